This is an optimization exercise on Yosys and OpenROAD, whose aim is small area, a short achievable clock period and few clock cycles, not a production implementation.
Function was checked by simulation only, so behaviour that the tests miss may differ from the original.
Order is by start time. A run may have started before the one above it ended, and the first run may already hold edits.
Some runs may be left out. An edit can pass the tests and still lose a function that they never use.
Power figures rest on the tool's default switching activity, not on a simulated workload.

File: flow/config.mk
export PLATFORM = sky130hd
export DESIGN_NAME = psr_final
export DESIGN_NICKNAME = psr_final
export VERILOG_FILES = /design/flow/design.v
export SDC_FILE = /design/flow/constraint.sdc
export NUM_CORES = 4
export LEC_CHECK = 0
export CAP_MARGIN = 20
export CORE_MARGIN = 2
export CORE_UTILIZATION = 40
export SLEW_MARGIN = 20
File: flow/constraint.sdc
create_clock -name core_clock -period 15.0 [get_ports {clk}]
set_input_delay 3.0000 -clock core_clock [delete_from_list [all_inputs] [get_ports {clk}]]
set_output_delay 3.0000 -clock core_clock [all_outputs]
set_load 0.01 [all_outputs]
File: flow/design.v
module psr_final (
    input  wire        clk,
    input  wire        rst,
    input  wire        in_valid,
    output wire        in_ready,
    input  wire [1:0]  in_op,
    input  wire [1:0]  in_row,
    input  wire [31:0] in_data,
    output reg         out_valid,
    output reg         out_found,
    output reg  [7:0]  out_k5,
    output reg  [7:0]  out_sum0,
    output reg  [7:0]  out_sum1,
    output reg  [7:0]  out_sum2
);
    localparam OP_CLEAR  = 2'd0;
    localparam OP_FOLD   = 2'd1;
    localparam OP_TSUM   = 2'd2;
    localparam OP_SEARCH = 2'd3;
    reg [7:0] td_rom   [0:255];
    reg [7:0] imix_rom [0:255];
    initial begin
        $readmemh("psr_td.hex", td_rom);
        $readmemh("psr_imix.hex", imix_rom);
    end
    reg [255:0] v8_0, v8_1, v8_2;
    reg [7:0]   k4;
    reg rdy;
    assign in_ready = rdy;
    reg        s0_v;
    reg [1:0]  s0_op;
    reg [1:0]  s0_row;
    reg [7:0]  s0_y;
    reg [4:0]  s0_j;
    reg [7:0]  s0_b;
    always @(posedge clk) begin
        s0_v   <= in_valid && rdy && !rst;
        s0_op  <= in_op;
        s0_row <= in_row;
        s0_y   <= in_data[23:16];
        s0_j   <= in_data[12:8];
        s0_b   <= in_data[7:0];
    end
    always @(posedge clk)
        if (s0_v && s0_op == OP_CLEAR)
            k4 <= s0_b;
    wire [4:0] jj = s0_j ^ k4[7:3];
    wire [7:0] bm0 = k4[0] ? {s0_b[6], s0_b[7], s0_b[4], s0_b[5], s0_b[2], s0_b[3], s0_b[0], s0_b[1]} : s0_b;
    wire [7:0] bm1 = k4[1] ? {bm0[5:4], bm0[7:6], bm0[1:0], bm0[3:2]} : bm0;
    wire [7:0] bm2 = k4[2] ? {bm1[3:0], bm1[7:4]} : bm1;
    reg        s1_clr;
    reg [2:0]  s1_sel;
    reg [7:0]  s1_m;
    reg [63:0] s1_z;
    integer p;
    always @(posedge clk) begin
        s1_clr <= s0_v && s0_op == OP_CLEAR && !rst;
        s1_sel[0] <= s0_v && s0_op == OP_FOLD && s0_row == 2'd0 && !rst;
        s1_sel[1] <= s0_v && s0_op == OP_FOLD && s0_row == 2'd1 && !rst;
        s1_sel[2] <= s0_v && s0_op == OP_FOLD && s0_row == 2'd2 && !rst;
        s1_m <= bm2;
        for (p = 0; p < 8; p = p + 1)
            s1_z[8*p +: 8] <= s0_y ^ td_rom[{jj, p[2:0]}];
    end
    reg [15:0]  hi [0:7];
    reg [15:0]  lo [0:7];
    reg [255:0] tog;
    integer q, h, l;
    always @* begin
        for (q = 0; q < 8; q = q + 1)
            for (h = 0; h < 16; h = h + 1) begin
                hi[q][h] = s1_m[q] && s1_z[8*q+4 +: 4] == h[3:0];
                lo[q][h] = s1_z[8*q +: 4] == h[3:0];
            end
        for (h = 0; h < 16; h = h + 1)
            for (l = 0; l < 16; l = l + 1)
                tog[16*h+l] = (hi[0][h] & lo[0][l]) | (hi[1][h] & lo[1][l]) |
                              (hi[2][h] & lo[2][l]) | (hi[3][h] & lo[3][l]) |
                              (hi[4][h] & lo[4][l]) | (hi[5][h] & lo[5][l]) |
                              (hi[6][h] & lo[6][l]) | (hi[7][h] & lo[7][l]);
    end
    always @(posedge clk) begin
        v8_0 <= (v8_0 & {256{!s1_clr}}) ^ (tog & {256{s1_sel[0]}});
        v8_1 <= (v8_1 & {256{!s1_clr}}) ^ (tog & {256{s1_sel[1]}});
        v8_2 <= (v8_2 & {256{!s1_clr}}) ^ (tog & {256{s1_sel[2]}});
    end
    reg        busy;
    reg        mode_search;
    reg        z1;              
    reg        i_v;
    reg [7:0]  i_k5;
    reg [1:0]  i_row;
    reg [2:0]  i_c;
    reg        p_v;
    reg [7:0]  p_k5;
    reg [1:0]  p_row;
    reg [2:0]  p_c;
    reg [23:0] p_sel;
    reg        r_v;
    reg [7:0]  r_k5;
    reg [1:0]  r_row;
    reg [2:0]  r_c;
    reg [31:0] r_raw;
    reg        a_v;
    reg [7:0]  a_k5;
    reg [1:0]  a_row;
    reg [2:0]  a_c;
    reg [31:0] a_bits;
    reg        b_v;
    reg [7:0]  b_k5;
    reg [1:0]  b_row;
    reg [7:0]  b_sum;
    reg [7:0]  acc;
    wire [2:0] i_blk = i_c ^ i_k5[7:5];
    reg  [23:0] sel_n;
    integer e, rr, bb;
    always @* begin
        for (rr = 0; rr < 3; rr = rr + 1)
            for (bb = 0; bb < 8; bb = bb + 1)
                sel_n[rr*8+bb] = (i_row == rr[1:0]) && (i_blk == bb[2:0]);
    end
    reg [31:0] raw;
    always @* begin
        for (e = 0; e < 32; e = e + 1) begin
            raw[e] = 1'b0;
            for (bb = 0; bb < 8; bb = bb + 1)
                raw[e] = raw[e] | (v8_0[bb*32+e] & p_sel[bb])
                                | (v8_1[bb*32+e] & p_sel[8+bb])
                                | (v8_2[bb*32+e] & p_sel[16+bb]);
        end
    end
    reg [31:0] x1, x2, x3, x4, x5;
    always @* begin
        for (e = 0; e < 32; e = e + 1) x1[e] = r_k5[0] ? r_raw[e ^ 1] : r_raw[e];
        for (e = 0; e < 32; e = e + 1) x2[e] = r_k5[1] ? x1[e ^ 2]  : x1[e];
        for (e = 0; e < 32; e = e + 1) x3[e] = r_k5[2] ? x2[e ^ 4]  : x2[e];
        for (e = 0; e < 32; e = e + 1) x4[e] = r_k5[3] ? x3[e ^ 8]  : x3[e];
        for (e = 0; e < 32; e = e + 1) x5[e] = r_k5[4] ? x4[e ^ 16] : x4[e];
    end
    reg [7:0] part;
    always @* begin
        part = 8'd0;
        for (e = 0; e < 32; e = e + 1)
            part = part ^ (a_bits[e] ? imix_rom[{a_c, e[4:0]}] : 8'd0);
    end
    wire b_zero = (b_sum == 8'd0);
    wire b_act  = b_v && busy;
    wire redirect = b_act && mode_search && b_row == 2'd0 && b_zero;
    wire fin_tsum = b_act && !mode_search && b_row == 2'd2;
    wire fin_found = b_act && mode_search && b_row == 2'd2 && z1 && b_zero;
    wire fin_none  = b_act && mode_search && b_k5 == 8'd255 &&
                     ((b_row == 2'd0 && !b_zero) || (b_row == 2'd2 && !(z1 && b_zero)));
    wire fin = fin_tsum || fin_found || fin_none;
    wire start = s0_v && s0_op[1];
    always @(posedge clk) begin
        p_v    <= i_v && busy && !fin && !redirect && !rst;
        p_k5   <= i_k5;
        p_row  <= i_row;
        p_c    <= i_c;
        p_sel  <= sel_n;
        r_v    <= p_v && !fin && !rst;
        r_k5   <= p_k5;
        r_row  <= p_row;
        r_c    <= p_c;
        r_raw  <= raw;
        a_v    <= r_v && !fin && !rst;
        a_k5   <= r_k5;
        a_row  <= r_row;
        a_c    <= r_c;
        a_bits <= x5;
        acc    <= (a_c == 3'd0) ? part : acc ^ part;
        b_v    <= a_v && a_c == 3'd7 && !fin && !rst;
        b_k5   <= a_k5;
        b_row  <= a_row;
        b_sum  <= acc ^ part;
    end
    always @(posedge clk) begin
        if (rst) begin
            rdy       <= 1'b1;
            busy      <= 1'b0;
            i_v       <= 1'b0;
            out_valid <= 1'b0;
        end else begin
            out_valid <= 1'b0;
            if (in_valid && rdy && in_op[1])
                rdy <= 1'b0;
            if (start) begin
                busy        <= 1'b1;
                mode_search <= s0_op[0];
                i_v         <= 1'b1;
                i_k5        <= s0_b;
                i_row       <= 2'd0;
                i_c         <= 3'd0;
            end else if (fin) begin
                busy      <= 1'b0;
                i_v       <= 1'b0;
                rdy       <= 1'b1;
                out_valid <= 1'b1;
                if (fin_tsum) begin
                    out_found <= out_sum0 == 8'd0 && out_sum1 == 8'd0 && b_zero;
                    out_k5    <= b_k5;
                    out_sum2  <= b_sum;
                end else begin
                    out_found <= fin_found;
                    out_k5    <= fin_found ? b_k5 : 8'd0;
                    out_sum0  <= 8'd0;
                    out_sum1  <= 8'd0;
                    out_sum2  <= 8'd0;
                end
            end else begin
                if (b_act && !mode_search && b_row == 2'd0) out_sum0 <= b_sum;
                if (b_act && !mode_search && b_row == 2'd1) out_sum1 <= b_sum;
                if (b_act && b_row == 2'd1) z1 <= b_zero;
                if (redirect) begin
                    i_v   <= 1'b1;
                    i_k5  <= b_k5;
                    i_row <= 2'd1;
                    i_c   <= 3'd0;
                end else if (i_v) begin
                    i_c <= i_c + 3'd1;
                    if (i_c == 3'd7) begin
                        if (i_row == 2'd1) begin
                            i_row <= 2'd2;
                        end else if (i_row == 2'd0 && !mode_search) begin
                            i_row <= 2'd1;
                        end else if (mode_search && i_k5 != 8'd255) begin
                            i_row <= 2'd0;
                            i_k5  <= i_k5 + 8'd1;
                        end else begin
                            i_v <= 1'b0;
                        end
                    end
                end
            end
        end
    end
endmodule
File: flow/psr_imix.hex
52
09
6a
d5
30
36
a5
38
bf
40
a3
9e
81
f3
d7
fb
7c
e3
39
82
9b
2f
ff
87
34
8e
43
44
c4
de
e9
cb
54
7b
94
32
a6
c2
23
3d
ee
4c
95
0b
42
fa
c3
4e
08
2e
a1
66
28
d9
24
b2
76
5b
a2
49
6d
8b
d1
25
72
f8
f6
64
86
68
98
16
d4
a4
5c
cc
5d
65
b6
92
6c
70
48
50
fd
ed
b9
da
5e
15
46
57
a7
8d
9d
84
90
d8
ab
00
8c
bc
d3
0a
f7
e4
58
05
b8
b3
45
06
d0
2c
1e
8f
ca
3f
0f
02
c1
af
bd
03
01
13
8a
6b
3a
91
11
41
4f
67
dc
ea
97
f2
cf
ce
f0
b4
e6
73
96
ac
74
22
e7
ad
35
85
e2
f9
37
e8
1c
75
df
6e
47
f1
1a
71
1d
29
c5
89
6f
b7
62
0e
aa
18
be
1b
fc
56
3e
4b
c6
d2
79
20
9a
db
c0
fe
78
cd
5a
f4
1f
dd
a8
33
88
07
c7
31
b1
12
10
59
27
80
ec
5f
60
51
7f
a9
19
b5
4a
0d
2d
e5
7a
9f
93
c9
9c
ef
a0
e0
3b
4d
ae
2a
f5
b0
c8
eb
bb
3c
83
53
99
61
17
2b
04
7e
ba
77
d6
26
e1
69
14
63
55
21
0c
7d
File: flow/psr_td.hex
63
7c
77
7b
f2
6b
6f
c5
30
01
67
2b
fe
d7
ab
76
ca
82
c9
7d
fa
59
47
f0
ad
d4
a2
af
9c
a4
72
c0
b7
fd
93
26
36
3f
f7
cc
34
a5
e5
f1
71
d8
31
15
04
c7
23
c3
18
96
05
9a
07
12
80
e2
eb
27
b2
75
09
83
2c
1a
1b
6e
5a
a0
52
3b
d6
b3
29
e3
2f
84
53
d1
00
ed
20
fc
b1
5b
6a
cb
be
39
4a
4c
58
cf
d0
ef
aa
fb
43
4d
33
85
45
f9
02
7f
50
3c
9f
a8
51
a3
40
8f
92
9d
38
f5
bc
b6
da
21
10
ff
f3
d2
cd
0c
13
ec
5f
97
44
17
c4
a7
7e
3d
64
5d
19
73
60
81
4f
dc
22
2a
90
88
46
ee
b8
14
de
5e
0b
db
e0
32
3a
0a
49
06
24
5c
c2
d3
ac
62
91
95
e4
79
e7
c8
37
6d
8d
d5
4e
a9
6c
56
f4
ea
65
7a
ae
08
ba
78
25
2e
1c
a6
b4
c6
e8
dd
74
1f
4b
bd
8b
8a
70
3e
b5
66
48
03
f6
0e
61
35
57
b9
86
c1
1d
9e
e1
f8
98
11
69
d9
8e
94
9b
1e
87
e9
ce
55
28
df
8c
a1
89
0d
bf
e6
42
68
41
99
2d
0f
b0
54
bb
16
File: flow/run.sh
#!/bin/bash
# synth_recipe.tcl (not shown) runs the flow's synth.tcl, then flattens the netlist and writes it again
# the make line also repeats each setting of config.mk as NAME=value (left out here)
make -C /OpenROAD-flow-scripts/flow DESIGN_CONFIG=/design/flow/config.mk WORK_HOME=/design/flow/orfs CLKGATE_MAP_FILE= SYNTH_SCRIPT=/design/flow/synth_recipe.tcl finish
==> summary.txt, run 1 <==
=================================================================================
Final estimated routing congestion in global placement                       1.14
Overall power after layout                                                8.61 mW
Measured slew at the worst slew-check pin                                 1370 ps
Die outline area                                                       175000 um2
Clock insertion delay at the later pin of the skew report                  850 ps
Initial core utilization                                                    40.4%
Count of distinct cell types in the synthesized netlist                        69
Total core area                                                        170000 um2
Tightest slew margin relative to the limit                                  8.64%
Detailed placement HPWL                                                 208000 um
Post_cts resized                                                                0
Maximum VDD drop                                                       0.000120 V
Final setup vio count                                                           0
Initial antenna violation count                                                14
Final hold violation count                                                      0
Clock root buffer master                                             sky130_fd_sc_hd__clkbuf_16
Final period utilization                                                    31.8%
Number of iterations in the first detailed-routing pass                        15
Unrepaired setup endpoints after global routing                                no
Overflow left after global routing                                              0
Setup repair bufs after CTS                                                     0
Die Ht                                                                     418 um
Number of vias after detailed routing                                       66400
Die X-Extent                                                               418 um
Number of enable flip-flop cells after synthesis                               56
CTS buffer count                                                              138
Avg Synthesized Cell Area                                                8.40 um2
Leakage dissipation                                                       26.3 nW
Number of buffers added on ports                                               62
Instance count after placement with tap cells included                       9893
Endpoint required time on the critical path                              12000 ps
TritonCTS clock tree                                                         done
Instance area at placement                                              70900 um2
Shortest period the worst path allows                                     4780 ps
Number of storage elements in the synthesis netlist                          1249
Hold Crit Class                                                           reg2reg
Most common flop cell mapped by yosys                                sky130_fd_sc_hd__dfxtp_1
Number of top-level pins                                                       74
Total wirelength of the detailed-routed design                          323000 um
Total GRT Usage                                                             35.8%
Post-synthesis instance area                                            68600 um2
Achievable clock frequency                                                209 MHz
Fraction of synthesis flops using an asynchronous set or reset pin             0%
Worst Setup Slack post-DPL                                                9730 ps
Fill cell instance count of the final layout                                16600
Final count of pins violating max slew                                          0
Cells along the critical path                                        clkdlybuf4s50_1
Number of hold buffers added after cts                                          0
Maximum clock insertion buffer count                                            3
Post-Layout Cell Count                                                      10200
Post-synthesis sequential area ratio                                        37.3%
Ratio of total power to cell area                                      114 nW/um2
Status                                                               finished clean
Setup_tns                                                                    0 ps
Cell taking the most area after synthesis                            sky130_fd_sc_hd__dfxtp_1
Most common cell in the netlist                                      sky130_fd_sc_hd__nand2_1
Post-synth top area share                                                   34.8%
Category of the worst setup path launch point                           flip-flop
Final design instance area without fill                                 75800 um2
Critical Path Slowest Stage Cell                                     sky130_fd_sc_hd__clkdlybuf4s50_1
Kind of critical path                                                     reg2out
Synth-to-layout area growth                                                 10.6%
First-pass GRT wire length                                              460000 um
Final-stage net count                                                        7889
Post-synthesis net count                                                     8226
Routed len/inst                                                           31.8 um
Worst Skew                                                                72.1 ps
Delay contributed by the slowest stage of the critical path                550 ps
CTS sink count                                                               1249
Placement row count                                                           151
Top post-synthesis cells by count                                    sky130_fd_sc_hd__nand2_1, sky130_fd_sc_hd__dfxtp_1, sky130_fd_sc_hd__a22oi_1
Residual DRC count                                                              0
Detail Route Antenna Nets                                                       0
Largest fanout on the critical path                                             2
Crit path setup slack, layout                                            10220 ps
H-tree depth                                                                    4
Register clock-pin slew on the reported worst setup and hold paths          60 ps
Vias in the first global route                                              63900
Cell types with the largest area share after synthesis               sky130_fd_sc_hd__dfxtp_1, sky130_fd_sc_hd__xnor2_1, sky130_fd_sc_hd__a22oi_1
DRC marker count from the first detailed-route iteration                    11700
Footprint of the multi-input gates                                      40600 um2
Number of synthesis warnings                                                    3
Max-capacitance violation count                                                 0
Largest delay contributor family on the critical path                buffers and inverters
Vias per cell                                                                6.53
Largest net degree at the start of global routing                             217
Kind of end point of the critical path                               primary output
Number of buffers and inverters on the critical path                            1
Share of layout cells above drive strength 1                                7.79%
FF+latch area                                                           25600 um2
Data arrival time of the critical path                                    1780 ps
Post-Synthesis Cells                                                         8159
=================================================================================
[cells in the final DEF (no fill, tap or decap), types with 80 or more instances in the layout]
cell type,netlist,final
sky130_fd_sc_hd__nand2_1,1322,1322
sky130_fd_sc_hd__dfxtp_1,1193,1160
sky130_fd_sc_hd__a22oi_1,1025,1025
sky130_fd_sc_hd__xnor2_1,972,970
sky130_fd_sc_hd__nor2b_1,819,812
sky130_fd_sc_hd__o22ai_1,325,325
sky130_fd_sc_hd__nand4_1,282,282
sky130_fd_sc_hd__nor2_1,324,253
sky130_fd_sc_hd__buf_4,17,156
sky130_fd_sc_hd__clkbuf_16,0,142
sky130_fd_sc_hd__o21ai_0,114,114
sky130_fd_sc_hd__xor2_1,110,107
sky130_fd_sc_hd__a21oi_1,84,84
sky130_fd_sc_hd__nand2b_1,86,83
sky130_fd_sc_hd__or4_1,80,80
[final timing paths]
path          startpoint           to  slack [ps]  depth (start not counted)
max reg2reg       s1_clr      v8_1[0]       10910                          5
min              a_k5[3]      b_k5[3]         320                          0
min reg2reg      a_k5[3]      b_k5[3]         320                          0
max          out_sum1[7]  out_sum1[7]       10220                          1
[final cells by class]
class	count	area share [%]
clock buffers	189	5.18
multi-input cells	6158	53.5
well taps	2218	3.66
diodes	7	0.0231
inverters	47	0.233
flip-flops and latches	1249	33.8
repair buffers	228	2.58
clock inverters	59	0.992
[stage by stage]
stage | hold slack [ps] | utilization, %
finish | 319 | 44.6
detailed placement | 312 | 41.8
floorplan | 310 | -
global route | 325 | 44.6
CTS | 312 | 44.5
global placement | 310 | 41.7
[logic make-up (layout without fill, tap and decap cells)]
family | after synthesis | in the layout | synth area share, %
flip-flops | 1249 | 1249 | 37.3
AO/OA/AOI/OAI | 1702 | 1702 | 17.5
buffers and inverters | 752 | 523 | 4.49
other | 0 | 7 | 0
XOR/XNOR | 1103 | 1103 | 14.5
adder cells (fa/ha/maj) | 28 | 28 | 0.511
multiplexers | 114 | 114 | 2.46
AND/OR/NAND/NOR | 3211 | 3211 | 23.3
[layer usage]
layer / track usage (%) / up-vias / routed length [um]
li1: - / 27900 / -
met1: 44.5 / 31700 / 123000
met2: 50.2 / 5127 / 129000
met3: 13.6 / 1586 / 42300
met4: 25.9 / 14 / 28800
met5: 2.06 / - / 519
[report_power, final]
part / switching (mW) / internal [mW] / total [mW]
registers: 0.216 / 3.47 / 3.69
clock network: 1.49 / 2.01 / 3.51
logic: 1.03 / 0.385 / 1.42
Testbench counts, summed over its fixed seeds: cycles 414,948.
==> run 2: changes to the inputs <==
--- a/flow/design.v
+++ b/flow/design.v
@@ -48,19 +48,31 @@
     wire [7:0] bm0 = k4[0] ? {s0_b[6], s0_b[7], s0_b[4], s0_b[5], s0_b[2], s0_b[3], s0_b[0], s0_b[1]} : s0_b;
     wire [7:0] bm1 = k4[1] ? {bm0[5:4], bm0[7:6], bm0[1:0], bm0[3:2]} : bm0;
     wire [7:0] bm2 = k4[2] ? {bm1[3:0], bm1[7:4]} : bm1;
-    reg        s1_clr;
     reg [2:0]  s1_sel;
     reg [7:0]  s1_m;
     reg [63:0] s1_z;
+    wire        r_clrv;
+    wire [2:0]  r_c_w;
+    wire [1:0]  r_q_w;
+    wire [1:0]  r_row_w;
+    wire [31:0] r_raw_w;
     integer p;
     always @(posedge clk) begin
-        s1_clr <= s0_v && s0_op == OP_CLEAR && !rst;
-        s1_sel[0] <= s0_v && s0_op == OP_FOLD && s0_row == 2'd0 && !rst;
-        s1_sel[1] <= s0_v && s0_op == OP_FOLD && s0_row == 2'd1 && !rst;
-        s1_sel[2] <= s0_v && s0_op == OP_FOLD && s0_row == 2'd2 && !rst;
-        s1_m <= bm2;
-        for (p = 0; p < 8; p = p + 1)
-            s1_z[8*p +: 8] <= s0_y ^ td_rom[{jj, p[2:0]}];
+        if (r_clrv) begin
+            s1_sel[0] <= r_row_w == 2'd0 && !rst;
+            s1_sel[1] <= r_row_w == 2'd1 && !rst;
+            s1_sel[2] <= r_row_w == 2'd2 && !rst;
+            s1_m <= r_raw_w[8*r_q_w +: 8];
+            for (p = 0; p < 8; p = p + 1)
+                s1_z[8*p +: 8] <= {r_c_w, r_q_w, p[2:0]};
+        end else begin
+            s1_sel[0] <= s0_v && s0_op == OP_FOLD && s0_row == 2'd0 && !rst;
+            s1_sel[1] <= s0_v && s0_op == OP_FOLD && s0_row == 2'd1 && !rst;
+            s1_sel[2] <= s0_v && s0_op == OP_FOLD && s0_row == 2'd2 && !rst;
+            s1_m <= bm2;
+            for (p = 0; p < 8; p = p + 1)
+                s1_z[8*p +: 8] <= s0_y ^ td_rom[{jj, p[2:0]}];
+        end
     end
     reg [15:0]  hi [0:7];
     reg [15:0]  lo [0:7];
@@ -80,27 +92,39 @@
                               (hi[6][h] & lo[6][l]) | (hi[7][h] & lo[7][l]);
     end
     always @(posedge clk) begin
-        v8_0 <= (v8_0 & {256{!s1_clr}}) ^ (tog & {256{s1_sel[0]}});
-        v8_1 <= (v8_1 & {256{!s1_clr}}) ^ (tog & {256{s1_sel[1]}});
-        v8_2 <= (v8_2 & {256{!s1_clr}}) ^ (tog & {256{s1_sel[2]}});
+        v8_0 <= v8_0 ^ (tog & {256{s1_sel[0]}});
+        v8_1 <= v8_1 ^ (tog & {256{s1_sel[1]}});
+        v8_2 <= v8_2 ^ (tog & {256{s1_sel[2]}});
     end
     reg        busy;
     reg        mode_search;
+    reg        mode_clear;
     reg        z1;              
     reg        i_v;
     reg [7:0]  i_k5;
     reg [1:0]  i_row;
     reg [2:0]  i_c;
+    reg [1:0]  i_q;             
     reg        p_v;
     reg [7:0]  p_k5;
     reg [1:0]  p_row;
     reg [2:0]  p_c;
     reg [23:0] p_sel;
+    reg        p_clr;
+    reg        p_last;
+    reg [1:0]  p_q;
     reg        r_v;
     reg [7:0]  r_k5;
     reg [1:0]  r_row;
     reg [2:0]  r_c;
     reg [31:0] r_raw;
+    reg        r_clr;
+    reg [1:0]  r_q;
+    assign r_clrv  = r_v && r_clr;
+    assign r_c_w   = r_c;
+    assign r_q_w   = r_q;
+    assign r_row_w = r_row;
+    assign r_raw_w = r_raw;
     reg        a_v;
     reg [7:0]  a_k5;
     reg [1:0]  a_row;
@@ -151,19 +175,25 @@
     wire fin_none  = b_act && mode_search && b_k5 == 8'd255 &&
                      ((b_row == 2'd0 && !b_zero) || (b_row == 2'd2 && !(z1 && b_zero)));
     wire fin = fin_tsum || fin_found || fin_none;
-    wire start = s0_v && s0_op[1];
+    wire start = s0_v && s0_op != OP_FOLD;
+    wire fin_clear = p_v && p_clr && p_last;
     always @(posedge clk) begin
         p_v    <= i_v && busy && !fin && !redirect && !rst;
         p_k5   <= i_k5;
         p_row  <= i_row;
         p_c    <= i_c;
         p_sel  <= sel_n;
+        p_clr  <= mode_clear;
+        p_last <= i_row == 2'd2 && i_c == 3'd7 && i_q == 2'd3;
+        p_q    <= i_q;
         r_v    <= p_v && !fin && !rst;
         r_k5   <= p_k5;
         r_row  <= p_row;
         r_c    <= p_c;
         r_raw  <= raw;
-        a_v    <= r_v && !fin && !rst;
+        r_clr  <= p_clr;
+        r_q    <= p_q;
+        a_v    <= r_v && !r_clr && !fin && !rst;
         a_k5   <= r_k5;
         a_row  <= r_row;
         a_c    <= r_c;
@@ -182,15 +212,32 @@
             out_valid <= 1'b0;
         end else begin
             out_valid <= 1'b0;
-            if (in_valid && rdy && in_op[1])
+            if (in_valid && rdy && in_op != OP_FOLD)
                 rdy <= 1'b0;
             if (start) begin
                 busy        <= 1'b1;
-                mode_search <= s0_op[0];
+                mode_search <= s0_op == OP_SEARCH;
+                mode_clear  <= s0_op == OP_CLEAR;
                 i_v         <= 1'b1;
-                i_k5        <= s0_b;
+                i_k5        <= s0_op[1] ? s0_b : 8'd0;
                 i_row       <= 2'd0;
                 i_c         <= 3'd0;
+                i_q         <= 2'd0;
+            end else if (fin_clear) begin
+                busy      <= 1'b0;
+                rdy       <= 1'b1;
+            end else if (mode_clear) begin
+                if (i_v) begin
+                    i_q <= i_q + 2'd1;
+                    if (i_q == 2'd3) begin
+                        i_c <= i_c + 3'd1;
+                        if (i_c == 3'd7) begin
+                            i_row <= i_row + 2'd1;
+                            if (i_row == 2'd2)
+                                i_v <= 1'b0;
+                        end
+                    end
+                end
             end else if (fin) begin
                 busy      <= 1'b0;
                 i_v       <= 1'b0;
==> run 2 against run 1 <==
  * Largest power group unchanged
  * Highest routed layer unchanged
  * Fmax is 3.4% lower
  * Via count is 5.0% lower
  * Sequential power hardly changed
  * Synthesized cell count is 8.4% lower
  * Critical path type unchanged
  * Largest cell class unchanged
  * Clock power is 2% higher
  * Routed wire length is 3.5% lower
  * Utilization is 0.38 points higher
  * Clock skew is 6.7 ps lower
==> summary.txt, run 2 <==
=================================================================================
Status                                                               finished clean   unchanged
Cells on worst reg2reg path                                                    11   was 5
Detailed placement HPWL                                                 207000 um   was 208000 um
Kind of end point of the critical path                               primary output   unchanged
Hold Crit Class                                                           reg2reg   unchanged
Measured slew at the worst slew-check pin                                 1390 ps   was 1370 ps
First-pass GRT wire length                                              439000 um   was 460000 um
Clock root buffer master                                             sky130_fd_sc_hd__clkbuf_16   unchanged
Synthesized-area fraction occupied by and/or/nand/nor cells                 17.4%   was 23.3%
Combinational family with the most area after synthesis              compound AO/OA/AOI/OAI gates   was simple AND/OR/NAND/NOR gates
Clock insertion delay at the later pin of the skew report                  860 ps   was 850 ps
Cell types with the largest area share after synthesis               sky130_fd_sc_hd__dfxtp_1, sky130_fd_sc_hd__xnor2_1, sky130_fd_sc_hd__a22oi_1   unchanged
Cell taking the most area after synthesis                            sky130_fd_sc_hd__dfxtp_1   unchanged
Maximum VDD drop                                                       0.000125 V   was 0.000120 V
Fraction of synthesized cell area in xor and xnor cells                     15.3%   was 14.5%
Number of synthesis warnings                                                    3   unchanged
Unrepaired setup endpoints after global routing                                no   unchanged
Achievable clock frequency                                                202 MHz   was 209 MHz
Flop-to-flop setup slack                                                 10980 ps   was 10910 ps
CTS buffer count                                                              138   unchanged
Portion of netlist area occupied by mux cells                               3.40%   was 2.46%
Critical Path Slowest Stage Cell                                     sky130_fd_sc_hd__clkdlybuf4s50_1   unchanged
Avg Synthesized Cell Area                                                8.67 um2   was 8.40 um2
Post-synthesis net count                                                     7542   was 8226
Setup_tns                                                                    0 ps   unchanged
TritonCTS clock tree                                                         done   unchanged
Worst Skew                                                                65.4 ps   was 72.1 ps
Startpoint of the most critical register-to-register path                   k4[3]   was s1_clr
Routed len/inst                                                           33.0 um   was 31.8 um
Final hold violation count                                                      0   unchanged
Data arrival time of the critical path                                    1940 ps   was 1780 ps
Most common cell in the netlist                                      sky130_fd_sc_hd__nand2_1   unchanged
Detail Route Antenna Nets                                                       0   unchanged
H-tree depth                                                                    4   unchanged
Total core area                                                        161000 um2   was 170000 um2
Instance count after placement with tap cells included                       9193   was 9893
Largest net degree at the start of global routing                              93   was 217
HP Start                                                                  a_k5[2]   was a_k5[3]
Synth-to-layout area growth                                                 11.8%   was 10.6%
Final count of pins violating max slew                                          0   unchanged
Vias per cell                                                                6.66   was 6.53
Number of iterations in the first detailed-routing pass                        16   was 15
Number of top-level pins                                                       74   unchanged
Die outline area                                                       165000 um2   was 175000 um2
Final estimated routing congestion in global placement                       1.06   was 1.14
Register clock-pin slew on the reported worst setup and hold paths          60 ps   about the same
Share of layout cells above drive strength 1                                9.11%   was 7.79%
Die X-Extent                                                               406 um   was 418 um
Overflow left after global routing                                              0   unchanged
Largest delay contributor family on the critical path                buffers and inverters   unchanged
Post-synth top area share                                                   37.1%   was 34.8%
Kind of critical path                                                     reg2out   unchanged
Shortest period the worst path allows                                     4940 ps   was 4780 ps
Residual DRC count                                                              0   unchanged
Post-synthesis sequential area ratio                                        39.8%   was 37.3%
Total GRT Usage                                                             36.6%   was 35.8%
Leakage dissipation                                                       24.1 nW   was 26.3 nW
Commonest cells after routing, fill and taps aside                   sky130_fd_sc_hd__nand2_1, sky130_fd_sc_hd__dfxtp_1, sky130_fd_sc_hd__xnor2_1   was sky130_fd_sc_hd__nand2_1, sky130_fd_sc_hd__dfxtp_1, sky130_fd_sc_hd__a22oi_1
Share of the synthesized area in compound gates (AO/OA/AOI/OAI)             19.1%   was 17.5%
Number of enable flip-flop cells after synthesis                               59   was 56
Number of buffers added on ports                                               62   unchanged
Worst hold path depth                                                           0   unchanged
Number of storage elements in the synthesis netlist                          1258   was 1249
Endpoint required time on the critical path                              12000 ps   about the same
Die Ht                                                                     406 um   was 418 um
Post-synthesis instance area                                            64800 um2   was 68600 um2
Number of buffers and inverters on the critical path                            1   unchanged
Vias in the first global route                                              58800   was 63900
Category of the worst setup path launch point                           flip-flop   unchanged
Count of distinct cell types in the synthesized netlist                        73   was 69
Setup repair bufs after CTS                                                     0   unchanged
Final setup vio count                                                           0   unchanged
Most common flop cell mapped by yosys                                sky130_fd_sc_hd__dfxtp_1   unchanged
Final period utilization                                                    33.0%   was 31.8%
Commonest non-fill, non-tap cell in the layout                       sky130_fd_sc_hd__nand2_1   unchanged
Largest fanout on the critical path                                             1   was 2
Maximum clock insertion buffer count                                            3   unchanged
Ratio of total power to cell area                                      122 nW/um2   was 114 nW/um2
Tightest slew margin relative to the limit                                  7.31%   was 8.64%
Cells along the critical path                                        clkdlybuf4s50_1   unchanged
Initial core utilization                                                    40.3%   was 40.4%
DRC marker count from the first detailed-route iteration                    11000   was 11700
Post-Synthesis Cells                                                         7471   was 8159
Final-stage net count                                                        7253   was 7889
Number of hold buffers added after cts                                          0   unchanged
Initial antenna violation count                                                14   unchanged
Endpoint of the worst hold-timing path                                    b_k5[2]   was b_k5[3]
Number of vias after detailed routing                                       63000   was 66400
Adder and majority gate portion of the synthesized area                    0.618%   was 0.511%
Placement row count                                                           147   was 151
Post_cts resized                                                                0   unchanged
Delay contributed by the slowest stage of the critical path                610 ps   was 550 ps
Max-capacitance violation count                                                 0   unchanged
Post-Layout Cell Count                                                       9455   was 10200
Fraction of synthesis flops using an asynchronous set or reset pin             0%   unchanged
Capture instance of the worst register-to-register path                  s1_z[28]   was v8_1[0]
Total wirelength of the detailed-routed design                          312000 um   was 323000 um
CTS sink count                                                               1258   was 1249
Top post-synthesis cells by count                                    sky130_fd_sc_hd__nand2_1, sky130_fd_sc_hd__dfxtp_1, sky130_fd_sc_hd__xnor2_1   was sky130_fd_sc_hd__nand2_1, sky130_fd_sc_hd__dfxtp_1, sky130_fd_sc_hd__a22oi_1
=================================================================================
## run 2: changes by cell type in the layout (fill, tap and decap cells not counted), moves of 21 or more
cell                       before  now
sky130_fd_sc_hd__nor2b_1      812   48
sky130_fd_sc_hd__nor2_2        50   71
sky130_fd_sc_hd__nand4_1      282  256
sky130_fd_sc_hd__mux2i_1       49   74
sky130_fd_sc_hd__a221oi_1      39   68
sky130_fd_sc_hd__nand3_1       75  120
sky130_fd_sc_hd__a22oi_1     1025  963
sky130_fd_sc_hd__a22o_1        32   64
## run 2: worst max path at each step
| stage | startpoint | end | slack (ps) | cells past startpoint |
|---|---|---|---|---|
| 2_1_floorplan | rst | out_found | 10580 | 3 |
| 3_3_place_gp | rst | i_k5[5] | 9960 | 4 |
| 3_5_place_dp | rst | i_k5[0] | 9960 | 4 |
| 4_1_cts | rdy | in_ready | 10010 | 1 |
| 5_1_grt | out_k5[5] | out_k5[5] | 10020 | 1 |
| 6_report | out_k5[5] | out_k5[5] | 10060 | 1 |
## run 2: stage by stage
step	cell area, um2	utilization, %	setup slack (ps)	hold WS (ps)	total power, mW
4_1_cts	72100	44.8	10010	318	8.68
6_report	72400	45.0	10060	321	8.79
3_5_place_dp	67300	41.9	9960	312	5.15
3_3_place_gp	67300	41.8	9960	310	5.14
2_1_floorplan	64800	-	10580	310	4.51
5_1_grt	72400	45.0	10020	324	8.97
## run 2: final cells by class
type / instances / area [um2]
fillers: 15600 / 88400
repair buffers: 217 / 1840
flip-flops and latches: 1258 / 25800
diodes: 6 / 15.0
well taps: 2160 / 2700
clock inverters: 56 / 747
multi-input cells: 5509 / 37000
inverters: 58 / 218
clock buffers: 191 / 4050
## run 2: kinds of logic after synthesis
group / Yosys count
multiplexers: 147
AND/OR/NAND/NOR: 2476
XOR/XNOR: 1107
AO/OA/AOI/OAI: 1747
buffers and inverters: 704
flip-flops: 1258
adder cells (fa/ha/maj): 32
## run 2: power by group
part,internal [mW],switching (mW),leakage (nW),total [mW]
clock network,2.04,1.52,2.34,3.57
logic,0.418,1.14,11.4,1.56
registers,3.51,0.156,10.3,3.67
total,5.97,2.82,24.1,8.79
## run 2: metal layers
metal,GRT usage (%),vias to the layer above,share of wire (%)
li1,-,26200,-
met1,49.3,30400,40
met2,49.1,5280,39
met3,15.4,1140,15
met4,18.8,12,6.1
met5,1.72,-,0.13
Testbench counts for the RTL of run 2, summed over its fixed seeds: cycles 416,516.
==> run 3: changes to the inputs <==
==> flow/flow/run.sh (new file) <==
#!/bin/bash
set -euo pipefail
cd "$(dirname "$0")/.."
bash standard.sh "BUFFER_PORTS_ARGS=-buffer_cell sky130_fd_sc_hd__buf_4" finish > standard_finish.log 2>&1
==> flow/standard.sh (new file) <==
#!/bin/bash
# synth_recipe.tcl (not shown) runs the flow's synth.tcl, then flattens the netlist and writes it again
# the make line also repeats each setting of config.mk as NAME=value (left out here)
make -C /OpenROAD-flow-scripts/flow DESIGN_CONFIG=/design/flow/config.mk WORK_HOME=/design/flow/orfs CLKGATE_MAP_FILE= SYNTH_SCRIPT=/design/flow/synth_recipe.tcl "${@:-finish}"
removed: flow/run.sh
==> run 3 against run 2 <==
  * Final area shrank 0.24%
  * Utilization shrank 0.11 points
  * Register-to-register slack lost 130 ps
  * Critical path depth is the same
  * Hold slack is essentially flat
  * Synthesized area is the same
  * Fmax grew 8.8%
  * Sequential share of layout area grew 0.085 points
  * Clock skew shrank 2.5 ps
  * Critical path type unchanged
  * Largest cell class unchanged
  * Largest power group unchanged
==> summary.txt, run 3 <==
=================================================================================
Max-capacitance violation count                                                 0   unchanged
Largest fanout on the critical path                                             1   unchanged
Commonest cells after routing, fill and taps aside                   sky130_fd_sc_hd__nand2_1, sky130_fd_sc_hd__dfxtp_1, sky130_fd_sc_hd__xnor2_1   unchanged
Post-synthesis instance area                                            64800 um2   unchanged
Number of storage elements in the synthesis netlist                          1258   unchanged
Kind of critical path                                                     reg2out   unchanged
Unrepaired setup endpoints after global routing                                no   unchanged
DRC marker count from the first detailed-route iteration                    10700   was 11000
Clock root buffer master                                             sky130_fd_sc_hd__clkbuf_16   unchanged
Shortest period the worst path allows                                     4540 ps   was 4940 ps
Fraction of synthesis flops using an asynchronous set or reset pin             0%   unchanged
Avg Synthesized Cell Area                                                8.67 um2   unchanged
Cell taking the most area after synthesis                            sky130_fd_sc_hd__dfxtp_1   unchanged
Clock insertion delay at the later pin of the skew report                  840 ps   was 860 ps
Cells on worst reg2reg path                                                     9   was 11
Post-synth top area share                                                   37.1%   unchanged
CTS sink count                                                               1258   unchanged
Register clock-pin slew on the reported worst setup and hold paths          60 ps   about the same
Number of buffers added on ports                                               62   unchanged
Fill cell instance count of the final layout                                15700   was 15600
Post-synthesis sequential area ratio                                        39.8%   unchanged
Cell types with the largest area share after synthesis               sky130_fd_sc_hd__dfxtp_1, sky130_fd_sc_hd__xnor2_1, sky130_fd_sc_hd__a22oi_1   unchanged
Data arrival time of the critical path                                    1540 ps   was 1940 ps
Worst hold path depth                                                           0   unchanged
Detailed placement HPWL                                                 210000 um   was 207000 um
Residual DRC count                                                              0   unchanged
Category of the worst setup path launch point                           flip-flop   unchanged
Hold Crit Class                                                           reg2reg   unchanged
Total core area                                                        161000 um2   unchanged
Die outline area                                                       165000 um2   unchanged
Synth-to-layout area growth                                                 11.5%   was 11.8%
Die Ht                                                                     406 um   unchanged
Initial core utilization                                                    40.3%   unchanged
Maximum VDD drop                                                       0.000120 V   was 0.000125 V
Commonest non-fill, non-tap cell in the layout                       sky130_fd_sc_hd__nand2_1   unchanged
Critical Path Slowest Stage Cell                                     sky130_fd_sc_hd__edfxtp_1   was sky130_fd_sc_hd__clkdlybuf4s50_1
Share of layout cells above drive strength 1                                9.68%   was 9.11%
Total stage count of the critical path                                          1   unchanged
Cells along the critical path                                               buf_4   was clkdlybuf4s50_1
Count of distinct cell types in the synthesized netlist                        73   unchanged
Setup repair bufs after CTS                                                     0   unchanged
Most common cell in the netlist                                      sky130_fd_sc_hd__nand2_1   unchanged
Most common flop cell mapped by yosys                                sky130_fd_sc_hd__dfxtp_1   unchanged
Overflow left after global routing                                              0   unchanged
Total GRT Usage                                                             36.7%   was 36.6%
Post_cts resized                                                                0   unchanged
Final-stage net count                                                        7242   was 7253
Detail Route Antenna Nets                                                       0   unchanged
Placement row count                                                           147   unchanged
Final period utilization                                                    30.3%   was 33.0%
First-pass GRT wire length                                              441000 um   was 439000 um
Number of synthesis warnings                                                    3   unchanged
Measured slew at the worst slew-check pin                                 1370 ps   was 1390 ps
Maximum clock insertion buffer count                                            3   unchanged
Post-synthesis net count                                                     7542   unchanged
Largest net degree at the start of global routing                             135   was 93
Leakage dissipation                                                       24.1 nW   about the same
TritonCTS clock tree                                                         done   unchanged
Final count of pins violating max slew                                          0   unchanged
Final setup vio count                                                           0   unchanged
Number of buffers and inverters on the critical path                            1   unchanged
Setup_tns                                                                    0 ps   unchanged
Final design instance area without fill                                 72200 um2   was 72400 um2
Ratio of total power to cell area                                      122 nW/um2   about the same
Kind of end point of the critical path                               primary output   unchanged
Vias per cell                                                                6.68   was 6.66
Initial antenna violation count                                                 7   was 14
Number of hold buffers added after cts                                          0   unchanged
Tightest slew margin relative to the limit                                  8.56%   was 7.31%
Final estimated routing congestion in global placement                       1.10   was 1.06
Number of iterations in the first detailed-routing pass                        17   was 16
Delay contributed by the slowest stage of the critical path                520 ps   was 610 ps
Largest delay contributor family on the critical path                  flip-flops   was buffers and inverters
Post-Synthesis Cells                                                         7471   unchanged
H-tree depth                                                                    4   unchanged
Number of top-level pins                                                       74   unchanged
Number of vias after detailed routing                                       63100   was 63000
Die X-Extent                                                               406 um   unchanged
Instance area at placement                                              67100 um2   was 67300 um2
Worst Skew                                                                62.9 ps   was 65.4 ps
Final hold violation count                                                      0   unchanged
Total wirelength of the detailed-routed design                          314000 um   was 312000 um
Status                                                               finished clean   unchanged
Routed len/inst                                                           33.2 um   was 33.0 um
CTS buffer count                                                              139   was 138
Vias in the first global route                                              59100   was 58800
Achievable clock frequency                                                220 MHz   was 202 MHz
Top post-synthesis cells by count                                    sky130_fd_sc_hd__nand2_1, sky130_fd_sc_hd__dfxtp_1, sky130_fd_sc_hd__xnor2_1   unchanged
Endpoint required time on the critical path                              12000 ps   about the same
Number of enable flip-flop cells after synthesis                               59   unchanged
=================================================================================
## run 3: cell counts after synthesis
Identical to the previous run, type by type.
## run 3: metrics by stage
stage	setup slack, ps	power, mW	cells	utilization, %	hold WS (ps)
after floorplan	10580	4.51	7471	-	310
after CTS	10440	8.74	9434	44.8	322
after global placement	10490	5.14	9179	41.7	310
after detailed placement	10460	5.15	9181	41.7	312
after global routing	10430	9.03	9445	44.9	330
final	10460	8.84	9447	44.9	320
## run 3: cell type report
| cell class | count | area (um2) | area share (%) |
|---|---|---|---|
| repair buffers | 205 | 1590 | 2.21 |
| clock inverters | 66 | 937 | 1.30 |
| inverters | 58 | 218 | 0.302 |
| well taps | 2160 | 2700 | 3.74 |
| clock buffers | 187 | 3940 | 5.46 |
| diodes | 4 | 10.0 | 0.0139 |
| flip-flops and latches | 1258 | 25800 | 35.8 |
| multi-input cells | 5509 | 37000 | 51.2 |
## run 3: cell families after synthesis
family,share of synthesized area [%]
AOI/OAI and AO/OA,19.1
xor gates and xnor gates,15.3
adders and majority gates,0.618
buffers and inverters,4.33
DFF,39.8
muxes,3.40
and+or+nand+nor,17.4
## run 3: worst paths after layout
path                                 from   endpoint  slack [ps]
worst max register to register      k4[4]   s1_z[15]       10850
worst max-delay path            out_k5[4]  out_k5[4]       10460
worst min register to register    p_k5[7]    r_k5[7]         320
worst min-delay path              p_k5[7]    r_k5[7]         320
## run 3: metal layers
metal	vias up	track usage, %	routed length, um
met4	12	18.6	18800
met1	30700	48.7	125000
met3	1144	16.5	48200
met5	-	1.22	385
met2	5203	49.5	122000
li1	26100	-	-
## run 3: power by group
part	internal, mW	leakage, nW	switching [mW]
sequential	3.51	10.3	0.157
clock	2.09	2.38	1.53
combinational	0.413	11.4	1.14
total	6.02	24.1	2.83
==> run 4: changes to the inputs <==
==> flow/design.v (replaced) <==
module psr_final (
    input  wire        clk,
    input  wire        rst,
    input  wire        in_valid,
    output wire        in_ready,
    input  wire [1:0]  in_op,
    input  wire [1:0]  in_row,
    input  wire [31:0] in_data,
    output reg         out_valid,
    output reg         out_found,
    output reg  [7:0]  out_k5,
    output reg  [7:0]  out_sum0,
    output reg  [7:0]  out_sum1,
    output reg  [7:0]  out_sum2
);
    localparam OP_CLEAR  = 2'd0;
    localparam OP_FOLD   = 2'd1;
    localparam OP_TSUM   = 2'd2;
    localparam OP_SEARCH = 2'd3;
    reg [7:0] td_rom   [0:255];
    reg [7:0] imix_rom [0:255];
    initial begin
        $readmemh("psr_td.hex", td_rom);
        $readmemh("psr_imix.hex", imix_rom);
    end
    reg [255:0] v8_0, v8_1, v8_2;
    reg [7:0]   k4;
    reg rdy;
    assign in_ready = rdy;
    wire accept = in_valid && rdy;
    reg        s0_v;
    reg [1:0]  s0_op;
    reg [1:0]  s0_row;
    reg [7:0]  s0_y;
    reg [4:0]  s0_j;
    reg [7:0]  s0_b;           
    wire [7:0] d0  = in_data[7:0];
    wire [7:0] bm0 = k4[0] ? {d0[6], d0[7], d0[4], d0[5], d0[2], d0[3], d0[0], d0[1]} : d0;
    wire [7:0] bm1 = k4[1] ? {bm0[5:4], bm0[7:6], bm0[1:0], bm0[3:2]} : bm0;
    wire [7:0] bm2 = k4[2] ? {bm1[3:0], bm1[7:4]} : bm1;
    always @(posedge clk) begin
        s0_v   <= accept && !rst;
        s0_op  <= in_op;
        s0_row <= in_row;
        s0_y   <= in_data[23:16];
        s0_j   <= in_data[12:8];
        s0_b   <= (in_op == OP_FOLD) ? bm2 : d0;
    end
    always @(posedge clk)
        if (accept && in_op == OP_CLEAR && !rst)
            k4 <= in_data[7:0];
    reg [2:0]  s1_sel;
    reg [7:0]  s1_m;
    reg [63:0] s1_z;
    reg        p_v;
    reg        p_clr;
    reg [1:0]  p_row;
    reg [2:0]  p_c;
    reg [1:0]  p_q;
    reg [31:0] raw;
    wire       p_clrv = p_v && p_clr;
    wire [4:0] jj = s0_j ^ k4[7:3];
    integer p;
    always @(posedge clk) begin
        s1_sel[0] <= p_clrv ? p_row == 2'd0 : s0_v && s0_op == OP_FOLD && s0_row == 2'd0;
        s1_sel[1] <= p_clrv ? p_row == 2'd1 : s0_v && s0_op == OP_FOLD && s0_row == 2'd1;
        s1_sel[2] <= p_clrv ? p_row == 2'd2 : s0_v && s0_op == OP_FOLD && s0_row == 2'd2;
        s1_m <= p_clrv ? raw[8*p_q +: 8] : s0_b;
        for (p = 0; p < 8; p = p + 1)
            s1_z[8*p +: 8] <= p_clrv ? {p_c, p_q, p[2:0]} : s0_y ^ td_rom[{jj, p[2:0]}];
    end
    reg [15:0]  hi [0:7];
    reg [15:0]  lo [0:7];
    reg [255:0] tog;
    integer q, h, l;
    always @* begin
        for (q = 0; q < 8; q = q + 1)
            for (h = 0; h < 16; h = h + 1) begin
                hi[q][h] = s1_m[q] && s1_z[8*q+4 +: 4] == h[3:0];
                lo[q][h] = s1_z[8*q +: 4] == h[3:0];
            end
        for (h = 0; h < 16; h = h + 1)
            for (l = 0; l < 16; l = l + 1)
                tog[16*h+l] = (hi[0][h] & lo[0][l]) | (hi[1][h] & lo[1][l]) |
                              (hi[2][h] & lo[2][l]) | (hi[3][h] & lo[3][l]) |
                              (hi[4][h] & lo[4][l]) | (hi[5][h] & lo[5][l]) |
                              (hi[6][h] & lo[6][l]) | (hi[7][h] & lo[7][l]);
    end
    always @(posedge clk) begin
        v8_0 <= v8_0 ^ (tog & {256{s1_sel[0]}});
        v8_1 <= v8_1 ^ (tog & {256{s1_sel[1]}});
        v8_2 <= v8_2 ^ (tog & {256{s1_sel[2]}});
    end
    reg        busy;
    reg        mode_search;
    reg        mode_clear;
    reg [7:0]  sum0_r, sum1_r;  
    reg        i_v;
    reg [7:0]  i_k5;
    reg [1:0]  i_row;
    reg [2:0]  i_c;
    reg [1:0]  i_q;             
    reg [7:0]  p_k5;
    reg [23:0] p_sel;
    reg        p_last;
    reg        a_v;
    reg [7:0]  a_k5;
    reg [1:0]  a_row;
    reg [2:0]  a_c;
    reg [31:0] a_bits;
    reg        b_v;
    reg [7:0]  b_k5;
    reg [1:0]  b_row;
    reg [7:0]  b_sum;
    reg [7:0]  acc;
    wire [2:0] i_blk = i_c ^ i_k5[7:5];
    reg  [23:0] sel_n;
    integer e, rr, bb;
    always @* begin
        for (rr = 0; rr < 3; rr = rr + 1)
            for (bb = 0; bb < 8; bb = bb + 1)
                sel_n[rr*8+bb] = (i_row == rr[1:0]) && (i_blk == bb[2:0]);
    end
    always @* begin
        for (e = 0; e < 32; e = e + 1) begin
            raw[e] = 1'b0;
            for (bb = 0; bb < 8; bb = bb + 1)
                raw[e] = raw[e] | (v8_0[bb*32+e] & p_sel[bb])
                                | (v8_1[bb*32+e] & p_sel[8+bb])
                                | (v8_2[bb*32+e] & p_sel[16+bb]);
        end
    end
    reg [31:0] x1, x2, x3, x4, x5;
    always @* begin
        for (e = 0; e < 32; e = e + 1) x1[e] = p_k5[0] ? raw[e ^ 1] : raw[e];
        for (e = 0; e < 32; e = e + 1) x2[e] = p_k5[1] ? x1[e ^ 2]  : x1[e];
        for (e = 0; e < 32; e = e + 1) x3[e] = p_k5[2] ? x2[e ^ 4]  : x2[e];
        for (e = 0; e < 32; e = e + 1) x4[e] = p_k5[3] ? x3[e ^ 8]  : x3[e];
        for (e = 0; e < 32; e = e + 1) x5[e] = p_k5[4] ? x4[e ^ 16] : x4[e];
    end
    reg [7:0] part;
    always @* begin
        part = 8'd0;
        for (e = 0; e < 32; e = e + 1)
            part = part ^ (a_bits[e] ? imix_rom[{a_c, e[4:0]}] : 8'd0);
    end
    wire b_zero = (b_sum == 8'd0);
    wire z0 = (sum0_r == 8'd0);
    wire z1 = (sum1_r == 8'd0);
    wire b_act  = b_v && busy;
    wire redirect  = b_act && mode_search && b_row == 2'd0 && b_zero;
    wire fin_tsum  = b_act && !mode_search && b_row == 2'd2;
    wire fin_found = b_act && mode_search && b_row == 2'd2 && z1 && b_zero;
    wire fin_none  = b_act && mode_search && b_k5 == 8'd255 &&
                     ((b_row == 2'd0 && !b_zero) || (b_row == 2'd2 && !(z1 && b_zero)));
    wire fin = fin_tsum || fin_found || fin_none;
    wire start = s0_v && s0_op != OP_FOLD;
    wire fin_clear = p_v && p_clr && p_last;
    wire i_last = mode_clear ? (i_row == 2'd2 && i_c == 3'd7 && i_q == 2'd3)
                             : (i_c == 3'd7 && (mode_search ? (i_row != 2'd1 && i_k5 == 8'd255)
                                                            : i_row == 2'd2));
    always @(posedge clk) begin
        p_v    <= i_v && busy && !fin && !redirect && !rst;
        p_k5   <= i_k5;
        p_row  <= i_row;
        p_c    <= i_c;
        p_q    <= i_q;
        p_sel  <= sel_n;
        p_clr  <= mode_clear;
        p_last <= i_row == 2'd2 && i_c == 3'd7 && i_q == 2'd3;
        a_v    <= p_v && !p_clr && !fin && !rst;
        a_k5   <= p_k5;
        a_row  <= p_row;
        a_c    <= p_c;
        a_bits <= x5;
        acc    <= (a_c == 3'd0) ? part : acc ^ part;
        b_v    <= a_v && a_c == 3'd7 && !fin && !rst;
        b_k5   <= a_k5;
        b_row  <= a_row;
        b_sum  <= acc ^ part;
        if (b_act && b_row == 2'd0) sum0_r <= b_sum;
        if (b_act && b_row == 2'd1) sum1_r <= b_sum;
    end
    always @(posedge clk) begin
        if (start) begin
            mode_search <= s0_op == OP_SEARCH;
            mode_clear  <= s0_op == OP_CLEAR;
            i_k5        <= s0_op[1] ? s0_b : 8'd0;
            i_row       <= 2'd0;
            i_c         <= 3'd0;
            i_q         <= 2'd0;
        end else if (redirect) begin
            i_k5  <= b_k5;
            i_row <= 2'd1;
            i_c   <= 3'd0;
        end else if (mode_clear) begin
            i_q <= i_q + 2'd1;
            if (i_q == 2'd3) begin
                i_c <= i_c + 3'd1;
                if (i_c == 3'd7)
                    i_row <= i_row + 2'd1;
            end
        end else begin
            i_c <= i_c + 3'd1;
            if (i_c == 3'd7) begin
                if (i_row == 2'd1) begin
                    i_row <= 2'd2;
                end else if (i_row == 2'd0 && !mode_search) begin
                    i_row <= 2'd1;
                end else begin
                    i_row <= 2'd0;
                    i_k5  <= i_k5 + 8'd1;
                end
            end
        end
    end
    always @(posedge clk) begin
        if (rst) begin
            rdy       <= 1'b1;
            busy      <= 1'b0;
            i_v       <= 1'b0;
            out_valid <= 1'b0;
        end else begin
            out_valid <= fin;
            if (accept && in_op != OP_FOLD)
                rdy <= 1'b0;
            else if (fin || fin_clear)
                rdy <= 1'b1;
            if (start)
                busy <= 1'b1;
            else if (fin || fin_clear)
                busy <= 1'b0;
            if (start || redirect)
                i_v <= 1'b1;
            else if (fin || (i_v && i_last))
                i_v <= 1'b0;
        end
    end
    always @(posedge clk) begin
        out_found <= fin_tsum ? (z0 && z1 && b_zero) : fin_found;
        out_k5    <= (fin_tsum || fin_found) ? b_k5 : 8'd0;
        out_sum0  <= fin_tsum ? sum0_r : 8'd0;
        out_sum1  <= fin_tsum ? sum1_r : 8'd0;
        out_sum2  <= fin_tsum ? b_sum : 8'd0;
    end
endmodule
--- a/flow/config.mk
+++ b/flow/config.mk
@@ -8,4 +8,6 @@
 export CAP_MARGIN = 20
 export CORE_MARGIN = 2
 export CORE_UTILIZATION = 40
+export CTS_CLUSTER_DIAMETER = 60
+export CTS_CLUSTER_SIZE = 24
 export SLEW_MARGIN = 20
==> run 4 against run 3 <==
  * Still clean on timing, DRC and antenna
  * Largest cell class unchanged
  * Routed wire length increased by 0.62%
  * Highest routed layer unchanged
  * Critical path depth did not move
  * Final cell count decreased by 1.4%
  * First-iteration DRC count up 1.3%
  * Die area is 2.3% lower
==> summary.txt, run 4 <==
=================================================================================
Status                                                               finished clean   unchanged
Post-synth top area share                                                   37.7%   was 37.1%
Final hold violation count                                                      0   unchanged
Top post-synthesis cells by count                                    sky130_fd_sc_hd__nand2_1, sky130_fd_sc_hd__dfxtp_1, sky130_fd_sc_hd__a22oi_1   was sky130_fd_sc_hd__nand2_1, sky130_fd_sc_hd__dfxtp_1, sky130_fd_sc_hd__xnor2_1
Initial antenna violation count                                                 7   unchanged
Proportion of power drawn by flip-flops and latches                         44.0%   was 41.5%
Number of top-level pins                                                       74   unchanged
Commonest non-fill, non-tap cell in the layout                       sky130_fd_sc_hd__nand2_1   unchanged
Total core area                                                        157000 um2   was 161000 um2
Maximum clock insertion buffer count                                            3   unchanged
Endpoint of the worst hold-timing path                                    b_k5[7]   was r_k5[7]
Die Ht                                                                     402 um   was 406 um
H-tree depth                                                                    3   was 4
Cells along the critical path                                               buf_4   unchanged
Final period utilization                                                    29.1%   was 30.3%
Commonest cells after routing, fill and taps aside                   sky130_fd_sc_hd__nand2_1, sky130_fd_sc_hd__dfxtp_1, sky130_fd_sc_hd__a22oi_1   was sky130_fd_sc_hd__nand2_1, sky130_fd_sc_hd__dfxtp_1, sky130_fd_sc_hd__xnor2_1
Capture instance of the worst register-to-register path                a_bits[31]   was s1_z[15]
Unrepaired setup endpoints after global routing                                no   unchanged
Switch Pwr                                                                3.67 mW   was 2.83 mW
Worst Skew                                                                75.7 ps   was 62.9 ps
Clock share of power                                                        30.5%   was 40.9%
Kind of critical path                                                     reg2out   unchanged
Crit path setup slack, layout                                            10640 ps   was 10460 ps
Footprint of the multi-input gates                                      36700 um2   was 37000 um2
Largest delay contributor family on the critical path                  flip-flops   unchanged
Detail Route Antenna Nets                                                       0   unchanged
Logic pwr share                                                             25.5%   was 17.6%
Placement row count                                                           145   was 147
Flop-to-flop setup slack                                                 10800 ps   was 10850 ps
Number of enable flip-flop cells after synthesis                               34   was 59
Number of buffers added on ports                                               62   unchanged
Most common flop cell mapped by yosys                                sky130_fd_sc_hd__dfxtp_1   unchanged
Largest net degree at the start of global routing                             149   was 135
Clock root buffer master                                             sky130_fd_sc_hd__clkbuf_16   unchanged
Final design instance area without fill                                 69800 um2   was 72200 um2
Total wirelength of the detailed-routed design                          316000 um   was 314000 um
Number of hold buffers added after cts                                          0   unchanged
First-pass GRT wire length                                              442000 um   was 441000 um
Hold Crit Class                                                           reg2reg   unchanged
Fill cell instance count of the final layout                                15300   was 15700
Setup repair bufs after CTS                                                     0   unchanged
Routed len/inst                                                           33.9 um   was 33.2 um
Final-stage net count                                                        7246   was 7242
Category of the worst setup path launch point                           flip-flop   unchanged
Initial core utilization                                                    40.4%   was 40.3%
Number of buffers and inverters on the critical path                            1   unchanged
Worst Setup Slack post-DPL                                               10910 ps   was 10460 ps
Endpoint required time on the critical path                              12000 ps   about the same
Measured slew at the worst slew-check pin                                 1400 ps   was 1370 ps
Setup_tns                                                                    0 ps   unchanged
Instance area at placement                                              66200 um2   was 67100 um2
Share of total power consumed by net switching                              39.0%   was 32.0%
Post-synthesis net count                                                     7445   was 7542
Post-synthesis sequential area ratio                                        39.3%   was 39.8%
Clock insertion delay at the later pin of the skew report                  820 ps   was 840 ps
HP Start                                                                  a_k5[7]   was p_k5[7]
Final estimated routing congestion in global placement                       1.15   was 1.10
Instance count after placement with tap cells included                       9135   was 9181
CTS buffer count                                                               93   was 139
DRC marker count from the first detailed-route iteration                    10800   was 10700
Critical Path Slowest Stage Cell                                     sky130_fd_sc_hd__dfxtp_1   was sky130_fd_sc_hd__edfxtp_1
Cell types with the largest area share after synthesis               sky130_fd_sc_hd__dfxtp_1, sky130_fd_sc_hd__xnor2_1, sky130_fd_sc_hd__a22oi_1   unchanged
Total GRT Usage                                                             37.6%   was 36.7%
Cell taking the most area after synthesis                            sky130_fd_sc_hd__dfxtp_1   unchanged
Share of layout cells above drive strength 1                                9.30%   was 9.68%
Die X-Extent                                                               402 um   was 406 um
Achievable clock frequency                                                229 MHz   was 220 MHz
Delay contributed by the slowest stage of the critical path                400 ps   was 520 ps
Final setup vio count                                                           0   unchanged
Register clock-pin slew on the reported worst setup and hold paths          90 ps   was 60 ps
Synth-to-layout area growth                                                 10.4%   was 11.5%
Number of storage elements in the synthesis netlist                          1224   was 1258
Shortest period the worst path allows                                     4360 ps   was 4540 ps
Worst hold path depth                                                           0   unchanged
Leakage dissipation                                                       23.3 nW   was 24.1 nW
Die outline area                                                       161000 um2   was 165000 um2
Number of vias after detailed routing                                       62600   was 63100
Avg Synthesized Cell Area                                                8.58 um2   was 8.67 um2
CTS sink count                                                               1224   was 1258
Kind of end point of the critical path                               primary output   unchanged
Most common cell in the netlist                                      sky130_fd_sc_hd__nand2_1   unchanged
Detailed placement HPWL                                                 209000 um   was 210000 um
TritonCTS clock tree                                                         done   unchanged
Startpoint of the most critical register-to-register path               p_sel[11]   was k4[4]
Number of iterations in the first detailed-routing pass                        15   was 17
Post-synthesis instance area                                            63300 um2   was 64800 um2
Max-capacitance violation count                                                 0   unchanged
Post-Layout Cell Count                                                       9319   was 9447
Overflow left after global routing                                              0   unchanged
Overall power after layout                                                9.40 mW   was 8.84 mW
Number of synthesis warnings                                                    3   unchanged
Vias in the first global route                                              59000   was 59100
Largest fanout on the critical path                                             1   unchanged
Total internal power                                                      5.73 mW   was 6.02 mW
Final count of pins violating max slew                                          0   unchanged
Post-Synthesis Cells                                                         7374   was 7471
Maximum VDD drop                                                       0.000106 V   was 0.000120 V
Fraction of synthesis flops using an asynchronous set or reset pin             0%   unchanged
Cells on worst reg2reg path                                                     7   was 9
Ratio of total power to cell area                                      135 nW/um2   was 122 nW/um2
Count of distinct cell types in the synthesized netlist                        59   was 73
Post_cts resized                                                                0   unchanged
Vias per cell                                                                6.72   was 6.68
FF+latch area                                                           24900 um2   was 25800 um2
Data arrival time of the critical path                                    1360 ps   was 1540 ps
Tightest slew margin relative to the limit                                  6.37%   was 8.56%
Residual DRC count                                                              0   unchanged
=================================================================================
-- run 4: cell types whose count changed after synthesis, sizes merged, moves of 42 or more --
cell | previous run | this run
o22ai | 328 | 394
a22oi | 963 | 1028
nand2 | 1331 | 1403
a22o | 64 | 7
nand3 | 120 | 78
a221oi | 68 | 5
clkbuf | 485 | 410
-- run 4: power groups by stage --
stage / Clock [mW] / Combinational (mW) / Sequential (mW)
floorplan: 0 / 1.31 / 3.93
global placement: 0 / 2.22 / 4.18
detailed placement: 0 / 2.24 / 4.19
CTS: 2.90 / 2.25 / 4.11
global route: 3.02 / 2.43 / 4.16
finish: 2.87 / 2.40 / 4.13
-- run 4: routing by layer --
layer | share of wire (%) | vias up | global-route usage [%]
met4 | 7.4 | 8 | 22.3
met3 | 14 | 1310 | 16.1
met5 | 0.024 | - | 0.446
met1 | 39 | 30400 | 48.3
met2 | 39 | 4929 | 51.7
li1 | - | 26000 | -
-- run 4: metrics by stage --
stage          utilization [%]  hold slack, ps
2_1_floorplan                -             310
3_5_place_dp              42.3             312
6_report                  44.6             315
5_1_grt                   44.6             323
4_1_cts                   44.5             317
3_3_place_gp              42.1             310
-- run 4: worst max path at each step --
stage	from	end	slack (ps)	cells after the start
after floorplan	in_op[1]	k4[0]	10680	1
after global placement	in_op[1]	k4[3]	10920	3
after detailed placement	in_op[1]	k4[3]	10910	3
after CTS	rdy	in_ready	10600	1
after global routing	rdy	in_ready	10570	1
final	out_k5[0]	out_k5[0]	10640	1
-- run 4: final cells by class --
type / instances / share of cell area, %
multi-input combinational: 5552 / 52.5
sequential: 1224 / 35.6
tap: 2058 / 3.69
clock buffer: 104 / 3.46
timing repair buffer: 256 / 2.79
clock inverter: 71 / 1.60
inverter: 48 / 0.258
antenna: 6 / 0.0215
-- run 4: cell families after synthesis --
family / after synthesis / synth area share (%)
xor+xnor: 1118 / 15.5
compound gates: 1736 / 19.1
mux: 149 / 3.36
simple gates: 2517 / 18.4
flops: 1224 / 39.3
fa+ha+maj: 32 / 0.633
buf+inv: 598 / 3.74
Testbench counts for the RTL of run 4, summed over its fixed seeds: cycles 416,481.
==> run 5: changes to the inputs <==
==> flow/flow/run.sh (replaced) <==
#!/bin/bash
set -euo pipefail
cd "$(dirname "$0")/.."
bash standard.sh "BUFFER_PORTS_ARGS=-buffer_cell sky130_fd_sc_hd__buf_4" \
    "SETUP_SLACK_MARGIN=10.7" finish > standard_finish.log 2>&1
==> run 5 against run 4 <==
  * Still clean on timing, DRC and antenna
  * Final cell count is 0.17% higher
  * Clock skew is 17 ps lower
  * Sequential power grew 1%
  * Utilization about the same
  * Critical endpoint is now in_ready
  * Highest routed layer unchanged
==> summary.txt, run 5 <==
=================================================================================
Status                                                               finished clean   unchanged
Residual DRC count                                                              0   unchanged
Detail Route Antenna Nets                                                       0   unchanged
CTS sink count                                                               1224   unchanged
Hold Crit Class                                                           reg2reg   unchanged
Final hold violation count                                                      0   unchanged
Data arrival time of the critical path                                    1260 ps   was 1360 ps
Number of top-level pins                                                       74   unchanged
Cell types with the largest area share after synthesis               sky130_fd_sc_hd__dfxtp_1, sky130_fd_sc_hd__xnor2_1, sky130_fd_sc_hd__a22oi_1   unchanged
Final-stage net count                                                        7259   was 7246
H-tree depth                                                                    3   unchanged
Measured slew at the worst slew-check pin                                 1370 ps   was 1400 ps
Final estimated routing congestion in global placement                       1.12   was 1.15
Die Ht                                                                     402 um   unchanged
Worst Skew                                                                58.9 ps   was 75.7 ps
Shortest period the worst path allows                                     4260 ps   was 4360 ps
Post-synth top area share                                                   37.7%   unchanged
Vias in the first global route                                              59000   about the same
Avg Synthesized Cell Area                                                8.58 um2   unchanged
Clock root buffer master                                             sky130_fd_sc_hd__clkbuf_16   unchanged
Cells along the critical path                                               buf_4   unchanged
Number of synthesis warnings                                                    3   unchanged
Vias per cell                                                                6.68   was 6.72
Setup_tns                                                                    0 ps   unchanged
Placement row count                                                           145   unchanged
Share of layout cells above drive strength 1                                9.57%   was 9.30%
Commonest cells after routing, fill and taps aside                   sky130_fd_sc_hd__nand2_1, sky130_fd_sc_hd__dfxtp_1, sky130_fd_sc_hd__a22oi_1   unchanged
Most common flop cell mapped by yosys                                sky130_fd_sc_hd__dfxtp_1   unchanged
Critical Path Slowest Stage Cell                                     sky130_fd_sc_hd__dfxtp_4   was sky130_fd_sc_hd__dfxtp_1
Largest net degree at the start of global routing                             139   was 149
Kind of end point of the critical path                               primary output   unchanged
Largest fanout on the critical path                                             2   was 1
Endpoint required time on the critical path                              12000 ps   about the same
Overflow left after global routing                                              0   unchanged
Number of iterations in the first detailed-routing pass                         9   was 15
Clock insertion delay at the later pin of the skew report                  780 ps   was 820 ps
Count of distinct cell types in the synthesized netlist                        59   unchanged
Number of buffers and inverters on the critical path                            1   unchanged
Initial antenna violation count                                                 8   was 7
Fill cell instance count of the final layout                                15300   about the same
Number of enable flip-flop cells after synthesis                               34   unchanged
Achievable clock frequency                                                235 MHz   was 229 MHz
Total wirelength of the detailed-routed design                          318000 um   was 316000 um
Post-Synthesis Cells                                                         7374   unchanged
Category of the worst setup path launch point                           flip-flop   unchanged
DRC marker count from the first detailed-route iteration                    10400   was 10800
Maximum VDD drop                                                       0.000110 V   was 0.000106 V
Post-synthesis sequential area ratio                                        39.3%   unchanged
Number of storage elements in the synthesis netlist                          1224   unchanged
Commonest non-fill, non-tap cell in the layout                       sky130_fd_sc_hd__nand2_1   unchanged
Routed len/inst                                                           34.1 um   was 33.9 um
Most common cell in the netlist                                      sky130_fd_sc_hd__nand2_1   unchanged
Total core area                                                        157000 um2   unchanged
Initial core utilization                                                    40.4%   unchanged
CTS buffer count                                                               94   was 93
TritonCTS clock tree                                                         done   unchanged
Finished Core Util                                                          44.6%   about the same
Tightest slew margin relative to the limit                                  8.55%   was 6.37%
Maximum clock insertion buffer count                                            3   unchanged
Largest delay contributor family on the critical path                  flip-flops   unchanged
Detailed placement HPWL                                                 209000 um   about the same
Number of vias after detailed routing                                       62400   was 62600
Synth-to-layout area growth                                                 10.4%   about the same
Number of hold buffers added after cts                                          0   unchanged
Kind of critical path                                                     reg2out   unchanged
Cell taking the most area after synthesis                            sky130_fd_sc_hd__dfxtp_1   unchanged
Register clock-pin slew on the reported worst setup and hold paths          80 ps   was 90 ps
Leakage dissipation                                                       23.3 nW   about the same
First-pass GRT wire length                                              444000 um   was 442000 um
Post-synthesis net count                                                     7445   unchanged
Number of buffers added on ports                                               62   unchanged
Ratio of total power to cell area                                      134 nW/um2   was 135 nW/um2
Final count of pins violating max slew                                          0   unchanged
Final setup vio count                                                           0   unchanged
Top post-synthesis cells by count                                    sky130_fd_sc_hd__nand2_1, sky130_fd_sc_hd__dfxtp_1, sky130_fd_sc_hd__a22oi_1   unchanged
Die outline area                                                       161000 um2   unchanged
Unrepaired setup endpoints after global routing                                no   unchanged
Delay contributed by the slowest stage of the critical path                350 ps   was 400 ps
Die X-Extent                                                               402 um   unchanged
Final period utilization                                                    28.4%   was 29.1%
Max-capacitance violation count                                                 0   unchanged
Fraction of synthesis flops using an asynchronous set or reset pin             0%   unchanged
Total GRT Usage                                                             37.8%   was 37.6%
Post-synthesis instance area                                            63300 um2   unchanged
=================================================================================
==> run 5: cell types whose count changed in the layout (fill, tap and decap cells not counted), moves of 5 or more <==
cell and change:
sky130_fd_sc_hd__clkinvlp_4 +7, sky130_fd_sc_hd__nor2b_1 -8, sky130_fd_sc_hd__nor3_4 -5, sky130_fd_sc_hd__nand2b_2 -9, sky130_fd_sc_hd__nor4_4 -5, sky130_fd_sc_hd__nor2b_2 +8, sky130_fd_sc_hd__bufinv_16 -6, sky130_fd_sc_hd__inv_8 +5
sky130_fd_sc_hd__nor4_2 +5, sky130_fd_sc_hd__nor3_1 +6, sky130_fd_sc_hd__nand2b_1 +9, sky130_fd_sc_hd__buf_4 +11, sky130_fd_sc_hd__nor2_1 -6
==> run 5: metal layers <==
layer  vias up  track usage (%)  part of all wire [%]
li1      26000                -                     -
met1     30200             49.1                    39
met2      4899             51.0                    39
met3      1250             14.6                    14
met4        16             25.0                   8.0
met5         -             2.80                  0.20
==> run 5: power by group <==
group | internal [mW] | switching [mW] | leakage [nW]
clock network | 1.36 | 1.45 | 1.66
logic | 0.604 | 1.78 | 11.6
registers | 3.69 | 0.492 | 10.0
total | 5.65 | 3.72 | 23.3
==> run 5: cell families (layout without fill, tap and decap cells) <==
group | after synthesis | after routing | share of synthesized area, %
buffers and inverters | 598 | 494 | 3.74
flip-flops | 1224 | 1224 | 39.3
other | 0 | 7 | 0
AND/OR/NAND/NOR | 2517 | 2517 | 18.4
XOR/XNOR | 1118 | 1118 | 15.5
AO/OA/AOI/OAI | 1736 | 1736 | 19.1
multiplexers | 149 | 149 | 3.36
adder cells (fa/ha/maj) | 32 | 32 | 0.633
==> run 5: path summary, 6_finish.rpt <==
kind	start	end	slack, ps	cells after the start
hold reg to reg	a_k5[5]	b_k5[5]	330	0
hold / removal	a_k5[5]	b_k5[5]	330	0
setup / recovery	rdy	in_ready	10740	1
setup reg to reg	p_sel[16]	a_bits[31]	10820	7
==> run 5: per-stage QoR <==
step                      hold WS [ps]  setup WS (ps)  std cells  total power [mW]  cell area [um2]
after floorplan                    310          11000       7374              5.24            63300
after global placement             311          10780       9144              6.43            66100
after detailed placement           312          10920       9146              6.45            66200
after CTS                          331          10710       9324              9.23            69600
after global routing               332          10710       9329              9.57            69800
final                              328          10740       9335              9.36            69800
==> run 5: repair_timing <==
item,4_1_cts,5_1_grt
setup buffers,0,1
gates resized for setup,1,1
setup endpoints to repair,1,1
==> run 5: final cells by class <==
| class | instances | area [um2] | area share (%) |
|---|---|---|---|
| diodes | 7 | 17.5 | 0.0251 |
| well taps | 2058 | 2570 | 3.69 |
| clock inverters | 77 | 1060 | 1.52 |
| multi-input cells | 5552 | 36600 | 52.5 |
| repair buffers | 268 | 2050 | 2.94 |
| flip-flops and latches | 1224 | 24900 | 35.7 |
| inverters | 48 | 180 | 0.258 |
| clock buffers | 101 | 2410 | 3.45 |
==> run 6: changes to the inputs <==
--- a/flow/design.v
+++ b/flow/design.v
@@ -111,8 +111,7 @@
     reg        b_v;
     reg [7:0]  b_k5;
     reg [1:0]  b_row;
-    reg [7:0]  b_sum;
-    reg [7:0]  acc;
+    reg [7:0]  b_sum;           
     wire [2:0] i_blk = i_c ^ i_k5[7:5];
     reg  [23:0] sel_n;
     integer e, rr, bb;
@@ -173,11 +172,10 @@
         a_row  <= p_row;
         a_c    <= p_c;
         a_bits <= x5;
-        acc    <= (a_c == 3'd0) ? part : acc ^ part;
         b_v    <= a_v && a_c == 3'd7 && !fin && !rst;
         b_k5   <= a_k5;
         b_row  <= a_row;
-        b_sum  <= acc ^ part;
+        b_sum  <= (a_c == 3'd0) ? part : b_sum ^ part;
         if (b_act && b_row == 2'd0) sum0_r <= b_sum;
         if (b_act && b_row == 2'd1) sum1_r <= b_sum;
     end
==> run 6 against run 5 <==
  * Total power is 2.1% lower
  * Hold slack better by 2.6 ps
  * Non-clock buffer count is 14 higher
  * Still clean on timing, DRC and antenna
  * Fmax is 3.1% lower
  * Global-route usage is 0.21 points higher
  * Critical path depth is 7 higher
  * Synthesized area is 0.37% lower
  * Sequential share of layout area is 0.058 points lower
  * Synthesized cell count is 0.38% lower
  * Highest routed layer unchanged
==> summary.txt, run 6 <==
=================================================================================
Status                                                               finished clean   unchanged
Number of enable flip-flop cells after synthesis                               34   unchanged
Crit path setup slack, layout                                            10610 ps   was 10740 ps
Critical Path Slowest Stage Cell                                     sky130_fd_sc_hd__nor4_4   was sky130_fd_sc_hd__dfxtp_4
Cells on worst reg2reg path                                                     8   was 7
CTS sink count                                                               1216   was 1224
Fraction of synthesis flops using an asynchronous set or reset pin             0%   unchanged
Leakage dissipation                                                       23.2 nW   was 23.3 nW
Final hold violation count                                                      0   unchanged
CTS buffer count                                                               90   was 94
Total core area                                                        156000 um2   was 157000 um2
Placement row count                                                           145   unchanged
Maximum VDD drop                                                       0.000120 V   was 0.000110 V
First-pass GRT wire length                                              444000 um   about the same
Endpoint required time on the critical path                              15650 ps   was 12000 ps
Residual DRC count                                                              0   unchanged
Largest fanout on the critical path                                            17   was 2
Post-synthesis sequential area ratio                                        39.2%   was 39.3%
Commonest non-fill, non-tap cell in the layout                       sky130_fd_sc_hd__nand2_1   unchanged
Category of the worst setup path launch point                           flip-flop   unchanged
Achievable clock frequency                                                228 MHz   was 235 MHz
Max-capacitance violation count                                                 0   unchanged
Number of hold buffers added after cts                                          0   unchanged
Detail Route Antenna Nets                                                       0   unchanged
Final setup vio count                                                           0   unchanged
TritonCTS clock tree                                                         done   unchanged
Number of iterations in the first detailed-routing pass                        12   was 9
Delay contributed by the slowest stage of the critical path               1050 ps   was 350 ps
FF+latch area                                                           24700 um2   was 24900 um2
Number of buffers added on ports                                               62   unchanged
Worst Skew                                                                59.9 ps   was 58.9 ps
Detailed placement HPWL                                                 213000 um   was 209000 um
Count of distinct cell types in the synthesized netlist                        58   was 59
Final-stage net count                                                        7242   was 7259
Shortest period the worst path allows                                     4390 ps   was 4260 ps
Number of synthesis warnings                                                    3   unchanged
Die outline area                                                       161000 um2   about the same
Cells along the critical path                                        buf_4, a22oi_1, nand4_1, nor4_4, mux2i_1, mux4_2, a22o_1, a211o_1   was buf_4
Tightest slew margin relative to the limit                                  8.76%   was 8.55%
Die X-Extent                                                               401 um   was 402 um
Die Ht                                                                     401 um   was 402 um
Clock root buffer master                                             sky130_fd_sc_hd__clkbuf_16   unchanged
Number of storage elements in the synthesis netlist                          1216   was 1224
Maximum clock insertion buffer count                                            3   unchanged
Post-Synthesis Cells                                                         7346   was 7374
Hold Crit Class                                                           reg2reg   unchanged
Vias per cell                                                                6.71   was 6.68
H-tree depth                                                                    3   unchanged
Initial antenna violation count                                                10   was 8
Final estimated routing congestion in global placement                       1.12   about the same
Routed len/inst                                                           34.2 um   was 34.1 um
Overflow left after global routing                                              0   unchanged
Register clock-pin slew on the reported worst setup and hold paths          90 ps   was 80 ps
Final count of pins violating max slew                                          0   unchanged
Initial core utilization                                                    40.3%   was 40.4%
Final period utilization                                                    29.3%   was 28.4%
Number of vias after detailed routing                                       62500   was 62400
Data arrival time of the critical path                                    5050 ps   was 1260 ps
Unrepaired setup endpoints after global routing                                no   unchanged
Kind of end point of the critical path                                  flip-flop   was primary output
DRC marker count from the first detailed-route iteration                    10700   was 10400
Largest net degree at the start of global routing                             150   was 139
Footprint of the multi-input gates                                      36500 um2   was 36600 um2
Commonest cells after routing, fill and taps aside                   sky130_fd_sc_hd__nand2_1, sky130_fd_sc_hd__dfxtp_1, sky130_fd_sc_hd__a22oi_1   unchanged
Total GRT Usage                                                             38.0%   was 37.8%
Setup_tns                                                                    0 ps   unchanged
Post-synthesis instance area                                            63000 um2   was 63300 um2
Most common flop cell mapped by yosys                                sky130_fd_sc_hd__dfxtp_1   unchanged
Most common cell in the netlist                                      sky130_fd_sc_hd__nand2_1   unchanged
Measured slew at the worst slew-check pin                                 1370 ps   about the same
Number of top-level pins                                                       74   unchanged
Fill cell instance count of the final layout                                15500   was 15300
Synth-to-layout area growth                                                 10.2%   was 10.4%
Clock insertion delay at the later pin of the skew report                  780 ps   about the same
Worst Setup Slack post-DPL                                               10560 ps   was 10920 ps
Vias in the first global route                                              58200   was 59000
Worst hold path depth                                                           0   unchanged
Post-synthesis net count                                                     7417   was 7445
Total wirelength of the detailed-routed design                          319000 um   was 318000 um
Cell taking the most area after synthesis                            sky130_fd_sc_hd__dfxtp_1   unchanged
Share of layout cells above drive strength 1                                9.49%   was 9.57%
Avg Synthesized Cell Area                                                8.58 um2   about the same
Post-synth top area share                                                   37.5%   was 37.7%
Top post-synthesis cells by count                                    sky130_fd_sc_hd__nand2_1, sky130_fd_sc_hd__dfxtp_1, sky130_fd_sc_hd__a22oi_1   unchanged
Ratio of total power to cell area                                      132 nW/um2   was 134 nW/um2
Kind of critical path                                                     reg2reg   was reg2out
Cell types with the largest area share after synthesis               sky130_fd_sc_hd__dfxtp_1, sky130_fd_sc_hd__xnor2_1, sky130_fd_sc_hd__a22oi_1   unchanged
=================================================================================
run 6: kinds of logic after synthesis:
kind of cell | Yosys count | share of synthesized area (%)
xor gates and xnor gates | 1106 | 15.4
DFF | 1216 | 39.2
muxes | 151 | 3.41
and+or+nand+nor | 2508 | 18.5
buffers and inverters | 597 | 3.74
adders and majority gates | 32 | 0.635
AOI/OAI and AO/OA | 1736 | 19.2
run 6: path summary, 6_finish.rpt:
path	startpoint	to	slack [ps]
max	p_sel[11]	a_bits[23]	10610
min	p_k5[6]	a_k5[6]	330
max reg2reg	p_sel[11]	a_bits[23]	10610
min reg2reg	p_k5[6]	a_k5[6]	330
run 6: final cells by class:
type / count / area share (%)
Multi-Input combinational cell: 5533 / 52.6
Sequential cell: 1216 / 35.6
Tap cell: 2058 / 3.71
Clock buffer: 102 / 3.40
Timing Repair Buffer: 282 / 3.08
Clock inverter: 67 / 1.34
Inverter: 48 / 0.259
Antenna cell: 8 / 0.0288
run 6: stage by stage:
| stage | util, % | hold WS [ps] | std cells | instance area [um2] | total power, mW |
|---|---|---|---|---|---|
| after floorplan | - | 310 | 7346 | 63000 | 5.16 |
| final | 44.4 | 331 | 9314 | 69500 | 9.16 |
| after global routing | 44.4 | 336 | 9306 | 69400 | 9.36 |
| after global placement | 42.2 | 310 | 9135 | 66000 | 6.31 |
| after CTS | 44.4 | 333 | 9305 | 69400 | 9.02 |
| after detailed placement | 42.3 | 314 | 9135 | 66100 | 6.33 |
run 6: routing by layer:
layer  part of all wire [%]  global-route usage [%]  vias up  wire (um)
li1                       -                       -    25900          -
met4                    7.3                    22.9       15      23200
met5                  0.075                   0.892        -        238
met3                     15                    17.0     1183      46800
met2                     38                    49.7     4909     120000
met1                     40                    50.3    30400     129000
run 6: timing repair:
item,4_1_cts,5_1_grt
setup buffers,1,0
resized for setup,2,0
endpoints found under the setup margin,4,0
run 6: power by group:
group	switching, mW	total [mW]	internal (mW)
clock	1.40	2.73	1.33
sequential	0.413	4.06	3.65
combinational	1.78	2.37	0.593
total	3.59	9.16	5.57
run 6: worst max-delay path, delay by kind of cell (launching register included):
family	cells	cell delay (ps)
flip-flops	1	680
AND/OR/NAND/NOR	2	1220
AO/OA/AOI/OAI	3	770
buffers and inverters	1	480
multiplexers	2	1030
Testbench counts for the RTL of run 6, summed over its fixed seeds: cycles 416,481.
==> run 7: changes to the inputs <==
--- a/flow/config.mk
+++ b/flow/config.mk
@@ -8,6 +8,6 @@
 export CAP_MARGIN = 20
 export CORE_MARGIN = 2
 export CORE_UTILIZATION = 40
-export CTS_CLUSTER_DIAMETER = 60
-export CTS_CLUSTER_SIZE = 24
+export CTS_CLUSTER_DIAMETER = 80
+export CTS_CLUSTER_SIZE = 30
 export SLEW_MARGIN = 20
==> run 7 against run 6 <==
  * Global-route usage decreased by 0.066 points
  * Utilization decreased by 0.46 points
  * Hold slack improved by 5.7 ps
  * Synthesized cell count unchanged
  * Routed wire length decreased by 0.23%
  * Largest cell class unchanged
==> summary.txt, run 7 <==
=================================================================================
Worst Setup Slack post-DPL                                               10560 ps   unchanged
Final setup vio count                                                           0   unchanged
Share of total power consumed by net switching                              39.9%   was 39.2%
Measured slew at the worst slew-check pin                                 1440 ps   was 1370 ps
Final-stage net count                                                        7218   was 7242
Routed len/inst                                                           34.3 um   was 34.2 um
Post-synth top area share                                                   37.5%   unchanged
Achievable clock frequency                                                230 MHz   was 228 MHz
Commonest cells after routing, fill and taps aside                   sky130_fd_sc_hd__nand2_1, sky130_fd_sc_hd__dfxtp_1, sky130_fd_sc_hd__a22oi_1   unchanged
Share of layout cells above drive strength 1                                8.94%   was 9.49%
Hold Crit Class                                                           reg2reg   unchanged
Unrepaired setup endpoints after global routing                                no   unchanged
Switch Pwr                                                                3.50 mW   was 3.59 mW
Maximum clock insertion buffer count                                            3   unchanged
Top post-synthesis cells by count                                    sky130_fd_sc_hd__nand2_1, sky130_fd_sc_hd__dfxtp_1, sky130_fd_sc_hd__a22oi_1   unchanged
Total core area                                                        156000 um2   unchanged
Post-synthesis instance area                                            63000 um2   unchanged
Initial antenna violation count                                                 7   was 10
Cell types with the largest area share after synthesis               sky130_fd_sc_hd__dfxtp_1, sky130_fd_sc_hd__xnor2_1, sky130_fd_sc_hd__a22oi_1   unchanged
Crit path setup slack, layout                                            10660 ps   was 10610 ps
Total wirelength of the detailed-routed design                          318000 um   was 319000 um
Data arrival time of the critical path                                    4950 ps   was 5050 ps
Tightest slew margin relative to the limit                                  4.16%   was 8.76%
CTS buffer count                                                               68   was 90
Number of storage elements in the synthesis netlist                          1216   unchanged
Total GRT Usage                                                             37.9%   was 38.0%
Shortest period the worst path allows                                     4340 ps   was 4390 ps
Proportion of power drawn by flip-flops and latches                         46.3%   was 44.3%
First-pass GRT wire length                                              443000 um   was 444000 um
Clock insertion delay at the later pin of the skew report                  750 ps   was 780 ps
Clock share of power                                                        26.7%   was 29.8%
Status                                                               finished clean   unchanged
Post-Synthesis Cells                                                         7346   unchanged
Overflow left after global routing                                              0   unchanged
Number of iterations in the first detailed-routing pass                         8   was 12
Clock root buffer master                                             sky130_fd_sc_hd__clkbuf_16   unchanged
Die outline area                                                       161000 um2   unchanged
Initial core utilization                                                    40.3%   unchanged
Fraction of synthesis flops using an asynchronous set or reset pin             0%   unchanged
Final count of pins violating max slew                                          0   unchanged
Maximum VDD drop                                                       0.000103 V   was 0.000120 V
Logic pwr share                                                             27.0%   was 25.9%
Avg Synthesized Cell Area                                                8.58 um2   unchanged
Number of top-level pins                                                       74   unchanged
DRC marker count from the first detailed-route iteration                    10200   was 10700
Vias in the first global route                                              58200   about the same
Fill cell instance count of the final layout                                15600   was 15500
Vias per cell                                                                6.70   was 6.71
Instance count after placement with tap cells included                       9135   unchanged
Instance area at placement                                              66100 um2   unchanged
Synth-to-layout area growth                                                 9.05%   was 10.2%
Final hold violation count                                                      0   unchanged
Kind of end point of the critical path                                  flip-flop   unchanged
Die Ht                                                                     401 um   unchanged
Die X-Extent                                                               401 um   unchanged
Number of enable flip-flop cells after synthesis                               34   unchanged
Final design instance area without fill                                 68700 um2   was 69500 um2
Post-synthesis net count                                                     7417   unchanged
Post-Layout Cell Count                                                       9267   was 9314
Finished Core Util                                                          44.0%   was 44.4%
Final period utilization                                                    28.9%   was 29.3%
Flop-to-flop setup slack                                                 10660 ps   was 10610 ps
Detailed placement HPWL                                                 213000 um   unchanged
FF+latch area                                                           24700 um2   unchanged
Setup_tns                                                                    0 ps   unchanged
Cell taking the most area after synthesis                            sky130_fd_sc_hd__dfxtp_1   unchanged
Number of synthesis warnings                                                    3   unchanged
Number of vias after detailed routing                                       62100   was 62500
Total internal power                                                      5.27 mW   was 5.57 mW
Post-synthesis sequential area ratio                                        39.2%   unchanged
TritonCTS clock tree                                                         done   unchanged
Commonest non-fill, non-tap cell in the layout                       sky130_fd_sc_hd__nand2_1   unchanged
Category of the worst setup path launch point                           flip-flop   unchanged
Final estimated routing congestion in global placement                       1.12   unchanged
Leakage dissipation                                                       22.8 nW   was 23.2 nW
Most common cell in the netlist                                      sky130_fd_sc_hd__nand2_1   unchanged
Number of buffers added on ports                                               62   unchanged
Count of distinct cell types in the synthesized netlist                        58   unchanged
Ratio of total power to cell area                                      128 nW/um2   was 132 nW/um2
Endpoint required time on the critical path                              15610 ps   was 15650 ps
Most common flop cell mapped by yosys                                sky130_fd_sc_hd__dfxtp_1   unchanged
H-tree depth                                                                    3   unchanged
Placement row count                                                           145   unchanged
Detail Route Antenna Nets                                                       0   unchanged
CTS sink count                                                               1216   unchanged
Footprint of the multi-input gates                                      36500 um2   about the same
Residual DRC count                                                              0   unchanged
Worst Skew                                                                68.0 ps   was 59.9 ps
Max-capacitance violation count                                                 0   unchanged
Largest fanout on the critical path                                            17   unchanged
Register clock-pin slew on the reported worst setup and hold paths         110 ps   was 90 ps
Largest net degree at the start of global routing                             150   unchanged
Kind of critical path                                                     reg2reg   unchanged
=================================================================================
## run 7: cell counts after synthesis
No cell type changed its count.
## run 7: per-stage QoR
stage	power (mW)	hold slack (ps)
6_report	8.77	337
5_1_grt	8.96	344
4_1_cts	8.63	339
3_5_place_dp	6.33	314
3_3_place_gp	6.31	310
2_1_floorplan	5.16	310
## run 7: power groups by stage
stage          registers [mW]  clock network [mW]  logic, mW
2_1_floorplan            3.89                   0       1.27
3_3_place_gp             4.11                   0       2.20
3_5_place_dp             4.12                   0       2.21
4_1_cts                  4.04                2.37       2.22
5_1_grt                  4.09                2.48       2.39
6_report                 4.06                2.34       2.37
## run 7: what timing repair did
action / CTS / global route
setup buffers: 0 / 0
endpoints found under the setup margin: 3 / 0
resized for setup: 2 / 0
hold buffers: 0 / 0
## run 7: critical path, cell delays in order, from the launching register on
cell,delay (ps)
sky130_fd_sc_hd__dfxtp_2,700
sky130_fd_sc_hd__buf_4,470
sky130_fd_sc_hd__a22oi_1,270
sky130_fd_sc_hd__nand4_1,170
sky130_fd_sc_hd__nor4_4,1030
sky130_fd_sc_hd__mux2i_1,400
sky130_fd_sc_hd__mux4_2,610
sky130_fd_sc_hd__a22o_1,260
sky130_fd_sc_hd__a211o_1,230
## run 7: final timing paths
path                                   end      start  depth (start not counted)
worst max-delay path            a_bits[23]  p_sel[11]                          8
worst min-delay path               b_k5[0]    a_k5[0]                          0
worst max register to register  a_bits[23]  p_sel[11]                          8
worst min register to register     b_k5[0]    a_k5[0]                          0
## run 7: cell families (layout without fill, tap and decap cells)
kind of cell / after synthesis / count (layout) / synth area share, %
multiplexers: 151 / 151 / 3.41
flip-flops: 1216 / 1216 / 39.2
adder cells (fa/ha/maj): 32 / 32 / 0.635
AO/OA/AOI/OAI: 1736 / 1736 / 19.2
buffers and inverters: 597 / 453 / 3.74
XOR/XNOR: 1106 / 1106 / 15.4
other: 0 / 7 / 0
AND/OR/NAND/NOR: 2508 / 2508 / 18.5
## run 7: metal layers
| metal | GRT usage [%] | part of all wire, % | vias to the layer above |
|---|---|---|---|
| met4 | 22.8 | 7.4 | 12 |
| met3 | 16.9 | 15 | 1202 |
| met2 | 49.6 | 38 | 4889 |
| met5 | 0.803 | 0.061 | - |
| met1 | 50.3 | 40 | 30100 |
| li1 | - | - | 25900 |
## run 7: area by class of cell
type / count / share of cell area, %
antenna: 7 / 0.0255
clock buffer: 81 / 2.73
clock inverter: 44 / 1.03
inverter: 48 / 0.262
multi-input combinational: 5533 / 53.1
sequential: 1216 / 36.0
tap: 2058 / 3.75
timing repair buffer: 280 / 3.08
==> run 8: changes to the inputs <==
--- a/flow/design.v
+++ b/flow/design.v
@@ -134,14 +134,14 @@
         for (e = 0; e < 32; e = e + 1) x1[e] = p_k5[0] ? raw[e ^ 1] : raw[e];
         for (e = 0; e < 32; e = e + 1) x2[e] = p_k5[1] ? x1[e ^ 2]  : x1[e];
         for (e = 0; e < 32; e = e + 1) x3[e] = p_k5[2] ? x2[e ^ 4]  : x2[e];
-        for (e = 0; e < 32; e = e + 1) x4[e] = p_k5[3] ? x3[e ^ 8]  : x3[e];
-        for (e = 0; e < 32; e = e + 1) x5[e] = p_k5[4] ? x4[e ^ 16] : x4[e];
+        for (e = 0; e < 32; e = e + 1) x4[e] = a_k5[3] ? a_bits[e ^ 8] : a_bits[e];
+        for (e = 0; e < 32; e = e + 1) x5[e] = a_k5[4] ? x4[e ^ 16] : x4[e];
     end
     reg [7:0] part;
     always @* begin
         part = 8'd0;
         for (e = 0; e < 32; e = e + 1)
-            part = part ^ (a_bits[e] ? imix_rom[{a_c, e[4:0]}] : 8'd0);
+            part = part ^ (x5[e] ? imix_rom[{a_c, e[4:0]}] : 8'd0);
     end
     wire b_zero = (b_sum == 8'd0);
     wire z0 = (sum0_r == 8'd0);
@@ -171,7 +171,7 @@
         a_k5   <= p_k5;
         a_row  <= p_row;
         a_c    <= p_c;
-        a_bits <= x5;
+        a_bits <= x3;
         b_v    <= a_v && a_c == 3'd7 && !fin && !rst;
         b_k5   <= a_k5;
         b_row  <= a_row;
--- a/flow/config.mk
+++ b/flow/config.mk
@@ -8,6 +8,6 @@
 export CAP_MARGIN = 20
 export CORE_MARGIN = 2
 export CORE_UTILIZATION = 40
-export CTS_CLUSTER_DIAMETER = 80
-export CTS_CLUSTER_SIZE = 30
+export CTS_CLUSTER_DIAMETER = 60
+export CTS_CLUSTER_SIZE = 24
 export SLEW_MARGIN = 20
==> run 8 against run 7 <==
  * Global-route usage shrank 0.88 points
  * Worst setup slack gained 39 ps
  * Clock power grew 16%
  * Combinational power grew 4%
  * Count of clock-buffer cells in the layout grew 14
  * Non-clock buffer count shrank 83
  * Hold slack lost 5.2 ps
  * Largest power group unchanged
==> summary.txt, run 8 <==
=================================================================================
Status                                                               finished clean   unchanged
Cells along the critical path                                               buf_4   was buf_4, a22oi_1, nand4_1, nor4_4, mux2i_1, mux4_2, a22o_1, a211o_1
Combinational family with the most area after synthesis              compound AO/OA/AOI/OAI gates   unchanged
Total GRT Usage                                                             37.0%   was 37.9%
Share of layout cells above drive strength 1                                9.02%   was 8.94%
Adder and majority gate portion of the synthesized area                    0.628%   was 0.635%
Number of storage elements in the synthesis netlist                          1216   unchanged
Cell types with the largest area share after synthesis               sky130_fd_sc_hd__dfxtp_1, sky130_fd_sc_hd__xnor2_1, sky130_fd_sc_hd__a22oi_1   unchanged
Post-synth top area share                                                   37.1%   was 37.5%
HP Start                                                                  p_k5[3]   was a_k5[0]
Final estimated routing congestion in global placement                       1.11   was 1.12
Detail Route Antenna Nets                                                       0   unchanged
Maximum VDD drop                                                      0.0000954 V   was 0.000103 V
Maximum clock insertion buffer count                                            3   unchanged
Critical Path Slowest Stage Cell                                     sky130_fd_sc_hd__dfxtp_1   was sky130_fd_sc_hd__nor4_4
Largest delay contributor family on the critical path                  flip-flops   was simple AND/OR/NAND/NOR gates
Final hold violation count                                                      0   unchanged
Die X-Extent                                                               403 um   was 401 um
Shortest period the worst path allows                                     4300 ps   was 4340 ps
Achievable clock frequency                                                232 MHz   was 230 MHz
CTS sink count                                                               1216   unchanged
Initial antenna violation count                                                17   was 7
Number of hold buffers added after cts                                          0   unchanged
Category of the worst setup path launch point                           flip-flop   unchanged
Cell taking the most area after synthesis                            sky130_fd_sc_hd__dfxtp_1   unchanged
Initial core utilization                                                    40.2%   was 40.3%
Cells on worst reg2reg path                                                     9   was 8
Number of buffers and inverters on the critical path                            1   unchanged
Post-synthesis net count                                                     7538   was 7417
Unrepaired setup endpoints after global routing                                no   unchanged
Flop-to-flop setup slack                                                 11030 ps   was 10660 ps
Register clock-pin slew on the reported worst setup and hold paths          90 ps   was 110 ps
Final-stage net count                                                        7211   was 7218
Vias in the first global route                                              58700   was 58200
Footprint of the multi-input gates                                      37400 um2   was 36500 um2
Data arrival time of the critical path                                    1300 ps   was 4950 ps
First-pass GRT wire length                                              440000 um   was 443000 um
FF+latch area                                                           24700 um2   about the same
Ratio of total power to cell area                                      134 nW/um2   was 128 nW/um2
Clock root buffer master                                             sky130_fd_sc_hd__clkbuf_16   unchanged
Number of synthesis warnings                                                    3   unchanged
Fraction of synthesis flops using an asynchronous set or reset pin             0%   unchanged
Total core area                                                        158000 um2   was 156000 um2
Post-synthesis sequential area ratio                                        38.7%   was 39.2%
Number of iterations in the first detailed-routing pass                        12   was 8
Kind of critical path                                                     reg2out   was reg2reg
Total wirelength of the detailed-routed design                          313000 um   was 318000 um
Startpoint of the most critical register-to-register path                   k4[3]   was p_sel[11]
Worst Skew                                                                62.6 ps   was 68.0 ps
Commonest non-fill, non-tap cell in the layout                       sky130_fd_sc_hd__nand2_1   unchanged
Overflow left after global routing                                              0   unchanged
Die outline area                                                       163000 um2   was 161000 um2
Most common flop cell mapped by yosys                                sky130_fd_sc_hd__dfxtp_1   unchanged
CTS buffer count                                                               90   was 68
Count of distinct cell types in the synthesized netlist                        66   was 58
Largest fanout on the critical path                                             1   was 17
Die Ht                                                                     403 um   was 401 um
Measured slew at the worst slew-check pin                                 1380 ps   was 1440 ps
Number of top-level pins                                                       74   unchanged
Endpoint of the worst hold-timing path                                    a_k5[3]   was b_k5[0]
Final setup vio count                                                           0   unchanged
Leakage dissipation                                                       22.8 nW   about the same
Avg Synthesized Cell Area                                                8.54 um2   was 8.58 um2
Post-Synthesis Cells                                                         7467   was 7346
Number of enable flip-flop cells after synthesis                               34   unchanged
Clock insertion delay at the later pin of the skew report                  790 ps   was 750 ps
Most common cell in the netlist                                      sky130_fd_sc_hd__nand2_1   unchanged
Synth-to-layout area growth                                                 9.51%   was 9.05%
Number of vias after detailed routing                                       62800   was 62100
Capture instance of the worst register-to-register path                  s1_z[20]   was a_bits[23]
Total stage count of the critical path                                          1   was 8
Largest net degree at the start of global routing                              86   was 150
Number of buffers added on ports                                               62   unchanged
Final period utilization                                                    28.7%   was 28.9%
Finished Core Util                                                          44.1%   was 44.0%
Worst hold path depth                                                           0   unchanged
Fraction of synthesized cell area in xor and xnor cells                     15.3%   was 15.4%
DRC marker count from the first detailed-route iteration                    11300   was 10200
H-tree depth                                                                    3   unchanged
Detailed placement HPWL                                                 211000 um   was 213000 um
Share of the synthesized area in compound gates (AO/OA/AOI/OAI)             19.6%   was 19.2%
Commonest cells after routing, fill and taps aside                   sky130_fd_sc_hd__nand2_1, sky130_fd_sc_hd__dfxtp_1, sky130_fd_sc_hd__a22oi_1   unchanged
Max-capacitance violation count                                                 0   unchanged
Delay contributed by the slowest stage of the critical path                400 ps   was 1030 ps
Vias per cell                                                                6.75   was 6.70
Portion of netlist area occupied by mux cells                               3.75%   was 3.41%
Setup_tns                                                                    0 ps   unchanged
Post-synthesis instance area                                            63700 um2   was 63000 um2
Fill cell instance count of the final layout                                15300   was 15600
Synthesized-area fraction occupied by and/or/nand/nor cells                 17.9%   was 18.5%
Kind of end point of the critical path                               primary output   was flip-flop
Routed len/inst                                                           33.7 um   was 34.3 um
Placement row count                                                           146   was 145
Endpoint required time on the critical path                              12000 ps   was 15610 ps
Top post-synthesis cells by count                                    sky130_fd_sc_hd__nand2_1, sky130_fd_sc_hd__dfxtp_1, sky130_fd_sc_hd__a22oi_1   unchanged
Hold Crit Class                                                           reg2reg   unchanged
Final count of pins violating max slew                                          0   unchanged
Setup repair bufs after CTS                                                     0   unchanged
Residual DRC count                                                              0   unchanged
Tightest slew margin relative to the limit                                  7.67%   was 4.16%
TritonCTS clock tree                                                         done   unchanged
=================================================================================
-- run 8: cell count changes in the layout (fill, tap and decap cells not counted), moves of 14 or more --
cell,previous run,this run
sky130_fd_sc_hd__xnor2_1,993,976
sky130_fd_sc_hd__clkbuf_16,73,90
sky130_fd_sc_hd__nor3_2,16,44
sky130_fd_sc_hd__a22oi_1,1025,1092
sky130_fd_sc_hd__nor4_2,28,11
sky130_fd_sc_hd__mux2_2,0,14
sky130_fd_sc_hd__buf_4,279,193
sky130_fd_sc_hd__or4_1,96,82
sky130_fd_sc_hd__nand2_1,1403,1307
sky130_fd_sc_hd__o22ai_1,388,345
sky130_fd_sc_hd__nand4_1,236,291
sky130_fd_sc_hd__mux2i_1,100,130
sky130_fd_sc_hd__nor3_4,0,22
-- run 8: kinds of logic (layout without fill, tap and decap cells) --
| kind of cell | after synthesis | count (layout) |
|---|---|---|
| AND/OR/NAND/NOR | 2488 | 2488 |
| adder cells (fa/ha/maj) | 32 | 32 |
| AO/OA/AOI/OAI | 1784 | 1784 |
| multiplexers | 185 | 185 |
| flip-flops | 1216 | 1216 |
| buffers and inverters | 667 | 418 |
| other | 0 | 8 |
| XOR/XNOR | 1095 | 1095 |
-- run 8: metrics by stage --
stage	cell area [um2]	worst slack [ps]	power (mW)	std cells	hold slack [ps]
2_1_floorplan	63700	11000	5.28	7467	310
3_3_place_gp	66100	10940	6.51	9113	310
3_5_place_dp	66100	10930	6.52	9114	313
4_1_cts	69500	10700	9.20	9284	332
5_1_grt	69800	10700	9.58	9290	336
6_report	69800	10700	9.38	9298	332
-- run 8: cell type report --
type	instances	area share, %
timing repair buffer	197	2.16
multi-input combinational	5584	53.5
antenna	8	0.0287
inverter	51	0.274
clock buffer	95	3.28
clock inverter	75	1.56
sequential	1216	35.5
tap	2072	3.71
-- run 8: worst max path at each step --
stage / from / endpoint / slack, ps
after global routing: out_k5[1] / out_k5[1] / 10700
after CTS: out_k5[6] / out_k5[6] / 10700
after global placement: in_op[1] / k4[5] / 10940
final: out_k5[6] / out_k5[6] / 10700
after floorplan: in_op[1] / k4[0] / 11000
after detailed placement: in_op[1] / k4[4] / 10930
-- run 8: repair_timing --
| item | 4_1_cts | 5_1_grt |
|---|---|---|
| gates resized for setup | 2 | 1 |
| setup endpoints to repair | 2 | 1 |
| gates cloned | 0 | 0 |
-- run 8: layer usage --
layer	up-vias	global-route usage, %	wire [um]
li1	26100	-	-
met1	30300	47.8	122000
met2	4988	51.5	123000
met3	1307	14.9	44400
met4	14	21.9	24000
met5	-	0.892	263
-- run 8: where the power goes --
part | switching (mW) | internal [mW] | total (mW) | leakage, nW
logic | 1.81 | 0.657 | 2.46 | 11.2
clock network | 1.47 | 1.25 | 2.72 | 1.59
registers | 0.548 | 3.66 | 4.20 | 9.96
Testbench counts for the RTL of run 8, summed over its fixed seeds: cycles 416,481.
==> run 9: changes to the inputs <==
--- a/flow/design.v
+++ b/flow/design.v
@@ -134,8 +134,8 @@
         for (e = 0; e < 32; e = e + 1) x1[e] = p_k5[0] ? raw[e ^ 1] : raw[e];
         for (e = 0; e < 32; e = e + 1) x2[e] = p_k5[1] ? x1[e ^ 2]  : x1[e];
         for (e = 0; e < 32; e = e + 1) x3[e] = p_k5[2] ? x2[e ^ 4]  : x2[e];
-        for (e = 0; e < 32; e = e + 1) x4[e] = a_k5[3] ? a_bits[e ^ 8] : a_bits[e];
-        for (e = 0; e < 32; e = e + 1) x5[e] = a_k5[4] ? x4[e ^ 16] : x4[e];
+        for (e = 0; e < 32; e = e + 1) x4[e] = p_k5[3] ? x3[e ^ 8]  : x3[e];
+        for (e = 0; e < 32; e = e + 1) x5[e] = a_k5[4] ? a_bits[e ^ 16] : a_bits[e];
     end
     reg [7:0] part;
     always @* begin
@@ -171,7 +171,7 @@
         a_k5   <= p_k5;
         a_row  <= p_row;
         a_c    <= p_c;
-        a_bits <= x3;
+        a_bits <= x4;
         b_v    <= a_v && a_c == 3'd7 && !fin && !rst;
         b_k5   <= a_k5;
         b_row  <= a_row;
==> run 9 against run 8 <==
  * Still clean
  * Total power fell by 1.4%
  * Utilization rose by 0.26 points
  * Count of clock-buffer cells in the layout rose by 2
  * Fmax rose by 1.8%
  * Clock power rose by 2%
  * Final cell count fell by 0.57%
  * Worst setup slack improved by 75 ps
  * Clock skew rose by 1.2 ps
  * Global-route usage fell by 0.21 points
  * Sequential power fell by 1%
  * Non-clock buffer count rose by 35
  * Combinational power fell by 5%
  * Critical endpoint is now out_sum0[4]
==> summary.txt, run 9 <==
=================================================================================
Status                                                               finished clean   unchanged
Final period utilization                                                    28.2%   was 28.7%
Cell types with the largest area share after synthesis               sky130_fd_sc_hd__dfxtp_1, sky130_fd_sc_hd__xnor2_1, sky130_fd_sc_hd__a22oi_1   unchanged
Endpoint required time on the critical path                              12000 ps   about the same
Kind of critical path                                                     reg2out   unchanged
Fraction of synthesized cell area in xor and xnor cells                     15.5%   was 15.3%
Unrepaired setup endpoints after global routing                                no   unchanged
Tightest slew margin relative to the limit                                  7.26%   was 7.67%
Share of the synthesized area in compound gates (AO/OA/AOI/OAI)             19.0%   was 19.6%
Worst Skew                                                                63.8 ps   was 62.6 ps
Largest net degree at the start of global routing                              85   was 86
Hold Crit Class                                                           reg2reg   unchanged
Adder and majority gate portion of the synthesized area                    0.635%   was 0.628%
Vias per cell                                                                6.68   was 6.75
Largest delay contributor family on the critical path                  flip-flops   unchanged
Worst Setup Slack post-DPL                                               10890 ps   was 10930 ps
Setup repair bufs after CTS                                                     0   unchanged
Number of buffers added on ports                                               62   unchanged
CTS sink count                                                               1216   unchanged
Share of layout cells above drive strength 1                                9.64%   was 9.02%
Shortest period the worst path allows                                     4230 ps   was 4300 ps
Detailed placement HPWL                                                 205000 um   was 211000 um
Overall power after layout                                                9.25 mW   was 9.38 mW
Clock share of power                                                        30.0%   was 29.0%
Ratio of total power to cell area                                      133 nW/um2   was 134 nW/um2
Fraction of synthesis flops using an asynchronous set or reset pin             0%   unchanged
Number of vias after detailed routing                                       61800   was 62800
Proportion of power drawn by flip-flops and latches                         44.8%   about the same
Category of the worst setup path launch point                           flip-flop   unchanged
Clock insertion delay at the later pin of the skew report                  800 ps   was 790 ps
Max-capacitance violation count                                                 0   unchanged
Number of synthesis warnings                                                    3   unchanged
Post-synthesis net count                                                     7454   was 7538
Final-stage net count                                                        7174   was 7211
Number of storage elements in the synthesis netlist                          1216   unchanged
Initial core utilization                                                    40.3%   was 40.2%
Placement row count                                                           145   was 146
Number of iterations in the first detailed-routing pass                        14   was 12
Number of enable flip-flop cells after synthesis                               34   unchanged
Overflow left after global routing                                              0   unchanged
Cells along the critical path                                               buf_4   unchanged
Combinational family with the most area after synthesis              compound AO/OA/AOI/OAI gates   unchanged
Most common cell in the netlist                                      sky130_fd_sc_hd__nand2_1   unchanged
Kind of end point of the critical path                               primary output   unchanged
Initial antenna violation count                                                14   was 17
Post-synth top area share                                                   37.5%   was 37.1%
Data arrival time of the critical path                                    1230 ps   was 1300 ps
Total internal power                                                      5.62 mW   was 5.56 mW
Synth-to-layout area growth                                                 10.0%   was 9.51%
Post-synthesis instance area                                            63000 um2   was 63700 um2
Top post-synthesis cells by count                                    sky130_fd_sc_hd__nand2_1, sky130_fd_sc_hd__dfxtp_1, sky130_fd_sc_hd__a22oi_1   unchanged
Detail Route Antenna Nets                                                       0   unchanged
Final estimated routing congestion in global placement                       1.08   was 1.11
Die Ht                                                                     401 um   was 403 um
Measured slew at the worst slew-check pin                                 1390 ps   was 1380 ps
Clock root buffer master                                             sky130_fd_sc_hd__clkbuf_16   unchanged
Switch Pwr                                                                3.64 mW   was 3.82 mW
Register clock-pin slew on the reported worst setup and hold paths          90 ps   about the same
Final setup vio count                                                           0   unchanged
Residual DRC count                                                              0   unchanged
Avg Synthesized Cell Area                                                8.54 um2   about the same
Total core area                                                        156000 um2   was 158000 um2
CTS buffer count                                                               90   unchanged
TritonCTS clock tree                                                         done   unchanged
Maximum clock insertion buffer count                                            3   unchanged
Most common flop cell mapped by yosys                                sky130_fd_sc_hd__dfxtp_1   unchanged
Post-synthesis sequential area ratio                                        39.2%   was 38.7%
Die X-Extent                                                               401 um   was 403 um
Crit path setup slack, layout                                            10770 ps   was 10700 ps
Maximum VDD drop                                                      0.0000955 V   was 0.0000954 V
Post-Synthesis Cells                                                         7383   was 7467
Total wirelength of the detailed-routed design                          309000 um   was 313000 um
Number of buffers and inverters on the critical path                            1   unchanged
Delay contributed by the slowest stage of the critical path                340 ps   was 400 ps
Share of total power consumed by net switching                              39.3%   was 40.7%
Instance area at placement                                              65600 um2   was 66100 um2
Final design instance area without fill                                 69300 um2   was 69800 um2
Leakage dissipation                                                       22.8 nW   about the same
Setup_tns                                                                    0 ps   unchanged
Cell taking the most area after synthesis                            sky130_fd_sc_hd__dfxtp_1   unchanged
Commonest cells after routing, fill and taps aside                   sky130_fd_sc_hd__nand2_1, sky130_fd_sc_hd__dfxtp_1, sky130_fd_sc_hd__a22oi_1   unchanged
Number of top-level pins                                                       74   unchanged
Die outline area                                                       161000 um2   was 163000 um2
Count of distinct cell types in the synthesized netlist                        63   was 66
Vias in the first global route                                              57800   was 58700
H-tree depth                                                                    3   unchanged
Critical Path Slowest Stage Cell                                     sky130_fd_sc_hd__dfxtp_1   unchanged
Total GRT Usage                                                             36.8%   was 37.0%
DRC marker count from the first detailed-route iteration                    10700   was 11300
Portion of netlist area occupied by mux cells                               3.67%   was 3.75%
Final count of pins violating max slew                                          0   unchanged
Routed len/inst                                                           33.4 um   was 33.7 um
Commonest non-fill, non-tap cell in the layout                       sky130_fd_sc_hd__nand2_1   unchanged
Achievable clock frequency                                                237 MHz   was 232 MHz
Final hold violation count                                                      0   unchanged
First-pass GRT wire length                                              434000 um   was 440000 um
Logic pwr share                                                             25.2%   was 26.3%
Synthesized-area fraction occupied by and/or/nand/nor cells                 17.9%   about the same
Largest fanout on the critical path                                             1   unchanged
=================================================================================
## run 9: changes by cell type after synthesis, sizes merged, moves of 14 or more
| cell | change |
|---|---|
| buf | +14 |
| mux2i | -22 |
| o22ai | -15 |
| mux4 | -23 |
| mux2 | +50 |
| clkbuf | -26 |
| nand2 | +31 |
## run 9: kinds of logic after synthesis
| group | Yosys count |
|---|---|
| mux | 190 |
| buf+inv | 652 |
| fa+ha+maj | 32 |
| xor+xnor | 1102 |
| simple gates | 2476 |
| flops | 1216 |
| compound gates | 1715 |
## run 9: cell type report
class / count / area, um2
Antenna cell: 7 / 17.5
Clock buffer: 97 / 2320
Clock inverter: 72 / 1110
Fill cell: 15300 / 87100
Inverter: 48 / 180
Multi-Input combinational cell: 5515 / 36600
Sequential cell: 1216 / 24700
Tap cell: 2058 / 2570
Timing Repair Buffer: 232 / 1810
## run 9: power by group through the flow
| stage | Sequential (mW) | Clock, mW | Combinational (mW) |
|---|---|---|---|
| detailed placement | 4.19 | 0 | 2.17 |
| floorplan | 3.90 | 0 | 1.30 |
| finish | 4.14 | 2.78 | 2.33 |
| global placement | 4.18 | 0 | 2.16 |
| CTS | 4.11 | 2.81 | 2.18 |
| global route | 4.17 | 2.93 | 2.36 |
## run 9: repair_timing
item,in CTS,in global routing
resized for setup,0,1
setup endpoints to repair,0,1
hold buffers,0,0
## run 9: path summary, 6_finish.rpt
path | slack (ps) | start | to | cells after the start
worst max-delay path | 10770 | out_sum0[4] | out_sum0[4] | 1
worst min-delay path | 320 | p_k5[4] | a_k5[4] | 0
worst max register to register | 11240 | s1_m[4] | v8_2[24] | 6
worst min register to register | 320 | p_k5[4] | a_k5[4] | 0
## run 9: stage by stage
stage / std cells / util (%) / hold WS (ps)
after floorplan: 7383 / - / 310
after global placement: 9055 / 41.9 / 310
after detailed placement: 9059 / 42.0 / 312
after CTS: 9228 / 44.2 / 328
after global routing: 9239 / 44.3 / 332
final: 9245 / 44.3 / 323
## run 9: worst reg2reg max path, cell delays in order, from the launching register on
cell and delay (ps):
sky130_fd_sc_hd__dfxtp_1 450, sky130_fd_sc_hd__nor3b_1 830, sky130_fd_sc_hd__nand2b_1 1010, sky130_fd_sc_hd__o22ai_1 360
sky130_fd_sc_hd__or4_1 640, sky130_fd_sc_hd__nand2_1 170, sky130_fd_sc_hd__xnor2_1 160
## run 9: metal layers
layer	GRT usage [%]	up-vias	share of wire [%]
li1	-	25800	-
met1	48.0	30000	40
met2	50.7	4858	39
met3	13.9	1211	13
met4	23.1	10	7.7
met5	0.208	-	0.021
Testbench counts for the RTL of run 9, summed over its fixed seeds: cycles 416,481.
==> run 10: changes to the inputs <==
--- a/flow/config.mk
+++ b/flow/config.mk
@@ -8,6 +8,6 @@
 export CAP_MARGIN = 20
 export CORE_MARGIN = 2
 export CORE_UTILIZATION = 40
-export CTS_CLUSTER_DIAMETER = 60
-export CTS_CLUSTER_SIZE = 24
+export CTS_CLUSTER_DIAMETER = 80
+export CTS_CLUSTER_SIZE = 30
 export SLEW_MARGIN = 20
==> run 10 against run 9 <==
  * Fmax up 0.11%
  * Worst setup slack better by 4.6 ps
  * Synthesized area stayed put
  * Sequential share of layout area increased by 0.46 points
  * Final area fell by 1.3%
  * Critical path type unchanged
  * Critical endpoint is now in_ready
  * Highest routed layer unchanged
==> summary.txt, run 10 <==
=================================================================================
HP Start                                                                  p_k5[7]   was p_k5[4]
Worst Skew                                                                57.1 ps   was 63.8 ps
Post-synthesis sequential area ratio                                        39.2%   unchanged
Fraction of synthesis flops using an asynchronous set or reset pin             0%   unchanged
Synth-to-layout area growth                                                 8.61%   was 10.0%
Clock root buffer master                                             sky130_fd_sc_hd__clkbuf_16   unchanged
Endpoint of the worst hold-timing path                                    a_k5[7]   was a_k5[4]
Final estimated routing congestion in global placement                       1.08   unchanged
Most common flop cell mapped by yosys                                sky130_fd_sc_hd__dfxtp_1   unchanged
Die Ht                                                                     401 um   unchanged
Max-capacitance violation count                                                 0   unchanged
Post-Synthesis Cells                                                         7383   unchanged
Vias in the first global route                                              57600   was 57800
Number of buffers and inverters on the critical path                            1   unchanged
Flop-to-flop setup slack                                                 11240 ps   about the same
Hold Crit Class                                                           reg2reg   unchanged
Worst hold path depth                                                           0   unchanged
Final-stage net count                                                        7149   was 7174
Avg Synthesized Cell Area                                                8.54 um2   unchanged
Most common cell in the netlist                                      sky130_fd_sc_hd__nand2_1   unchanged
Unrepaired setup endpoints after global routing                                no   unchanged
Placement row count                                                           145   unchanged
Largest fanout on the critical path                                             3   was 1
TritonCTS clock tree                                                         done   unchanged
Final count of pins violating max slew                                          0   unchanged
Largest delay contributor family on the critical path                  flip-flops   unchanged
Ratio of total power to cell area                                      129 nW/um2   was 133 nW/um2
Die outline area                                                       161000 um2   unchanged
Overflow left after global routing                                              0   unchanged
Leakage dissipation                                                       22.4 nW   was 22.8 nW
Number of enable flip-flop cells after synthesis                               34   unchanged
Portion of netlist area occupied by mux cells                               3.67%   unchanged
Post-synthesis net count                                                     7454   unchanged
Vias per cell                                                                6.68   about the same
Share of layout cells above drive strength 1                                9.06%   was 9.64%
Total wirelength of the detailed-routed design                          308000 um   was 309000 um
Category of the worst setup path launch point                           flip-flop   unchanged
Maximum clock insertion buffer count                                            3   unchanged
Final setup vio count                                                           0   unchanged
Number of storage elements in the synthesis netlist                          1216   unchanged
Footprint of the multi-input gates                                      36600 um2   about the same
Detail Route Antenna Nets                                                       0   unchanged
Top post-synthesis cells by count                                    sky130_fd_sc_hd__nand2_1, sky130_fd_sc_hd__dfxtp_1, sky130_fd_sc_hd__a22oi_1   unchanged
Commonest non-fill, non-tap cell in the layout                       sky130_fd_sc_hd__nand2_1   unchanged
Cells along the critical path                                               buf_4   unchanged
First-pass GRT wire length                                              432000 um   was 434000 um
Critical Path Slowest Stage Cell                                     sky130_fd_sc_hd__dfxtp_2   was sky130_fd_sc_hd__dfxtp_1
Clock insertion delay at the later pin of the skew report                  750 ps   was 800 ps
Adder and majority gate portion of the synthesized area                    0.635%   unchanged
Final period utilization                                                    28.2%   about the same
Shortest period the worst path allows                                     4220 ps   was 4230 ps
Fraction of synthesized cell area in xor and xnor cells                     15.5%   unchanged
CTS buffer count                                                               67   was 90
Status                                                               finished clean   unchanged
Fill cell instance count of the final layout                                15400   was 15300
Total stage count of the critical path                                          1   unchanged
Residual DRC count                                                              0   unchanged
Overall power after layout                                                8.80 mW   was 9.25 mW
Largest net degree at the start of global routing                              85   unchanged
Kind of critical path                                                     reg2out   unchanged
Maximum VDD drop                                                      0.0000922 V   was 0.0000955 V
DRC marker count from the first detailed-route iteration                    10200   was 10700
Synthesized-area fraction occupied by and/or/nand/nor cells                 17.9%   unchanged
Final hold violation count                                                      0   unchanged
H-tree depth                                                                    3   unchanged
Endpoint required time on the critical path                              12000 ps   about the same
Total core area                                                        156000 um2   unchanged
Setup_tns                                                                    0 ps   unchanged
Number of iterations in the first detailed-routing pass                        13   was 14
Initial core utilization                                                    40.3%   unchanged
Register clock-pin slew on the reported worst setup and hold paths         100 ps   was 90 ps
Routed len/inst                                                           33.4 um   about the same
Cell taking the most area after synthesis                            sky130_fd_sc_hd__dfxtp_1   unchanged
CTS sink count                                                               1216   unchanged
Kind of end point of the critical path                               primary output   unchanged
Detailed placement HPWL                                                 205000 um   unchanged
Achievable clock frequency                                                237 MHz   about the same
Commonest cells after routing, fill and taps aside                   sky130_fd_sc_hd__nand2_1, sky130_fd_sc_hd__dfxtp_1, sky130_fd_sc_hd__a22oi_1   unchanged
Cells on worst reg2reg path                                                     8   was 6
Measured slew at the worst slew-check pin                                 1390 ps   about the same
Share of the synthesized area in compound gates (AO/OA/AOI/OAI)             19.0%   unchanged
Cell types with the largest area share after synthesis               sky130_fd_sc_hd__dfxtp_1, sky130_fd_sc_hd__xnor2_1, sky130_fd_sc_hd__a22oi_1   unchanged
Startpoint of the most critical register-to-register path               p_sel[23]   was s1_m[4]
Post-synthesis instance area                                            63000 um2   unchanged
Capture instance of the worst register-to-register path                a_bits[27]   was v8_2[24]
Delay contributed by the slowest stage of the critical path                340 ps   about the same
Number of synthesis warnings                                                    3   unchanged
Combinational family with the most area after synthesis              compound AO/OA/AOI/OAI gates   unchanged
Initial antenna violation count                                                13   was 14
FF+latch area                                                           24700 um2   unchanged
Die X-Extent                                                               401 um   unchanged
Tightest slew margin relative to the limit                                  7.54%   was 7.26%
Number of buffers added on ports                                               62   unchanged
Data arrival time of the critical path                                    1220 ps   was 1230 ps
Count of distinct cell types in the synthesized netlist                        63   unchanged
Post-synth top area share                                                   37.5%   unchanged
Number of top-level pins                                                       74   unchanged
Number of vias after detailed routing                                       61400   was 61800
Total GRT Usage                                                             36.6%   was 36.8%
=================================================================================
==> run 10: area by class of cell <==
type	count	share of cell area, %
multi-input cells	5515	53.5
flip-flops and latches	1216	36.1
well taps	2058	3.76
repair buffers	230	2.60
clock buffers	74	2.59
clock inverters	49	1.13
inverters	48	0.263
diodes	11	0.0402
==> run 10: metal layers <==
| metal | vias to the layer above | part of all wire (%) | track usage [%] |
|---|---|---|---|
| met3 | 1267 | 14 | 13.8 |
| li1 | 25700 | - | - |
| met4 | 4 | 7.6 | 22.2 |
| met5 | - | 0.0078 | 0.0297 |
| met2 | 4887 | 39 | 50.6 |
| met1 | 29600 | 39 | 48.0 |
==> run 10: what timing repair did <==
| item | in CTS | in global routing |
|---|---|---|
| hold buffers | 0 | 0 |
| resized for setup | 0 | 1 |
| endpoints found under the setup margin | 0 | 1 |
| setup buffers | 0 | 0 |
==> run 10: stage by stage <==
| step | hold WS, ps | setup WS, ps | utilization [%] | instances | instance area, um2 |
|---|---|---|---|---|---|
| after floorplan | 310 | 11000 | - | 7383 | 63000 |
| after global placement | 310 | 10890 | 41.9 | 9055 | 65500 |
| after detailed placement | 312 | 10890 | 42.0 | 9059 | 65600 |
| after CTS | 334 | 10720 | 43.6 | 9182 | 68200 |
| after global routing | 343 | 10730 | 43.8 | 9191 | 68400 |
| final | 336 | 10780 | 43.8 | 9201 | 68500 |
==> run 10: cells by family (layout without fill, tap and decap cells) <==
group | Yosys count | count (layout)
AO/OA/AOI/OAI | 1715 | 1715
XOR/XNOR | 1102 | 1102
adder cells (fa/ha/maj) | 32 | 32
buffers and inverters | 652 | 401
flip-flops | 1216 | 1216
multiplexers | 190 | 190
other | 0 | 11
AND/OR/NAND/NOR | 2476 | 2476
==> run 10: worst max path at each step <==
stage,start,endpoint,slack (ps)
floorplan,in_op[1],k4[0],11000
global placement,in_op[1],k4[7],10890
detailed placement,in_op[1],k4[3],10890
CTS,rdy,in_ready,10720
global route,rdy,in_ready,10730
finish,rdy,in_ready,10780
==> run 10: power breakdown <==
part	switching (mW)	leakage [nW]	internal, mW
sequential	0.492	9.96	3.65
clock	1.32	1.23	1.01
combinational	1.71	11.2	0.620
total	3.52	22.4	5.28
==> run 11: changes to the inputs <==
--- a/flow/config.mk
+++ b/flow/config.mk
@@ -8,6 +8,7 @@
 export CAP_MARGIN = 20
 export CORE_MARGIN = 2
 export CORE_UTILIZATION = 40
-export CTS_CLUSTER_DIAMETER = 80
-export CTS_CLUSTER_SIZE = 30
+export CTS_BUF_LIST = sky130_fd_sc_hd__clkbuf_8 sky130_fd_sc_hd__clkbuf_16
+export CTS_CLUSTER_DIAMETER = 60
+export CTS_CLUSTER_SIZE = 24
 export SLEW_MARGIN = 20
==> run 11 against run 10 <==
  * Total power grew 5.2%
  * Final cell count is 0.51% higher
  * Sequential power is essentially flat
  * Hold slack worse by 15 ps
==> summary.txt, run 11 <==
=================================================================================
Final period utilization                                                    28.2%   about the same
Vias per cell                                                                6.66   was 6.68
Number of buffers and inverters on the critical path                            1   unchanged
Max-capacitance violation count                                                 0   unchanged
Total GRT Usage                                                             36.8%   was 36.6%
Detail Route Antenna Nets                                                       0   unchanged
Synth-to-layout area growth                                                 10.0%   was 8.61%
Worst Setup Slack post-DPL                                               10890 ps   unchanged
Number of buffers added on ports                                               62   unchanged
Number of synthesis warnings                                                    3   unchanged
Overflow left after global routing                                              0   unchanged
Number of hold buffers added after cts                                          0   unchanged
Most common cell in the netlist                                      sky130_fd_sc_hd__nand2_1   unchanged
Startpoint of the most critical register-to-register path                 s1_m[4]   was p_sel[23]
Share of the synthesized area in compound gates (AO/OA/AOI/OAI)             19.0%   unchanged
Worst setup path end                                                  out_sum0[4]   was in_ready
Kind of end point of the critical path                               primary output   unchanged
Residual DRC count                                                              0   unchanged
Share of layout cells above drive strength 1                                9.64%   was 9.06%
CTS buffer count                                                               90   was 67
Crit path setup slack, layout                                            10770 ps   was 10780 ps
Most common flop cell mapped by yosys                                sky130_fd_sc_hd__dfxtp_1   unchanged
Worst Skew                                                                61.3 ps   was 57.1 ps
Fraction of synthesized cell area in xor and xnor cells                     15.5%   unchanged
First-pass GRT wire length                                              434000 um   was 432000 um
Worst setup path startpoint                                           out_sum0[4]   was rdy
Tightest slew margin relative to the limit                                  6.41%   was 7.54%
Post-synth top area share                                                   37.5%   unchanged
Placement row count                                                           145   unchanged
TritonCTS clock tree                                                         done   unchanged
Kind of critical path                                                     reg2out   unchanged
Status                                                               finished clean   unchanged
Category of the worst setup path launch point                           flip-flop   unchanged
Count of distinct cell types in the synthesized netlist                        63   unchanged
Flop-to-flop setup slack                                                 11200 ps   was 11240 ps
Avg Synthesized Cell Area                                                8.54 um2   unchanged
H-tree depth                                                                    3   unchanged
Data arrival time of the critical path                                    1230 ps   was 1220 ps
Number of iterations in the first detailed-routing pass                        12   was 13
Die outline area                                                       161000 um2   unchanged
Adder and majority gate portion of the synthesized area                    0.635%   unchanged
Ratio of total power to cell area                                      133 nW/um2   was 129 nW/um2
Die X-Extent                                                               401 um   unchanged
Cell taking the most area after synthesis                            sky130_fd_sc_hd__dfxtp_1   unchanged
Top post-synthesis cells by count                                    sky130_fd_sc_hd__nand2_1, sky130_fd_sc_hd__dfxtp_1, sky130_fd_sc_hd__a22oi_1   unchanged
Capture instance of the worst register-to-register path                  v8_2[24]   was a_bits[27]
Vias in the first global route                                              57800   was 57600
Final setup vio count                                                           0   unchanged
Post_cts resized                                                                0   unchanged
Leakage dissipation                                                       22.8 nW   was 22.4 nW
Portion of netlist area occupied by mux cells                               3.67%   unchanged
Die Ht                                                                     401 um   unchanged
Final estimated routing congestion in global placement                       1.08   unchanged
CTS sink count                                                               1216   unchanged
Unrepaired setup endpoints after global routing                                no   unchanged
Detailed placement HPWL                                                 205000 um   unchanged
Clock root buffer master                                             sky130_fd_sc_hd__clkbuf_16   unchanged
Initial core utilization                                                    40.3%   unchanged
Fraction of synthesis flops using an asynchronous set or reset pin             0%   unchanged
Maximum clock insertion buffer count                                            3   unchanged
Synthesized-area fraction occupied by and/or/nand/nor cells                 17.9%   unchanged
Setup_tns                                                                    0 ps   unchanged
Commonest non-fill, non-tap cell in the layout                       sky130_fd_sc_hd__nand2_1   unchanged
Post-synthesis net count                                                     7454   unchanged
Combinational family with the most area after synthesis              compound AO/OA/AOI/OAI gates   unchanged
Largest delay contributor family on the critical path                  flip-flops   unchanged
Number of vias after detailed routing                                       61600   was 61400
Total stage count of the critical path                                          1   unchanged
Achievable clock frequency                                                236 MHz   was 237 MHz
DRC marker count from the first detailed-route iteration                    10700   was 10200
Hold Crit Class                                                           reg2reg   unchanged
Critical Path Slowest Stage Cell                                     sky130_fd_sc_hd__dfxtp_1   was sky130_fd_sc_hd__dfxtp_2
Clock insertion delay at the later pin of the skew report                  810 ps   was 750 ps
Post-synthesis sequential area ratio                                        39.2%   unchanged
Post-synthesis instance area                                            63000 um2   unchanged
Initial antenna violation count                                                14   was 13
Endpoint required time on the critical path                              12000 ps   about the same
Delay contributed by the slowest stage of the critical path                340 ps   about the same
Final-stage net count                                                        7174   was 7149
Cells along the critical path                                               buf_4   unchanged
Setup repair bufs after CTS                                                     0   unchanged
Largest net degree at the start of global routing                              85   unchanged
Number of enable flip-flop cells after synthesis                               34   unchanged
Final hold violation count                                                      0   unchanged
Shortest period the worst path allows                                     4230 ps   was 4220 ps
Largest fanout on the critical path                                             1   was 3
Total wirelength of the detailed-routed design                          309000 um   was 308000 um
Post-Synthesis Cells                                                         7383   unchanged
Total core area                                                        156000 um2   unchanged
Measured slew at the worst slew-check pin                                 1400 ps   was 1390 ps
Final count of pins violating max slew                                          0   unchanged
Cell types with the largest area share after synthesis               sky130_fd_sc_hd__dfxtp_1, sky130_fd_sc_hd__xnor2_1, sky130_fd_sc_hd__a22oi_1   unchanged
Maximum VDD drop                                                      0.0000954 V   was 0.0000922 V
Commonest cells after routing, fill and taps aside                   sky130_fd_sc_hd__nand2_1, sky130_fd_sc_hd__dfxtp_1, sky130_fd_sc_hd__a22oi_1   unchanged
Routed len/inst                                                           33.4 um   about the same
Register clock-pin slew on the reported worst setup and hold paths          90 ps   was 100 ps
Number of storage elements in the synthesis netlist                          1216   unchanged
Cells on worst reg2reg path                                                     6   was 8
Number of top-level pins                                                       74   unchanged
=================================================================================
run 11: worst reg2reg max path, delay by kind of cell (launching register included):
kind,cells,cell delay (ps)
AO/OA/AOI/OAI,1,380
flip-flops,1,450
XOR/XNOR,1,160
AND/OR/NAND/NOR,4,2680
run 11: cells by family (layout without fill, tap and decap cells):
family,Yosys count,in the layout
AOI/OAI and AO/OA,1715,1715
DFF,1216,1216
adders and majority gates,32,32
and+or+nand+nor,2476,2476
xor gates and xnor gates,1102,1102
muxes,190,190
other,0,10
buffers and inverters,652,449
run 11: power by group:
part	leakage, nW	internal [mW]	switching [mW]	total [mW]
clock network	1.63	1.34	1.44	2.78
registers	9.96	3.65	0.490	4.14
logic	11.2	0.620	1.71	2.33
total	22.8	5.62	3.64	9.26
run 11: per-stage QoR:
stage / power (mW) / instance area [um2] / hold slack (ps) / utilization (%) / cells
after global placement: 6.34 / 65500 / 310 / 41.9 / 9055
after global routing: 9.46 / 69300 / 332 / 44.3 / 9239
after detailed placement: 6.35 / 65600 / 312 / 42.0 / 9059
final: 9.26 / 69300 / 322 / 44.3 / 9248
after CTS: 9.10 / 69100 / 328 / 44.2 / 9228
after floorplan: 5.20 / 63000 / 310 / - / 7383
run 11: worst min path at each step:
stage             from      end  cells past startpoint
2_1_floorplan  p_k5[4]  a_k5[4]                      0
3_3_place_gp   a_k5[3]  b_k5[3]                      0
3_5_place_dp   a_k5[0]  b_k5[0]                      0
4_1_cts        p_k5[4]  a_k5[4]                      0
5_1_grt        a_k5[3]  b_k5[3]                      0
6_report       p_k5[4]  a_k5[4]                      0
run 11: metal layers:
layer | track usage [%] | part of all wire [%] | vias to the layer above | wire (um)
met5 | 0.208 | 0.034 | - | 105
met4 | 23.1 | 7.7 | 12 | 23800
met3 | 13.9 | 14 | 1232 | 42100
met2 | 50.7 | 39 | 4751 | 121000
met1 | 48.0 | 39 | 29800 | 122000
li1 | - | - | 25800 | -
run 11: layout make-up:
type / count / area, um2
clock buffers: 94 / 2310
repair buffers: 232 / 1810
fillers: 15300 / 87000
inverters: 48 / 180
flip-flops and latches: 1216 / 24700
clock inverters: 75 / 1120
well taps: 2058 / 2570
multi-input cells: 5515 / 36600
diodes: 10 / 25.0

[static timing again, ports no longer ideal]
The flow's constraints put no driver on any port. The routed layouts listed below were extracted and timed again, unchanged, in two steps.
Step 1 (the two cells are an assumption about what drives the block):
set clk [get_ports {clk}]
set_driving_cell -lib_cell sky130_fd_sc_hd__clkbuf_16 $clk
set_driving_cell -lib_cell sky130_fd_sc_hd__buf_2 [delete_from_list [all_inputs] $clk]
Step 2 moves the port delays by t, midway between the first and last clock arrival at a register: inputs arrive t later, outputs are due t later. That takes back most of the time a late clock gives input paths.
a / b / c = ideal ports / drivers / drivers and shift; a / b = the first two.
run | t, ns | slack for setup (ns) | hold slack, ns
run 1 | 0.911 | 10.224 / 10.128 / 10.016 | 0.319 / 0.319 / 0.319
run 2 | 0.901 | 10.056 / 9.978 / 9.928 | 0.321 / 0.321 / 0.321
run 3 | 0.905 | 10.457 / 10.363 / 10.400 | 0.320 / 0.320 / 0.320
run 4 | 0.875 | 10.635 / 10.544 / 10.801 | 0.315 / 0.315 / 0.315
run 5 | 0.847 | 10.742 / 10.652 / 10.818 | 0.328 / 0.328 / 0.328
run 6 | 0.836 | 10.608 / 10.608 / 10.608 | 0.331 / 0.331 / 0.331
run 7 | 0.797 | 10.658 / 10.658 / 10.658 | 0.337 / 0.337 / 0.337
run 8 | 0.847 | 10.697 / 10.606 / 10.900 | 0.332 / 0.332 / 0.332
run 9 | 0.857 | 10.772 / 10.683 / 10.876 | 0.323 / 0.323 / 0.323
run 10 | 0.814 | 10.776 / 10.687 / 10.885 | 0.336 / 0.336 / 0.336
run 11 | 0.860 | 10.769 / 10.679 / 10.876 | 0.322 / 0.322 / 0.322
After both steps every run listed still meets setup and hold. For run 1, which loses most, drivers alone change the setup slack by -0.096 ns; drivers and shift together by -0.208 ns.
